From an optimization exercise on the open Yosys and OpenROAD flow, aimed at small area and a short achievable clock period; shortcuts taken in it are not production practice.
In this exercise RTL edits were held to simulation tests only and were not proved equivalent to the original.
Runs are listed by start time; runs that overlapped did not see each other's results, and the first one shown may already differ from the original design.
Some runs may be left out. An edit can pass the tests and still lose a function that they never use.

$ cat design/flow/design.v
module real48_addsub (
    input  wire [47:0]        a,
    input  wire [47:0]        b,
    input  wire               sub,
    output reg                zero,
    output reg                sign,
    output reg signed [11:0]  e48,
    output reg  [38:0]        man
);
    wire       za = (a[46:39] == 8'd0);
    wire       zb = (b[46:39] == 8'd0);
    wire       sa = a[47];
    wire       sb = b[47] ^ sub;
    wire       a_big = ({a[46:39], a[38:0]} >= {b[46:39], b[38:0]});
    wire       s_big   = a_big ? sa : sb;
    wire       s_small = a_big ? sb : sa;
    wire [7:0] e_big   = a_big ? a[46:39] : b[46:39];
    wire [7:0] e_small = a_big ? b[46:39] : a[46:39];
    wire [39:0] m_big   = a_big ? {1'b1, a[38:0]} : {1'b1, b[38:0]};
    wire [39:0] m_small = a_big ? {1'b1, b[38:0]} : {1'b1, a[38:0]};
    wire [7:0] d  = e_big - e_small;
    wire [6:0] dc = (d > 8'd127) ? 7'd127 : d[6:0];
    wire [167:0] shifted = {m_small, 128'd0} >> dc;
    wire [103:0] aligned = shifted[167:64];
    wire         sticky  = |shifted[63:0];
    wire [105:0] x = {1'b0, m_big, 64'd0, 1'b0};
    wire [105:0] y = {1'b0, aligned, sticky};
    wire         eff_sub = s_big ^ s_small;
    wire [105:0] s = eff_sub ? (x - y) : (x + y);
    reg  [6:0]   p;
    integer      i;
    always @* begin
        p = 7'd0;
        for (i = 0; i < 106; i = i + 1)
            if (s[i]) p = i[6:0];
    end
    wire [105:0] sn     = s << (7'd105 - p);
    wire [52:0]  sig    = sn[105:53];
    wire         rbit   = sn[52];
    wire         stbit  = |sn[51:0];
    wire         rup    = rbit & (stbit | sig[0]);
    wire [53:0]  sig_r  = {1'b0, sig} + {53'd0, rup};
    wire         carry  = sig_r[53];
    always @* begin
        if (za && zb) begin
            zero = 1'b1; sign = 1'b0; e48 = 12'sd0; man = 39'd0;
        end else if (za) begin
            zero = 1'b0; sign = sb; e48 = {4'd0, b[46:39]}; man = b[38:0];
        end else if (zb) begin
            zero = 1'b0; sign = sa; e48 = {4'd0, a[46:39]}; man = a[38:0];
        end else if (s == 106'd0) begin
            zero = 1'b1; sign = 1'b0; e48 = 12'sd0; man = 39'd0;
        end else begin
            zero = 1'b0;
            sign = s_big;
            e48  = $signed({5'd0, p}) + $signed({4'd0, e_big}) - 12'sd104 + $signed({11'd0, carry});
            man  = carry ? 39'd0 : sig_r[51:13];
        end
    end
endmodule
module real48_mul (
    input  wire [47:0]        a,
    input  wire [47:0]        b,
    output reg                zero,
    output reg                sign,
    output reg signed [11:0]  e48,
    output reg  [38:0]        man
);
    wire        za = (a[46:39] == 8'd0);
    wire        zb = (b[46:39] == 8'd0);
    wire [39:0] ma = {1'b1, a[38:0]};
    wire [39:0] mb = {1'b1, b[38:0]};
    wire [79:0] prod = ma * mb;
    wire        top   = prod[79];
    wire [52:0] sig   = top ? prod[79:27] : prod[78:26];
    wire        rbit  = top ? prod[26] : prod[25];
    wire        stbit = top ? (|prod[25:0]) : (|prod[24:0]);
    wire        rup   = rbit & (stbit | sig[0]);
    wire [53:0] sig_r = {1'b0, sig} + {53'd0, rup};
    wire        carry = sig_r[53];
    always @* begin
        if (za || zb) begin
            zero = 1'b1; sign = 1'b0; e48 = 12'sd0; man = 39'd0;
        end else begin
            zero = 1'b0;
            sign = a[47] ^ b[47];
            e48  = $signed({4'd0, a[46:39]}) + $signed({4'd0, b[46:39]}) - 12'sd129
                 + $signed({11'd0, top}) + $signed({11'd0, carry});
            man  = carry ? 39'd0 : sig_r[51:13];
        end
    end
endmodule
module real48_div_rows #(
    parameter integer N = 14
) (
    input  wire [40:0]  r_in,
    input  wire [39:0]  mb,
    output reg  [40:0]  r_out,
    output reg  [N-1:0] q_out
);
    reg  [41:0] diff;
    integer     i;
    always @* begin
        r_out = r_in;
        for (i = N - 1; i >= 0; i = i - 1) begin
            diff = {1'b0, r_out} - {2'b00, mb};
            q_out[i] = ~diff[41];
            if (!diff[41])
                r_out = diff[40:0];
            r_out = {r_out[39:0], 1'b0};
        end
    end
endmodule
module fp_format_converter (
    input  wire        clk,
    input  wire        rst,
    input  wire        req_valid,
    input  wire [4:0]  req_op,
    input  wire [63:0] req_a,
    input  wire [63:0] req_b,
    output reg         rsp_valid,
    output reg  [2:0]  rsp_status,
    output reg  [63:0] rsp_data,
    output reg         rsp_flush
);
    localparam [2:0] ST_OK    = 3'd0,
                     ST_NAN   = 3'd1,
                     ST_INF   = 3'd2,
                     ST_RANGE = 3'd3,
                     ST_ILL   = 3'd5;
    reg        v1;
    reg [4:0]  op1;
    reg [63:0] a1, b1;
    always @(posedge clk) begin
        if (rst) v1 <= 1'b0;
        else     v1 <= req_valid;
        op1 <= req_op;
        a1  <= req_a;
        b1  <= req_b;
    end
    wire [47:0] w = a1[47:0];
    wire [47:0] v = b1[47:0];
    wire        wz = (w[46:39] == 8'd0);
    wire        vz = (v[46:39] == 8'd0);
    wire [7:0]  x_e = a1[30:23];
    wire [22:0] x_f = a1[22:0];
    wire [10:0] y_e = a1[62:52];
    wire [51:0] y_f = a1[51:0];
    wire signed [11:0] y_e48 = $signed({1'b0, y_e}) - 12'sd894;
    wire [7:0]  d32_e = w[46:39] - 8'd2;
    wire [10:0] d64_e = {3'd0, w[46:39]} + 11'd894;
    wire signed [48:0] key_w = wz ? 49'sd0 :
                               (w[47] ? -$signed({2'b00, w[46:0]} + 49'sd1)
                                      :  $signed({2'b00, w[46:0]} + 49'sd1));
    wire signed [48:0] key_v = vz ? 49'sd0 :
                               (v[47] ? -$signed({2'b00, v[46:0]} + 49'sd1)
                                      :  $signed({2'b00, v[46:0]} + 49'sd1));
    wire lt = key_w < key_v;
    wire gt = key_w > key_v;
    wire               as_zero, as_sign;
    wire signed [11:0] as_e48;
    wire [38:0]        as_man;
    real48_addsub u_addsub (
        .a(w), .b(v), .sub(op1[0]),
        .zero(as_zero), .sign(as_sign), .e48(as_e48), .man(as_man)
    );
    wire               mu_zero, mu_sign;
    wire signed [11:0] mu_e48;
    wire [38:0]        mu_man;
    real48_mul u_mul (
        .a(w), .b(v),
        .zero(mu_zero), .sign(mu_sign), .e48(mu_e48), .man(mu_man)
    );
    reg               ar_zero, ar_sign;
    reg signed [11:0] ar_e48;
    reg [38:0]        ar_man;
    always @* begin
        if (op1[3:1] == 3'b011) begin   
            ar_zero = as_zero; ar_sign = as_sign; ar_e48 = as_e48; ar_man = as_man;
        end else begin                  
            ar_zero = mu_zero; ar_sign = mu_sign; ar_e48 = mu_e48; ar_man = mu_man;
        end
    end
    reg [2:0]  st_n;
    reg [63:0] data_n;
    reg        fl_n;
    always @* begin
        st_n   = ST_OK;
        data_n = 64'd0;
        fl_n   = 1'b0;
        if (op1[4]) begin
            st_n = ST_ILL;
        end else begin
            case (op1[3:0])
                4'h0: begin  
                    if (x_e == 8'hFF)
                        st_n = (x_f != 23'd0) ? ST_NAN : ST_INF;
                    else if (x_e == 8'h00)
                        fl_n = (x_f != 23'd0);
                    else if (x_e == 8'hFE)
                        st_n = ST_RANGE;
                    else
                        data_n = {16'd0, a1[31], x_e + 8'd2, x_f, 16'd0};
                end
                4'h1: begin  
                    if (y_e == 11'h7FF)
                        st_n = (y_f != 52'd0) ? ST_NAN : ST_INF;
                    else if (y_e == 11'h000)
                        fl_n = (y_f != 52'd0);
                    else if (y_e48 < 12'sd1 || y_e48 > 12'sd255)
                        st_n = ST_RANGE;
                    else
                        data_n = {16'd0, a1[63], y_e48[7:0], y_f[51:13]};
                end
                4'h2: begin  
                    if (wz)
                        data_n = 64'd0;
                    else if (w[46:39] <= 8'd2)
                        st_n = ST_RANGE;
                    else
                        data_n = {32'd0, w[47], d32_e, w[38:16]};
                end
                4'h3: begin  
                    if (wz) data_n = 64'd0;
                    else    data_n = {w[47], d64_e, w[38:0], 13'd0};
                end
                4'h4: begin  
                    if (wz) data_n = {16'd0, w};
                    else    data_n = {16'd0, ~w[47], w[46:0]};
                end
                4'h5: data_n = {16'd0, w};           
                4'h6, 4'h7, 4'h8: begin              
                    if (ar_zero)
                        data_n = 64'd0;
                    else if (ar_e48 < 12'sd1 || ar_e48 > 12'sd255)
                        st_n = ST_RANGE;
                    else
                        data_n = {16'd0, ar_sign, ar_e48[7:0], ar_man};
                end
                4'hA: data_n = {63'd0, lt};          
                4'hB: data_n = {63'd0, gt};          
                4'hC: data_n = {63'd0, ~wz};         
                4'hD: data_n = 64'h0000_0080_0000_0000;  
                4'hE: data_n = 64'h0000_7FFF_FFFF_FFFF;  
                default: data_n = 64'h0000_2D00_0000_0000;  
            endcase
        end
    end
    wire        is_div = ~op1[4] & (op1[3:0] == 4'h9);
    wire [39:0] mb1    = {1'b1, v[38:0]};
    wire signed [11:0] dexp1 = $signed({4'd0, w[46:39]}) - $signed({4'd0, v[46:39]}) + 12'sd128;
    wire [40:0] r_s1;
    wire [13:0] q_s1;
    real48_div_rows #(.N(14)) u_rows1 (.r_in({2'b01, w[38:0]}), .mb(mb1), .r_out(r_s1), .q_out(q_s1));
    reg        v2, v3, v4;
    reg        dv2, dv3, dv4;
    reg [2:0]  st2, st3, st4;
    reg [63:0] d2, d3, d4;
    reg        f2, f3, f4;
    reg [40:0] r2, r3, r4;
    reg [38:0] mb2, mb3, mb4;
    reg [54:0] q2, q3, q4;
    reg        s2, s3, s4;
    reg        za2, za3, za4, zb2, zb3, zb4;
    reg signed [11:0] e2, e3, e4;
    wire [40:0] r_s2, r_s3;
    wire [13:0] q_s2, q_s3;
    real48_div_rows #(.N(14)) u_rows2 (.r_in(r2), .mb({1'b1, mb2}), .r_out(r_s2), .q_out(q_s2));
    real48_div_rows #(.N(14)) u_rows3 (.r_in(r3), .mb({1'b1, mb3}), .r_out(r_s3), .q_out(q_s3));
    always @(posedge clk) begin
        if (rst) begin v2 <= 1'b0; v3 <= 1'b0; v4 <= 1'b0; end
        else     begin v2 <= v1;   v3 <= v2;   v4 <= v3;   end
        dv2 <= is_div; st2 <= st_n; d2 <= data_n; f2 <= fl_n;
        r2 <= r_s1; mb2 <= v[38:0]; q2 <= {q_s1, 41'd0};
        s2 <= w[47] ^ v[47]; za2 <= wz; zb2 <= vz; e2 <= dexp1;
        dv3 <= dv2; st3 <= st2; d3 <= d2; f3 <= f2;
        r3 <= r_s2; mb3 <= mb2; q3 <= {q2[54:41], q_s2, 27'd0};
        s3 <= s2; za3 <= za2; zb3 <= zb2; e3 <= e2;
        dv4 <= dv3; st4 <= st3; d4 <= d3; f4 <= f3;
        r4 <= r_s3; mb4 <= mb3; q4 <= {q3[54:27], q_s3, 13'd0};
        s4 <= s3; za4 <= za3; zb4 <= zb3; e4 <= e3;
    end
    wire [40:0] r_s4;
    wire [12:0] q_s4;
    real48_div_rows #(.N(13)) u_rows4 (.r_in(r4), .mb({1'b1, mb4}), .r_out(r_s4), .q_out(q_s4));
    wire [54:0] q     = {q4[54:13], q_s4};
    wire        top   = q[54];
    wire [52:0] sig   = top ? q[54:2] : q[53:1];
    wire        rbit  = top ? q[1] : q[0];
    wire        stbit = top ? (q[0] | (r_s4 != 41'd0)) : (r_s4 != 41'd0);
    wire        rup   = rbit & (stbit | sig[0]);
    wire [53:0] sig_r = {1'b0, sig} + {53'd0, rup};
    wire        carry = sig_r[53];
    wire signed [11:0] de48 = e4 + $signed({11'd0, top}) + $signed({11'd0, carry});
    reg [2:0]  st_f;
    reg [63:0] d_f;
    always @* begin
        st_f = st4;
        d_f  = d4;
        if (dv4) begin
            st_f = ST_OK;
            d_f  = 64'd0;
            if (zb4)
                st_f = za4 ? ST_NAN : ST_INF;
            else if (za4)
                d_f = 64'd0;
            else if (de48 < 12'sd1 || de48 > 12'sd255)
                st_f = ST_RANGE;
            else
                d_f = {16'd0, s4, de48[7:0], carry ? 39'd0 : sig_r[51:13]};
        end
    end
    always @(posedge clk) begin
        if (rst) rsp_valid <= 1'b0;
        else     rsp_valid <= v4;
        rsp_status <= st_f;
        rsp_data   <= d_f;
        rsp_flush  <= dv4 ? 1'b0 : f4;
    end
endmodule
$ cat design/flow/run.sh
#!/bin/bash
# synth_recipe.tcl (not shown) runs the flow's synth.tcl, then flattens the netlist and writes it again
# the make line also repeats each setting of config.mk as NAME=value (left out here)
make -C /OpenROAD-flow-scripts/flow DESIGN_CONFIG=/design/flow/config.mk WORK_HOME=/design/flow/orfs CLKGATE_MAP_FILE= SYNTH_SCRIPT=/design/flow/synth_recipe.tcl finish
$ cat design/flow/config.mk
export PLATFORM = sky130hd
export DESIGN_NAME = fp_format_converter
export DESIGN_NICKNAME = fp_format_converter
export VERILOG_FILES = /design/flow/design.v
export SDC_FILE = /design/flow/constraint.sdc
export NUM_CORES = 4
export LEC_CHECK = 0
export CAP_MARGIN = 20
export CORE_MARGIN = 2
export CORE_UTILIZATION = 25
export PLACE_DENSITY = 0.35
export SLEW_MARGIN = 20
$ cat design/flow/constraint.sdc
create_clock -name core_clock -period 110.0 [get_ports {clk}]
set_input_delay 22.0000 -clock core_clock [delete_from_list [all_inputs] [get_ports {clk}]]
set_output_delay 22.0000 -clock core_clock [all_outputs]
set_load 0.01 [all_outputs]
==> run notes, run 1 <==
RSZ-0062 raised after global routing: no
Clk sinks: 757
R2R Setup Slk: 15.25 ns
Max frequency: 10.6 MHz
Worst Path Arrival: 95.50 ns
Final Util: 0.275
Worst-path maximum fanout: 74
Area of the multi-input gates: 189000 um^2
Sequential area share after synthesis: 0.0697
Starting Density: 0.251
Origin of the critical flop-to-flop path: mb3[1]
Post-Syn Nets: 33738
Crit path from: mb3[1]
Port Buffers: 188
Number of global-route vias before repair: 211460
Critical Path End: r4[4]
Area delta synth->final: 9.66%
#FFs+latches synth: 757
GRT Util Overall: 0.231
CTS Buf Count: 104
Period minus WS final: 94.75 ns
CP Launch Type: flop
Final period utilization: 0.861
DRT iter0 DRCs: 16334
Worst Skew: 0.124 ns
Average wire per cell in the routed design: 25.8 um
Pin count of the biggest net entering global routing: 112
Outcome: timing/DRC/antenna clean
Share of layout cells above drive strength 1: 0.0706
Slew Limit Fails: 0
Synth cell count leaders: nand2_1, nor2_1, ha_1
Area leader, netlist: ha_1
Normalized max-slew margin: 0.0872
# IOs: 205
CTS tree: built
GP Congestion: 0.944
Reg-to-reg endpoint: r4[4]
Final antenna-violating net count: 0
Max H-tree Level: 3
Yosys warnings: 5
Reg clk slew, reported paths: 0.06 ns
Via count: 216048
Distinct cell type count after synthesis: 139
Initial DRT Pass Iterations: 8
Hold WC Path Type: reg -> reg
Die W: 937 um
Die outline height: 937 um
Post-cts resize count: 0
Synth Instances: 29523
Post-synth EDFFs: 0
Setup CP Type: reg -> reg
Post CTS Setup Buffer Count: 0
Post-route DRC: 0
Nature of the critical path endpoint: flop
Top_reg_cell synth: dfxtp_1
Top cell type's share of synthesized area: 0.151
First-pass GRT wire length: 1510 mm
Area contributors post-synth: ha_1, fa_1, dfxtp_1, nand2_1, xnor2_1
Die area: 878000 um^2
Fin nets: 33418
Final hold violations: 0
Worst slew pin tran: 1.37 ns
Most frequent cell after synthesis: nand2_1
Antenna violations before repair: 131
Max_cap viols: 0
CTS Buffer Depth: 4
Setup TNS: 0 ns
Post-Syn Area: 218000 um^2
Ys async rst share: 0
Slowest CP cell: dfxtp_1
Core area: 867000 um^2
Post-CTS Hold Fix Bufs: 0
Critical Path RT: 110.75 ns
Root Driver: clkbuf_16
Number of vias per cell: 5.28
Crit path largest cell delay: 0.80 ns
Syn avg cell area: 7.37 um^2
Worst skew pair latency: 0.98 ns
Post-Route WL: 1050 mm
R2R depth: 407
Post-DP HPWL: 849 mm
Final-report setup violation count: 0
Fillers: 94730
Flip-flop and latch area: 15400 um^2
Rows: 342
Overflow left after global routing: 0
Most common cell on crit path: o21ai_0
[cells by family after synthesis]
logic type,share of synthesized area
AOI/OAI and AO/OA,0.240
buffers and inverters,0.0659
xor gates and xnor gates,0.0800
adders and majority gates,0.285
DFF,0.0697
muxes,0.0513
and+or+nand+nor,0.209
[layout make-up]
| cell class | instances | share of cell area |
|---|---|---|
| inverter | 2496 | 0.0393 |
| multi-input combinational | 25022 | 0.792 |
| clock buffer | 125 | 0.0118 |
| sequential | 757 | 0.0646 |
| timing repair buffer | 822 | 0.0286 |
| antenna | 85 | 0.000891 |
| tap | 11524 | 0.0604 |
| clock inverter | 63 | 0.00275 |
[cell usage in the layout, fill, tap and decap left out, drive strengths merged, types with 510 or more instances in the layout]
| cell | instances |
|---|---|
| a21o | 746 |
| a21oi | 2136 |
| and2 | 510 |
| buf | 633 |
| dfxtp | 757 |
| fa | 1451 |
| ha | 2628 |
| inv | 2494 |
| mux2 | 667 |
| nand2 | 3505 |
| nand3 | 696 |
| nor2 | 2659 |
| nor3 | 791 |
| o21ai | 1912 |
| xnor2 | 1304 |
| xor2 | 683 |
[through the flow]
| step | hold slack (ns) | area [um^2] | worst slack (ns) | std cells |
|---|---|---|---|---|
| after detailed placement | 0.312 | 235000 | 16.02 | 40620 |
| after global routing | 0.326 | 239000 | 4.76 | 40854 |
| after floorplan | 0.310 | 218000 | 28.72 | 29523 |
| after CTS | 0.317 | 238000 | 15.24 | 40808 |
| after global placement | 0.310 | 235000 | 15.27 | 40618 |
| final | 0.308 | 239000 | 15.25 | 40894 |
[registers in the layout (all words and copies together), names as in the netlist, 40 cells and up]
signal / flops
a1: 64
d2: 64
d3: 64
d4: 64
rsp_data: 64
b1: 48
q4: 42
r2: 40
r3: 40
r4: 40
[worst max-delay path: cells and delay by family, from the launching register on]
family	cells	cell delay, ns
compound gates	318	72.38
simple gates	51	9.03
buf+inv	19	5.44
fa+ha+maj	14	4.68
mux	5	1.72
flops	1	0.80
[worst min-delay path by stage]
stage / cells past startpoint / to / start
3_5_place_dp: 0 / d3[20] / d2[20]
4_1_cts: 0 / d3[37] / d2[37]
5_1_grt: 0 / d3[28] / d2[28]
2_1_floorplan: 0 / d3[0] / d2[0]
3_3_place_gp: 0 / d4[43] / d3[43]
6_report: 0 / d3[37] / d2[37]
[routing by layer]
layer  GRT usage  vias up  part of all wire
met4      0.0668       32             0.035
li1            -   103160                 -
met3      0.0361     1080             0.060
met5           0        -           0.00022
met1       0.315   106088              0.46
met2       0.377     5688              0.45
Power of run 1 is not shown: default switching activity piles up to over one toggle a cycle in this logic, so the estimate is an artifact.
==> run 2, diff against run 1 <==
==> design/flow/design.v (replaced) <==
module real48_addsub (
    input  wire [47:0]       a,
    input  wire [47:0]       b,
    input  wire              sub,
    input  wire              a_ge_b,    
    output wire              zero,
    output wire              sign,
    output wire signed [9:0] e_pre,
    output wire [38:0]       kept,
    output wire              inc
);
    wire       za = (a[46:39] == 8'd0);
    wire       zb = (b[46:39] == 8'd0);
    wire       sa = a[47];
    wire       sb = b[47] ^ sub;
    wire [39:0] ma = za ? 40'd0 : {1'b1, a[38:0]};
    wire [39:0] mb = zb ? 40'd0 : {1'b1, b[38:0]};
    wire [7:0]  e_big   = a_ge_b ? a[46:39] : b[46:39];
    wire [7:0]  e_small = a_ge_b ? b[46:39] : a[46:39];
    wire [39:0] m_big   = a_ge_b ? ma : mb;
    wire [39:0] m_small = a_ge_b ? mb : ma;
    wire        s_big   = a_ge_b ? sa : sb;
    wire        eff_sub = sa ^ sb;
    wire [7:0]  d  = e_big - e_small;
    wire        dbig = (d > 8'd56);
    wire [5:0]  dc = dbig ? 6'd56 : d[5:0];
    wire [55:0] ysh = {m_small, 16'd0} >> dc;
    wire [6:0]  nlost = (d > 8'd16) ? ((d > 8'd56) ? 7'd40 : {1'b0, d[5:0]} - 7'd16) : 7'd0;
    wire [39:0] lost_mask = ~(40'hFF_FFFF_FFFF << nlost);
    wire        sticky = |(m_small & lost_mask);
    wire [56:0] xf = {1'b0, m_big, 16'd0};
    wire [56:0] yf = {1'b0, ysh};
    wire [56:0] s  = eff_sub ? (xf - yf - {56'd0, sticky}) : (xf + yf);
    reg  [5:0]  p;
    integer     i;
    always @* begin
        p = 6'd0;
        for (i = 0; i < 57; i = i + 1)
            if (s[i]) p = i[5:0];
    end
    wire [56:0] sn = s << (6'd56 - p);
    assign zero  = (s == 57'd0);
    assign sign  = s_big;
    assign e_pre = $signed({2'b00, e_big}) + $signed({4'd0, p}) - 10'sd55;
    assign kept  = sn[55:17];
    assign inc   = &sn[16:3];
endmodule
module real48_mul (
    input  wire [38:0] fa,
    input  wire [38:0] fb,
    output wire        top,
    output wire [38:0] kept,
    output wire        inc
);
    wire [79:0] prod = {1'b1, fa} * {1'b1, fb};
    assign top  = prod[79];
    assign kept = top ? prod[78:40] : prod[77:39];
    assign inc  = top ? (&prod[39:26]) : (&prod[38:25]);
endmodule
module real48_div_rows #(
    parameter integer N = 5
) (
    input  wire [42:0]    ys_in,
    input  wire [42:0]    yc_in,
    input  wire [39:0]    dm,
    output reg  [42:0]    ys_out,
    output reg  [42:0]    yc_out,
    output reg  [3*N-1:0] q_out
);
    function [2:0] sel;    
        input [2:0] k;
        input [6:0] y;
        reg signed [7:0] ys, m2, m1, m0, mm1;
        begin
            ys = {y[6], y};
            case (k)
                3'd0: begin m2 = 8'sd12; mm1 = -8'sd13; end
                3'd1: begin m2 = 8'sd14; mm1 = -8'sd15; end
                3'd2: begin m2 = 8'sd15; mm1 = -8'sd16; end
                3'd3: begin m2 = 8'sd16; mm1 = -8'sd17; end
                3'd4: begin m2 = 8'sd18; mm1 = -8'sd19; end
                3'd5: begin m2 = 8'sd19; mm1 = -8'sd20; end
                3'd6: begin m2 = 8'sd20; mm1 = -8'sd21; end
                default: begin m2 = 8'sd22; mm1 = -8'sd23; end
            endcase
            m1 = k[2] ? 8'sd6 : 8'sd4;
            m0 = k[2] ? -8'sd7 : -8'sd5;
            if (ys >= m2)       sel = 3'b010;
            else if (ys >= m1)  sel = 3'b001;
            else if (ys >= m0)  sel = 3'b000;
            else if (ys >= mm1) sel = 3'b101;
            else                sel = 3'b110;
        end
    endfunction
    reg  [42:0] s, c, cy, mult, opnd;
    reg  [6:0]  est;
    reg  [2:0]  q;
    reg         pos;
    integer     j;
    always @* begin
        s = ys_in;
        c = yc_in;
        for (j = N - 1; j >= 0; j = j - 1) begin
            est  = s[42:36] + c[42:36];
            q    = sel(dm[38:36], est);
            pos  = ~q[2] & (q[1] | q[0]);
            mult = ({2'b00, dm, 1'b0} & {43{q[1]}}) | ({3'b000, dm} & {43{q[0]}});
            opnd = mult ^ {43{pos}};
            cy = (s & c) | (s & opnd) | (c & opnd);
            s  = s ^ c ^ opnd;
            c  = {cy[41:0], pos};
            s  = {s[40:0], 2'b00};
            c  = {c[40:0], 2'b00};
            q_out[3*j +: 3] = q;
        end
        ys_out = s;
        yc_out = c;
    end
endmodule
module fp_format_converter (
    input  wire        clk,
    input  wire        rst,
    input  wire        req_valid,
    input  wire [4:0]  req_op,
    input  wire [63:0] req_a,
    input  wire [63:0] req_b,
    output reg         rsp_valid,
    output reg  [2:0]  rsp_status,
    output reg  [63:0] rsp_data,
    output reg         rsp_flush
);
    localparam [2:0] ST_OK    = 3'd0,
                     ST_NAN   = 3'd1,
                     ST_INF   = 3'd2,
                     ST_RANGE = 3'd3,
                     ST_ILL   = 3'd5;
    localparam integer NS = 6;
    function integer rows;
        input integer st;
        begin
            case (st)
                1: rows = 5;
                2: rows = 5;
                3: rows = 5;
                4: rows = 5;
                5: rows = 5;
                default: rows = 3;
            endcase
        end
    endfunction
    function integer rows_to;    
        input integer st;
        integer k;
        begin
            rows_to = 0;
            for (k = 1; k <= st; k = k + 1) rows_to = rows_to + rows(k);
        end
    endfunction
    localparam integer N1 = 5;
    reg        v1;
    reg [4:0]  op1;
    reg [63:0] a1;
    reg [47:0] b1;
    always @(posedge clk) begin
        if (rst) v1 <= 1'b0;
        else     v1 <= req_valid;
        op1 <= req_op;
        a1  <= req_a;
        b1  <= req_b[47:0];
    end
    wire [47:0] w  = a1[47:0];
    wire [47:0] v  = b1;
    wire        wz = (w[46:39] == 8'd0);
    wire        vz = (v[46:39] == 8'd0);
    wire        w_ge_v = (w[46:0] >= v[46:0]);
    wire        w_eq_v = (w[46:0] == v[46:0]);
    reg lt, gt;
    always @* begin
        if (wz && vz) begin
            lt = 1'b0; gt = 1'b0;
        end else if (wz) begin
            lt = ~v[47]; gt = v[47];
        end else if (vz) begin
            lt = w[47]; gt = ~w[47];
        end else if (w[47] != v[47]) begin
            lt = w[47]; gt = v[47];
        end else begin
            lt = w[47] ? (w_ge_v & ~w_eq_v) : ~w_ge_v;
            gt = w[47] ? ~w_ge_v : (w_ge_v & ~w_eq_v);
        end
    end
    wire [7:0]  x_e = a1[30:23];
    wire [22:0] x_f = a1[22:0];
    wire [10:0] y_e = a1[62:52];
    wire [51:0] y_f = a1[51:0];
    wire [11:0] y_e48 = {1'b0, y_e} - 12'd894;
    wire              as_zero, as_sign, as_inc;
    wire signed [9:0] as_e;
    wire [38:0]       as_kept;
    real48_addsub u_addsub (
        .a(w), .b(v), .sub(op1[0]), .a_ge_b(w_ge_v),
        .zero(as_zero), .sign(as_sign), .e_pre(as_e), .kept(as_kept), .inc(as_inc)
    );
    wire        mu_top, mu_inc;
    wire [38:0] mu_kept;
    real48_mul u_mul (.fa(w[38:0]), .fb(v[38:0]), .top(mu_top), .kept(mu_kept), .inc(mu_inc));
    wire signed [9:0] mu_e = $signed({2'b00, w[46:39]}) + $signed({2'b00, v[46:39]})
                           - 10'sd129 + $signed({9'd0, mu_top});
    wire signed [9:0] dv_e = $signed({2'b00, w[46:39]}) - $signed({2'b00, v[46:39]}) + 10'sd128;
    wire is_div   = ~op1[4] & (op1[3:0] == 4'h9);
    wire is_arith = ~op1[4] & ((op1[3:0] == 4'h6) | (op1[3:0] == 4'h7) | (op1[3:0] == 4'h8) | (op1[3:0] == 4'h9));
    reg [2:0]  st_n;
    reg [63:0] data_n;
    reg        fl_n;
    always @* begin
        st_n   = ST_OK;
        data_n = 64'd0;
        fl_n   = 1'b0;
        if (op1[4]) begin
            st_n = ST_ILL;
        end else begin
            case (op1[3:0])
                4'h0: begin  
                    if (x_e == 8'hFF)
                        st_n = (x_f != 23'd0) ? ST_NAN : ST_INF;
                    else if (x_e == 8'h00)
                        fl_n = (x_f != 23'd0);
                    else if (x_e == 8'hFE)
                        st_n = ST_RANGE;
                    else
                        data_n = {16'd0, a1[31], x_e + 8'd2, x_f, 16'd0};
                end
                4'h1: begin  
                    if (y_e == 11'h7FF)
                        st_n = (y_f != 52'd0) ? ST_NAN : ST_INF;
                    else if (y_e == 11'h000)
                        fl_n = (y_f != 52'd0);
                    else if (y_e < 11'd895 || y_e > 11'd1149)
                        st_n = ST_RANGE;
                    else
                        data_n = {16'd0, a1[63], y_e48[7:0], y_f[51:13]};
                end
                4'h2: begin  
                    if (wz)
                        data_n = 64'd0;
                    else if (w[46:39] <= 8'd2)
                        st_n = ST_RANGE;
                    else
                        data_n = {32'd0, w[47], w[46:39] - 8'd2, w[38:16]};
                end
                4'h3: begin  
                    if (!wz) data_n = {w[47], {3'd0, w[46:39]} + 11'd894, w[38:0], 13'd0};
                end
                4'h4: data_n = {16'd0, w[47] ^ ~wz, w[46:0]};   
                4'h5: data_n = {16'd0, w};                      
                4'h6, 4'h7:                                     
                    data_n = {4'd0, as_zero, as_inc, as_e, as_sign, 8'd0, as_kept};
                4'h8:                                           
                    data_n = {4'd0, wz | vz, mu_inc, mu_e, w[47] ^ v[47], 8'd0, mu_kept};
                4'h9:                                           
                    data_n = {3'd0, vz, wz, 1'b0, dv_e, w[47] ^ v[47], 47'd0};
                4'hA: data_n = {63'd0, lt};                     
                4'hB: data_n = {63'd0, gt};                     
                4'hC: data_n = {63'd0, ~wz};                    
                4'hD: data_n = 64'h0000_0080_0000_0000;         
                4'hE: data_n = 64'h0000_7FFF_FFFF_FFFF;         
                default: data_n = 64'h0000_2D00_0000_0000;      
            endcase
        end
    end
    wire [42:0] ys_s1, yc_s1;
    wire [3*N1-1:0] q_s1;
    real48_div_rows #(.N(N1)) u_rows1 (
        .ys_in({3'b000, 1'b1, w[38:0]}), .yc_in(43'd0), .dm({1'b1, v[38:0]}),
        .ys_out(ys_s1), .yc_out(yc_s1), .q_out(q_s1)
    );
    wire [67:0] pay1 = is_div ? {1'b0, w[47] ^ v[47], dv_e, wz, vz, v[38:0], q_s1}
                              : {st_n, fl_n, data_n};
    genvar b;
    generate for (b = 1; b < NS; b = b + 1) begin : stg
        localparam integer PW = 68 + 3 * (rows_to(b) - N1);
        reg          vld, ar, dv;
        reg [42:0]   ys, yc;
        reg [PW-1:0] pay;
        if (b == 1) begin : s1
            always @(posedge clk) begin
                if (rst) vld <= 1'b0;
                else     vld <= v1;
                ar <= is_arith; dv <= is_div;
                ys <= ys_s1; yc <= yc_s1; pay <= pay1;
            end
        end else begin : sn
            localparam integer PP = 68 + 3 * (rows_to(b - 1) - N1);
            localparam integer NR = rows(b);
            wire [42:0]     ys_n, yc_n;
            wire [3*NR-1:0] q_n;
            real48_div_rows #(.N(NR)) u_rows (
                .ys_in(stg[b-1].ys), .yc_in(stg[b-1].yc),
                .dm({1'b1, stg[b-1].pay[PP-15 -: 39]}),
                .ys_out(ys_n), .yc_out(yc_n), .q_out(q_n)
            );
            always @(posedge clk) begin
                if (rst) vld <= 1'b0;
                else     vld <= stg[b-1].vld;
                ar <= stg[b-1].ar; dv <= stg[b-1].dv;
                ys <= ys_n; yc <= yc_n; pay <= {stg[b-1].pay, q_n};
            end
        end
    end endgenerate
    localparam integer PL = 68 + 3 * (rows_to(NS - 1) - N1);
    localparam integer NL = rows(NS);
    wire [PL-1:0]   payl = stg[NS-1].pay;
    wire            vl   = stg[NS-1].vld;
    wire            arl  = stg[NS-1].ar;
    wire            dvl  = stg[NS-1].dv;
    wire [42:0]     ys_l, yc_l;
    wire [3*NL-1:0] q_l;
    real48_div_rows #(.N(NL)) u_rowsl (
        .ys_in(stg[NS-1].ys), .yc_in(stg[NS-1].yc), .dm({1'b1, payl[PL-15 -: 39]}),
        .ys_out(ys_l), .yc_out(yc_l), .q_out(q_l)
    );
    wire [83:0] qd = {payl[3*(rows_to(NS-1)) - 1 : 0], q_l};
    reg  [55:0] qp, qn;
    integer m;
    always @* begin
        for (m = 0; m < 28; m = m + 1) begin
            qp[2*m +: 2] = qd[3*m+2] ? 2'b00 : qd[3*m +: 2];
            qn[2*m +: 2] = qd[3*m+2] ? qd[3*m +: 2] : 2'b00;
        end
    end
    wire [42:0] rem  = ys_l + yc_l;
    wire [55:0] quo  = qp + ~qn + {55'd0, ~rem[42]};
    wire        d_top  = quo[54];
    wire [38:0] d_kept = d_top ? quo[53:15] : quo[52:14];
    wire        d_inc  = d_top ? (&quo[14:1]) : (&quo[13:0]);
    wire [63:0] d4 = payl[PL-5 -: 64];
    wire [2:0]  st4 = payl[PL-1 -: 3];
    wire        fl4 = payl[PL-4];
    wire        d_sign = payl[PL-2];
    wire [9:0]  d_e    = payl[PL-3 -: 10];
    wire        d_za   = payl[PL-13];
    wire        d_zb   = payl[PL-14];
    wire        f_zero = dvl ? d_za : d4[59];
    wire        f_sign = dvl ? d_sign : d4[47];
    wire        f_inc  = dvl ? d_inc : d4[58];
    wire [38:0] f_kept = dvl ? d_kept : d4[38:0];
    wire signed [9:0] f_e = dvl ? $signed(d_e) + $signed({9'd0, d_top}) : $signed(d4[57:48]);
    wire [39:0] man_r = {1'b0, f_kept} + {39'd0, f_inc};
    wire signed [9:0] e48 = f_e + $signed({9'd0, man_r[39]});
    reg [2:0]  st_f;
    reg [63:0] data_f;
    reg        fl_f;
    always @* begin
        st_f   = st4;
        fl_f   = fl4;
        data_f = d4;
        if (arl) begin
            fl_f   = 1'b0;
            st_f   = ST_OK;
            data_f = 64'd0;
            if (dvl && d_zb)
                st_f = f_zero ? ST_NAN : ST_INF;
            else if (f_zero)
                data_f = 64'd0;
            else if (e48 < 10'sd1 || e48 > 10'sd255)
                st_f = ST_RANGE;
            else
                data_f = {16'd0, f_sign, e48[7:0], man_r[38:0]};
        end
    end
    always @(posedge clk) begin
        if (rst) rsp_valid <= 1'b0;
        else     rsp_valid <= vl;
        rsp_status <= st_f;
        rsp_data   <= data_f;
        rsp_flush  <= fl_f;
    end
endmodule
--- a/design/flow/config.mk
+++ b/design/flow/config.mk
@@ -7,6 +7,6 @@
 export LEC_CHECK = 0
 export CAP_MARGIN = 20
 export CORE_MARGIN = 2
-export CORE_UTILIZATION = 25
-export PLACE_DENSITY = 0.35
+export CORE_UTILIZATION = 40
+export PLACE_DENSITY = 0.55
 export SLEW_MARGIN = 20
==> run notes, run 2 <==
Top_reg_cell synth: dfxtp_1
Area delta synth->final: 6.99%
Number of global-route vias before repair: 138274 (-35%)
Post-Syn Nets: 22456 (-33%)
Max frequency: 40.2 MHz (+280%)
Most common cell on crit path: a21o_1
Period minus WS final: 24.85 ns (-69.90 ns)
Top cell type's share of synthesized area: 0.298 (+0.147)
Die outline height: 642 um (-31%)
Sequential area share after synthesis: 0.134 (+0.0646)
Ys async rst share: 0 (unchanged)
Max_cap viols: 0 (unchanged)
Hold endpoint: stg[5].pay[69]
Critical Path RT: 110.61 ns (-0.14 ns)
Reg clk slew, reported paths: 0.06 ns (about the same)
Crit path largest cell delay: 0.94 ns (+0.14 ns)
Syn avg cell area: 8.71 um^2 (+18%)
Met3 Usage GRT: 0.0579 (+0.0218)
Worst-path maximum fanout: 49 (-34%)
Normalized max-slew margin: 0.113 (+0.0259)
CTS tree: built
Worst skew pair latency: 0.92 ns (-0.06 ns)
Antenna violations before repair: 47 (-64%)
Outcome: timing/DRC/antenna clean
CTS Buffer Depth: 4 (unchanged)
Overflow left after global routing: 0 (unchanged)
Post CTS Setup Buffer Count: 0 (unchanged)
# IOs: 205 (unchanged)
Post-route DRC: 0 (unchanged)
Area contributors post-synth: fa_1, dfxtp_1, ha_1, inv_1, xnor2_1
Die area: 412000 um^2 (-53%)
Via count: 137625 (-36%)
Simple-gate share of the synthesized area: 0.113 (-0.0957)
WHS Path Cells: 0 (unchanged)
M2 GR Usage: 0.463 (+0.0852)
Post-Route WL: 617 mm (-41%)
Distinct cell type count after synthesis: 125 (-10%)
Post-CTS Hold Fix Bufs: 0 (unchanged)
Port Buffers: 188 (unchanged)
Synth Instances: 18697 (-37%)
Share of layout cells above drive strength 1: 0.0555 (-0.0151)
Rows: 234 (-32%)
Final period utilization: 0.226 (-0.635)
Hold WC Path Type: reg -> reg
DRT iter0 DRCs: 13648 (-16%)
Final-report setup violation count: 0 (unchanged)
Pin count of the biggest net entering global routing: 79 (-29%)
Most common cell after layout, fill and taps aside: inv_1
RSZ-0062 raised after global routing: no
Mux cell area share after synthesis: 0.0162 (-0.0350)
First-pass GRT wire length: 924 mm (-39%)
CP Launch Type: flop
Reg-to-reg endpoint: rsp_data[13]
Max reg flops: 490
Most flop-heavy register: stg.pay
Fillers: 40671 (-57%)
GRT Util Overall: 0.294 (+0.0626)
Fin nets: 21759 (-35%)
Biggest regs: stg.pay: 490 flops, stg.ys: 205 flops, stg.yc: 195 flops
Synth cell count leaders: inv_1, fa_1, nand2_1
Starting Density: 0.401 (+0.151)
Initial DRT Pass Iterations: 8 (unchanged)
Hold Path Origin: stg[4].pay[54]
Post-cts resize count: 0 (unchanged)
Most frequent cell after synthesis: inv_1
Top Usage Layer GRT: met2
Clk sinks: 1092 (+44%)
Max H-tree Level: 3 (unchanged)
Met1 Track Usage GR: 0.382 (+0.0670)
Xor-xnor portion of the synthesized cell area: 0.0608 (-0.0192)
Setup TNS: 0 ns (unchanged)
Area leader, netlist: fa_1
#FFs+latches synth: 1092 (+44%)
Nature of the critical path endpoint: flop
Average wire per cell in the routed design: 26.2 um (+1.6%)
Slowest CP cell: dfxtp_1
Die W: 642 um (-31%)
Root Driver: clkbuf_16
Origin of the critical flop-to-flop path: stg[5].pay[112]
Number of vias per cell: 5.84 (+11%)
Adder-cell share of the synthesized area: 0.390 (+0.105)
Final hold violations: 0 (unchanged)
Post-Syn Area: 163000 um^2 (-25%)
Worst Skew: 0.120 ns (-0.00404 ns)
R2R depth: 96 (-76%)
Setup CP Type: reg -> reg
GP Congestion: 0.978 (+3.6%)
Post-synthesis compound-gate area fraction: 0.184 (-0.0557)
R2R Setup Slk: 85.15 ns (+69.90 ns)
Yosys warnings: 4 (-1)
Post-DP HPWL: 468 mm (-45%)
Core area: 406000 um^2 (-53%)
Worst Path Arrival: 25.46 ns (-70.04 ns)
Post-synth EDFFs: 0 (unchanged)
Largest family of logic cells by synthesized area: adder cells
Final antenna-violating net count: 0 (unchanged)
Commonest cells after routing, fill and taps aside: inv_1, fa_1, nand2_1
Worst slew pin tran: 1.32 ns (-0.0527 ns)
CTS Buf Count: 122 (+17%)
Slew Limit Fails: 0 (unchanged)
[run 2: cell count changes after synthesis, moves of 551 or more]
cell     delta
fa_1      +974
nand2_1  -1865
a22oi_1   +568
xnor2_1   -551
o21ai_0  -1136
a21oi_1  -1275
mux2_2    -617
ha_1     -1430
nor3_1    -582
nor2_1   -1955
[run 2: critical path, delay by kind of cell (launching register included)]
family          cells  cell delay, ns
flops               1            0.94
xor+xnor            5            1.03
fa+ha+maj          13            4.34
simple gates       27            5.41
compound gates     37            9.45
buf+inv            14            3.25
[run 2: metrics by stage]
step | setup slack [ns] | cells | utilization | hold WS (ns) | instance area [um^2]
after floorplan | 87.67 | 18697 | - | 0.310 | 163000
after global routing | 83.48 | 23547 | 0.429 | 0.235 | 174000
after global placement | 85.35 | 23302 | 0.419 | 0.310 | 170000
after detailed placement | 85.26 | 23304 | 0.419 | 0.312 | 170000
final | 85.15 | 23570 | 0.429 | 0.215 | 174000
after CTS | 85.16 | 23527 | 0.429 | 0.222 | 174000
[run 2: cells by family after synthesis]
group | Yosys count
buffers and inverters | 4367
and+or+nand+nor | 3918
muxes | 201
DFF | 1092
xor gates and xnor gates | 1130
adders and majority gates | 3623
AOI/OAI and AO/OA | 4366
[run 2: layer usage]
layer	share of wire	wire [um]
met3	0.088	54200
met1	0.40	249000
met4	0.063	39000
met5	0.00070	433
met2	0.44	274000
[run 2: how the worst max path moves through the flow]
stage	start	slack, ns	depth (start not counted)	endpoint
after floorplan	rsp_data[0]	87.67	0	rsp_data[0]
after global placement	stg[5].pay[112]	85.35	97	rsp_data[9]
after detailed placement	stg[5].pay[112]	85.26	97	rsp_data[9]
after CTS	stg[5].pay[112]	85.16	97	rsp_data[9]
after global routing	stg[5].pay[112]	83.48	96	rsp_data[26]
final	stg[5].pay[112]	85.15	96	rsp_data[13]
[run 2: area by class of cell]
| type | count | area (um^2) | area share |
|---|---|---|---|
| clock inverter | 68 | 853 | 0.00490 |
| clock buffer | 155 | 3340 | 0.0191 |
| sequential | 1092 | 22000 | 0.126 |
| multi-input combinational | 13238 | 125000 | 0.718 |
| inverter | 2934 | 11000 | 0.0632 |
| timing repair buffer | 612 | 5120 | 0.0294 |
| tap | 5428 | 6790 | 0.0390 |
| antenna | 43 | 108 | 0.000617 |
Power of run 2 is left out for the same reason.
--- run 3: outline of the changes from run 2 ---
design/flow/design.v: 378 -> 2144 lines; modules unchanged: 0
  real48_addsub: edited, 47 -> 47 lines
  real48_mul: edited, 12 -> 13 lines
  real48_div_rows: edited, 60 -> 67 lines
  real48_fa: new, 10 lines
  real48_ha: new, 9 lines
  real48_mul_core: new, 1728 lines, shown in part
  fp_format_converter: edited, 259 -> 270 lines
==> module real48_addsub, changes in run 3 <==
@@ -30,7 +30,7 @@
     wire        sticky = |(m_small & lost_mask);
     wire [56:0] xf = {1'b0, m_big, 16'd0};
     wire [56:0] yf = {1'b0, ysh};
-    wire [56:0] s  = eff_sub ? (xf - yf - {56'd0, sticky}) : (xf + yf);
+    wire [56:0] s  = xf + (yf ^ {57{eff_sub}}) + {56'd0, eff_sub & ~sticky};
     reg  [5:0]  p;
     integer     i;
     always @* begin
==> module real48_mul as of run 3 <==
module real48_mul (
    input  wire [38:0] fa,
    input  wire [38:0] fb,
    output wire        top,
    output wire [38:0] kept,
    output wire        inc
);
    wire [79:0] prod;
    real48_mul_core u_core (.a({1'b1, fa}), .b({1'b1, fb}), .p(prod));
    assign top  = prod[79];
    assign kept = top ? prod[78:40] : prod[77:39];
    assign inc  = top ? (&prod[39:26]) : (&prod[38:25]);
endmodule
==> module real48_div_rows as of run 3 <==
module real48_div_rows #(
    parameter integer N = 5,
    parameter integer FIRST = 0
) (
    input  wire [42:0]    ys_in,
    input  wire [42:0]    yc_in,
    input  wire [39:0]    dm,
    output wire [42:0]    ys_out,
    output wire [42:0]    yc_out,
    output wire [3*N-1:0] q_out
);
    function [2:0] sel;    
        input [2:0] k;
        input [6:0] y;
        reg signed [7:0] ys, m2, m1, m0, mm1;
        begin
            ys = {y[6], y};
            case (k)
                3'd0: begin m2 = 8'sd12; mm1 = -8'sd13; end
                3'd1: begin m2 = 8'sd14; mm1 = -8'sd15; end
                3'd2: begin m2 = 8'sd15; mm1 = -8'sd16; end
                3'd3: begin m2 = 8'sd16; mm1 = -8'sd17; end
                3'd4: begin m2 = 8'sd18; mm1 = -8'sd19; end
                3'd5: begin m2 = 8'sd19; mm1 = -8'sd20; end
                3'd6: begin m2 = 8'sd20; mm1 = -8'sd21; end
                default: begin m2 = 8'sd22; mm1 = -8'sd23; end
            endcase
            m1 = k[2] ? 8'sd6 : 8'sd4;
            m0 = k[2] ? -8'sd7 : -8'sd5;
            if (ys >= m2)       sel = 3'b010;
            else if (ys >= m1)  sel = 3'b001;
            else if (ys >= m0)  sel = 3'b000;
            else if (ys >= mm1) sel = 3'b101;
            else                sel = 3'b110;
        end
    endfunction
    wire [42:0] s [0:N];
    wire [42:0] c [0:N];
    assign s[0] = ys_in;
    assign c[0] = yc_in;
    wire [40:0] dhi = {1'b0, dm};    
    wire [40:0] dlo = {dm, 1'b0};    
    genvar j, i;
    generate for (j = 0; j < N; j = j + 1) begin : row
        wire [6:0]  est = s[j][42:36] + c[j][42:36];
        wire [2:0]  q   = sel(dm[38:36], est);
        wire        pos = ~q[2] & (q[1] | q[0]);
        wire [40:0] opnd = ((dlo & {41{q[1]}}) | (dhi & {41{q[0]}})) ^ {41{pos}};
        wire [40:0] fs, fc;
        assign q_out[3*(N-1-j) +: 3] = q;
        if (FIRST != 0 && j == 0) begin : first
            for (i = 0; i < 41; i = i + 1) begin : bit_
                real48_ha u (.a(s[j][i]), .b(opnd[i]), .s(fs[i]), .co(fc[i]));
            end
        end else begin : next
            assign fs[1:0] = opnd[1:0];
            assign fc[1:0] = 2'b00;
            for (i = 2; i < 41; i = i + 1) begin : bit_
                real48_fa u (.a(s[j][i]), .b(c[j][i]), .c(opnd[i]), .s(fs[i]), .co(fc[i]));
            end
        end
        assign s[j+1] = {fs[40:0], 2'b00};
        assign c[j+1] = {fc[39:0], pos, 2'b00};
    end endgenerate
    assign ys_out = s[N];
    assign yc_out = c[N];
endmodule
==> module real48_fa as of run 3 <==
module real48_fa (
    input  wire a,
    input  wire b,
    input  wire c,
    output wire s,
    output wire co
);
    assign s  = a ^ b ^ c;
    assign co = (a & b) | (a & c) | (b & c);
endmodule
==> module real48_ha as of run 3 <==
module real48_ha (
    input  wire a,
    input  wire b,
    output wire s,
    output wire co
);
    assign s  = a ^ b;
    assign co = a & b;
endmodule
==> module real48_mul_core as of run 3, first 38 of 1728 lines <==
module real48_mul_core (
    input  wire [39:0] a,
    input  wire [39:0] b,
    output wire [79:0] p
);
    wire [41:0] bx = {2'b00, b};
    wire [40:0] ax = {1'b0, a};
    wire [41:0] al = {1'b0, a, 1'b0};
    wire ng0 = b[1] & ~(b[0] & 1'b0);
    wire on0 = b[0] ^ 1'b0;
    wire tw0 = (b[1] & ~b[0] & ~1'b0) | (~b[1] & b[0] & 1'b0);
    wire [40:0] x0 = ((ax & {41{on0}}) | (al[40:0] & {41{tw0}})) ^ {41{ng0}};
    wire ng1 = b[3] & ~(b[2] & b[1]);
    wire on1 = b[2] ^ b[1];
    wire tw1 = (b[3] & ~b[2] & ~b[1]) | (~b[3] & b[2] & b[1]);
    wire [40:0] x1 = ((ax & {41{on1}}) | (al[40:0] & {41{tw1}})) ^ {41{ng1}};
    wire ng2 = b[5] & ~(b[4] & b[3]);
    wire on2 = b[4] ^ b[3];
    wire tw2 = (b[5] & ~b[4] & ~b[3]) | (~b[5] & b[4] & b[3]);
    wire [40:0] x2 = ((ax & {41{on2}}) | (al[40:0] & {41{tw2}})) ^ {41{ng2}};
    wire ng3 = b[7] & ~(b[6] & b[5]);
    wire on3 = b[6] ^ b[5];
    wire tw3 = (b[7] & ~b[6] & ~b[5]) | (~b[7] & b[6] & b[5]);
    wire [40:0] x3 = ((ax & {41{on3}}) | (al[40:0] & {41{tw3}})) ^ {41{ng3}};
    wire ng4 = b[9] & ~(b[8] & b[7]);
    wire on4 = b[8] ^ b[7];
    wire tw4 = (b[9] & ~b[8] & ~b[7]) | (~b[9] & b[8] & b[7]);
    wire [40:0] x4 = ((ax & {41{on4}}) | (al[40:0] & {41{tw4}})) ^ {41{ng4}};
    wire ng5 = b[11] & ~(b[10] & b[9]);
    wire on5 = b[10] ^ b[9];
    wire tw5 = (b[11] & ~b[10] & ~b[9]) | (~b[11] & b[10] & b[9]);
    wire [40:0] x5 = ((ax & {41{on5}}) | (al[40:0] & {41{tw5}})) ^ {41{ng5}};
    wire ng6 = b[13] & ~(b[12] & b[11]);
    wire on6 = b[12] ^ b[11];
    wire tw6 = (b[13] & ~b[12] & ~b[11]) | (~b[13] & b[12] & b[11]);
    wire [40:0] x6 = ((ax & {41{on6}}) | (al[40:0] & {41{tw6}})) ^ {41{ng6}};
    wire ng7 = b[15] & ~(b[14] & b[13]);
    wire on7 = b[14] ^ b[13];
==> module fp_format_converter, changes in run 3 <==
@@ -151,7 +151,7 @@
     end
     wire [42:0] ys_s1, yc_s1;
     wire [3*N1-1:0] q_s1;
-    real48_div_rows #(.N(N1)) u_rows1 (
+    real48_div_rows #(.N(N1), .FIRST(1)) u_rows1 (
         .ys_in({3'b000, 1'b1, w[38:0]}), .yc_in(43'd0), .dm({1'b1, v[38:0]}),
         .ys_out(ys_s1), .yc_out(yc_s1), .q_out(q_s1)
     );
@@ -226,32 +226,43 @@
     wire        f_inc  = dvl ? d_inc : d4[58];
     wire [38:0] f_kept = dvl ? d_kept : d4[38:0];
     wire signed [9:0] f_e = dvl ? $signed(d_e) + $signed({9'd0, d_top}) : $signed(d4[57:48]);
-    wire [39:0] man_r = {1'b0, f_kept} + {39'd0, f_inc};
-    wire signed [9:0] e48 = f_e + $signed({9'd0, man_r[39]});
+    reg        vx, arx, zbx;
+    reg [67:0] resx;
+    always @(posedge clk) begin
+        if (rst) vx <= 1'b0;
+        else     vx <= vl;
+        arx  <= arl;
+        zbx  <= dvl & d_zb;
+        resx <= arl ? {4'd0, 4'd0, f_zero, f_inc, f_e, f_sign, 8'd0, f_kept} : {st4, fl4, d4};
+    end
+    wire [63:0]       dx    = resx[63:0];
+    wire              x_zero = dx[59];
+    wire [39:0]       man_r = {1'b0, dx[38:0]} + {39'd0, dx[58]};
+    wire signed [9:0] e48   = $signed(dx[57:48]) + $signed({9'd0, man_r[39]});
     reg [2:0]  st_f;
     reg [63:0] data_f;
     reg        fl_f;
     always @* begin
-        st_f   = st4;
-        fl_f   = fl4;
-        data_f = d4;
-        if (arl) begin
+        st_f   = resx[67:65];
+        fl_f   = resx[64];
+        data_f = dx;
+        if (arx) begin
             fl_f   = 1'b0;
             st_f   = ST_OK;
             data_f = 64'd0;
-            if (dvl && d_zb)
-                st_f = f_zero ? ST_NAN : ST_INF;
-            else if (f_zero)
+            if (zbx)
+                st_f = x_zero ? ST_NAN : ST_INF;
+            else if (x_zero)
                 data_f = 64'd0;
             else if (e48 < 10'sd1 || e48 > 10'sd255)
                 st_f = ST_RANGE;
             else
-                data_f = {16'd0, f_sign, e48[7:0], man_r[38:0]};
+                data_f = {16'd0, dx[47], e48[7:0], man_r[38:0]};
         end
     end
     always @(posedge clk) begin
         if (rst) rsp_valid <= 1'b0;
-        else     rsp_valid <= vl;
+        else     rsp_valid <= vx;
         rsp_status <= st_f;
         rsp_data   <= data_f;
         rsp_flush  <= fl_f;
--- a/design/flow/config.mk
+++ b/design/flow/config.mk
@@ -7,6 +7,6 @@
 export LEC_CHECK = 0
 export CAP_MARGIN = 20
 export CORE_MARGIN = 2
-export CORE_UTILIZATION = 40
-export PLACE_DENSITY = 0.55
+export CORE_UTILIZATION = 35
+export PLACE_DENSITY = 0.5
 export SLEW_MARGIN = 20
==> run notes, run 3 <==
Outcome: timing/DRC/antenna clean
Post-route DRC: 0 (unchanged)
Reg-to-reg endpoint: stg[4].ys[38]
#FFs+latches synth: 1163 (+6.5%)
R2R depth: 81 (-16%)
Worst slew pin tran: 1.30 ns (-0.0193 ns)
Period minus WS final: 23.81 ns (-1.04 ns)
Worst Skew: 0.110 ns (-0.00953 ns)
Reg clk slew, reported paths: 0.06 ns (about the same)
CP Buf/Inv Count: 1 (-13)
Post-DP HPWL: 465 mm (-0.69%)
CP Launch Type: flop
Die area: 429000 um^2 (+3.9%)
Sequential area share after synthesis: 0.157 (+0.0229)
Post-synth EDFFs: 0 (unchanged)
Top cell type's share of synthesized area: 0.231 (-0.0666)
Starting Density: 0.352 (-0.0492)
Pin count of the biggest net entering global routing: 78 (-1.3%)
CTS Buf Count: 146 (+20%)
Most common cell after layout, fill and taps aside: inv_1
Average wire per cell in the routed design: 28.1 um (+7.2%)
Die W: 655 um (+2.0%)
Post-Syn Nets: 19563 (-13%)
Setup TNS: 0 ns (unchanged)
Core area: 421000 um^2 (+3.7%)
Hold WC Path Type: reg -> reg
Initial DRT Pass Iterations: 9 (+1)
DRT iter0 DRCs: 13257 (-2.9%)
Yosys warnings: 5 (+1)
Critical Path RT: 88.00 ns (-22.61 ns)
# IOs: 205 (unchanged)
Critical Path End: rsp_data[12]
Post-Syn Area: 148000 um^2 (-9.0%)
Fin cells: 22003 (-6.6%)
Root Driver: clkbuf_16
Area leader, netlist: fa_1
Worst path cell trace: clkdlybuf4s50_1
Post CTS Setup Buffer Count: 0 (unchanged)
Top_reg_cell synth: dfxtp_1
Synth cell count leaders: inv_1, fa_1, a22oi_1
Syn avg cell area: 8.82 um^2 (+1.3%)
Slack of the critical path: 86.19 ns (+1.04 ns)
Post-Route WL: 618 mm (+0.12%)
Final Util: 0.384 (-0.0453)
Clk sinks: 1163 (+6.5%)
Nature of the critical path endpoint: output port
Fillers: 42824 (+5.3%)
Max H-tree Level: 4 (+1)
Crit path from: rsp_data[12]
Crit path largest cell delay: 0.54 ns (-0.40 ns)
Normalized max-slew margin: 0.133 (+0.0195)
GRT Util Overall: 0.281 (-0.0128)
Worst-path maximum fanout: 1 (-98%)
Max frequency: 42.0 MHz (+4.4%)
Ys async rst share: 0 (unchanged)
Final period utilization: 0.216 (-0.00949)
Rows: 238 (+1.7%)
Slew Limit Fails: 0 (unchanged)
Final hold violations: 0 (unchanged)
Origin of the critical flop-to-flop path: stg[3].pay[82]
GP Congestion: 0.987 (+0.88%)
Post-cts resize count: 0 (unchanged)
Setup Slack @ Placement: 87.10 ns (+1.84 ns)
Biggest regs: stg.pay: 490 flops, stg.ys: 205 flops, stg.yc: 195 flops
Die outline height: 655 um (+2.0%)
Number of vias per cell: 5.79 (-0.83%)
Via count: 127404 (-7.4%)
Commonest cells after routing, fill and taps aside: inv_1, fa_1, a22oi_1
Area delta synth->final: 9.08%
Worst Path Arrival: 1.81 ns (-23.65 ns)
RSZ-0062 raised after global routing: no
Crit. path cell count: 1 (-99%)
Most frequent cell after synthesis: inv_1
Port Buffers: 188 (unchanged)
CTS tree: built
R2R Setup Slk: 87.14 ns (+1.99 ns)
Setup CP Type: reg -> out
Slowest CP cell: clkdlybuf4s50_1
CTS Buffer Depth: 4 (unchanged)
Max_cap viols: 0 (unchanged)
Distinct cell type count after synthesis: 122 (-2.4%)
Number of global-route vias before repair: 126555 (-8.5%)
Final-report setup violation count: 0 (unchanged)
Fin nets: 18979 (-13%)
Placed cells: 21702 (-6.9%)
CP delay by family, top: buffers and inverters
Final antenna-violating net count: 0 (unchanged)
Area contributors post-synth: fa_1, dfxtp_1, a22oi_1, ha_1, xnor2_1
Synth Instances: 16795 (-10%)
Share of layout cells above drive strength 1: 0.0673 (+0.0118)
Overflow left after global routing: 0 (unchanged)
Worst skew pair latency: 0.91 ns (about the same)
Post-CTS Hold Fix Bufs: 0 (unchanged)
Most flop-heavy register: stg.pay
Max reg flops: 490 (unchanged)
Antenna violations before repair: 63 (+34%)
First-pass GRT wire length: 898 mm (-2.8%)
run 3: per-layer routing:
metal  vias up  global-route usage  wire (um)
met4        34               0.169      44500
met3      1624              0.0563      54600
met1     63405               0.356     244000
li1      55994                   -          -
met2      6347               0.442     274000
met5         -            0.000566        235
run 3: layout make-up:
type | count | area [um^2] | area share
antenna | 42 | 105 | 0.000650
clock buffer | 186 | 4110 | 0.0254
clock inverter | 72 | 971 | 0.00601
inverter | 2171 | 8150 | 0.0504
multi-input combinational | 12076 | 112000 | 0.696
sequential | 1163 | 23300 | 0.144
tap | 5640 | 7060 | 0.0437
timing repair buffer | 653 | 5480 | 0.0339
run 3: kinds of logic after synthesis:
kind of cell	share of synthesized area
xor+xnor	0.130
buf+inv	0.0910
flops	0.157
mux	0.0187
compound gates	0.213
fa+ha+maj	0.309
simple gates	0.0820
run 3: stage by stage:
| step | instance area [um^2] | hold slack (ns) |
|---|---|---|
| after floorplan | 148000 | 0.310 |
| after global placement | 156000 | 0.312 |
| after detailed placement | 156000 | 0.312 |
| after CTS | 161000 | 0.226 |
| after global routing | 162000 | 0.231 |
| final | 162000 | 0.225 |
run 3: worst min path at each step:
stage | from | endpoint | slack (ns) | depth (start not counted)
global placement | stg[2].pay[2] | stg[3].pay[17] | 0.31 | 0
global route | stg[2].pay[73] | stg[3].pay[88] | 0.23 | 0
detailed placement | stg[2].ar | stg[3].ar | 0.31 | 0
finish | stg[2].pay[69] | stg[3].pay[84] | 0.22 | 0
floorplan | stg[1].ar | stg[2].ar | 0.31 | 0
CTS | stg[4].pay[44] | stg[5].pay[59] | 0.23 | 0
Power of run 3 is left out for the same reason.
==> run 4, diff against run 3 <==
--- a/design/flow/config.mk
+++ b/design/flow/config.mk
@@ -5,6 +5,7 @@
 export SDC_FILE = /design/flow/constraint.sdc
 export NUM_CORES = 4
 export LEC_CHECK = 0
+export ABC_AREA = 1
 export CAP_MARGIN = 20
 export CORE_MARGIN = 2
 export CORE_UTILIZATION = 35
==> run notes, run 4 <==
Root Driver: clkbuf_16
Post-synth EDFFs: 0 (unchanged)
Worst Path Arrival: 1.75 ns (-0.06 ns)
Normalized max-slew margin: 0.163 (+0.0300)
CP Launch Type: flop
Worst skew pair latency: 0.91 ns (about the same)
Max reg flops: 490 (unchanged)
Post-Syn Nets: 20655 (+5.6%)
Max_cap viols: 0 (unchanged)
Nature of the critical path endpoint: output port
CP delay by family, top: buffers and inverters
Average wire per cell in the routed design: 25.6 um (-8.6%)
Starting Density: 0.351 (-0.000840)
Max frequency: 42.1 MHz (+0.22%)
Area delta synth->final: 8.98% (about the same)
CP Buf/Inv Count: 1 (unchanged)
Via count: 127292 (-0.088%)
Top_reg_cell synth: dfxtp_1
Final period utilization: 0.216 (-0.000479)
Die outline height: 645 um (-1.4%)
Final hold violations: 0 (unchanged)
Post-Syn Area: 144000 um^2 (-2.9%)
Most common cell after layout, fill and taps aside: inv_1
GRT Util Overall: 0.279 (-0.00206)
Worst-path maximum fanout: 1 (unchanged)
GP Congestion: 1.02 (+3.7%)
Period minus WS final: 23.75 ns (-0.0527 ns)
Distinct cell type count after synthesis: 84 (-31%)
Placed cells: 22926 (+5.6%)
Post-route DRC: 0 (unchanged)
Rows: 235 (-1.3%)
Setup TNS: 0 ns (unchanged)
Area contributors post-synth: fa_1, dfxtp_1, xor2_1, o22ai_1, ha_1
Port Buffers: 188 (unchanged)
#FFs+latches synth: 1163 (unchanged)
Post-cts resize count: 0 (unchanged)
Syn avg cell area: 8.05 um^2 (-8.8%)
Number of global-route vias before repair: 125869 (-0.54%)
Fin nets: 20388 (+7.4%)
Post-DP HPWL: 456 mm (-1.8%)
Post-Route WL: 595 mm (-3.6%)
Worst Skew: 0.120 ns (+0.00911 ns)
Final-report setup violation count: 0 (unchanged)
DRT iter0 DRCs: 12048 (-9.1%)
Core area: 410000 um^2 (-2.7%)
Initial DRT Pass Iterations: 9 (unchanged)
Yosys warnings: 5 (unchanged)
CTS tree: built
CTS Buffer Depth: 4 (unchanged)
Setup CP Type: reg -> out
Max H-tree Level: 4 (unchanged)
Die area: 416000 um^2 (-2.9%)
Number of vias per cell: 5.48 (-5.3%)
First-pass GRT wire length: 865 mm (-3.7%)
Ys async rst share: 0 (unchanged)
Commonest cells after routing, fill and taps aside: inv_1, nand2_1, xor2_1
Slowest CP cell: clkdlybuf4s50_1
Antenna violations before repair: 37 (-41%)
RSZ-0062 raised after global routing: no
Most flop-heavy register: stg.pay
Fin cells: 23209 (+5.5%)
# IOs: 205 (unchanged)
Most frequent cell after synthesis: inv_1
Worst path cell trace: clkdlybuf4s50_1
Crit path largest cell delay: 0.54 ns (about the same)
Reg clk slew, reported paths: 0.06 ns (about the same)
Final antenna-violating net count: 0 (unchanged)
Overflow left after global routing: 0 (unchanged)
Hold WC Path Type: reg -> reg
Slew Limit Fails: 0 (unchanged)
Worst slew pin tran: 1.24 ns (-0.0542 ns)
Critical Path RT: 88.00 ns (about the same)
Sequential area share after synthesis: 0.162 (+0.00468)
Synth cell count leaders: inv_1, nand2_1, xor2_1
CTS Buf Count: 142 (-2.7%)
Biggest regs: stg.pay: 490 flops, stg.ys: 205 flops, stg.yc: 195 flops
Area leader, netlist: fa_1
Share of layout cells above drive strength 1: 0.0507 (-0.0166)
Clk sinks: 1163 (unchanged)
Outcome: timing/DRC/antenna clean
Die W: 645 um (-1.4%)
Pin count of the biggest net entering global routing: 79 (+1.3%)
Post-CTS Hold Fix Bufs: 0 (unchanged)
Post CTS Setup Buffer Count: 0 (unchanged)
Top cell type's share of synthesized area: 0.238 (+0.00689)
Synth Instances: 17887 (+6.5%)
run 4: cell types whose count changed after synthesis, sizes merged, moves of 924 or more:
cell / before / now
o22ai: 104 / 1846
a22oi: 1629 / 1
nand2: 782 / 2096
xor2: 972 / 2067
xnor2: 1219 / 209
inv: 2163 / 3087
run 4: through the flow:
stage               utilization  hold slack, ns  cell area (um^2)  setup slack [ns]
CTS                       0.383           0.271            157000             86.17
floorplan                     -           0.310            144000             87.61
global route              0.383           0.288            157000             85.42
detailed placement        0.371           0.312            152000             87.13
finish                    0.383           0.278            157000             86.25
global placement          0.371           0.311            152000             87.14
run 4: logic make-up after synthesis:
group	share of synthesized area
flip-flops	0.162
AO/OA/AOI/OAI	0.147
adder cells (fa/ha/maj)	0.318
multiplexers	0.000522
XOR/XNOR	0.139
buffers and inverters	0.114
AND/OR/NAND/NOR	0.120
run 4: cell type report:
type                            instances  area, um^2
Clock buffer                          170        3840
Sequential cell                      1163       23300
Timing Repair Buffer                  598        4980
Multi-Input combinational cell      12446      105000
Antenna cell                           30        75.1
Clock inverter                         82        1010
Inverter                             3269       12300
Tap cell                             5451        6820
Fill cell                           42684      253000
run 4: layer usage:
layer / vias to the layer above / global-route usage / part of all wire
met5: - / 0 / 0.00023
met4: 20 / 0.180 / 0.077
met3: 1701 / 0.0617 / 0.086
met2: 6010 / 0.440 / 0.44
met1: 62099 / 0.345 / 0.39
li1: 57462 / - / -
run 4: path summary, 6_finish.rpt:
kind                       start             end  slack, ns  cells after the start
hold / removal    stg[4].pay[41]  stg[5].pay[56]       0.28                      0
setup reg to reg   stg[3].ys[36]   stg[4].ys[21]      87.13                    112
setup / recovery    rsp_data[58]    rsp_data[58]      86.25                      1
hold reg to reg   stg[4].pay[41]  stg[5].pay[56]       0.28                      0
Power of run 4 is left out for the same reason.
## Run 5: large edit since run 4, in outline
design/flow/design.v: 2144 -> 2196 lines; modules unchanged: 4
  real48_addsub: edited, 47 -> 49 lines
  real48_add: new, 40 lines
  real48_mul_core: edited, 1728 -> 1729 lines, shown in part
  fp_format_converter: edited, 270 -> 279 lines
==> module real48_addsub, changes in run 5 <==
@@ -30,7 +30,9 @@
     wire        sticky = |(m_small & lost_mask);
     wire [56:0] xf = {1'b0, m_big, 16'd0};
     wire [56:0] yf = {1'b0, ysh};
-    wire [56:0] s  = xf + (yf ^ {57{eff_sub}}) + {56'd0, eff_sub & ~sticky};
+    wire [56:0] s;
+    wire        s_co;
+    real48_add #(.W(57)) u_add (.a(xf), .b(yf ^ {57{eff_sub}}), .cin(eff_sub & ~sticky), .s(s), .cout(s_co));
     reg  [5:0]  p;
     integer     i;
     always @* begin
==> module real48_add as of run 5 <==
module real48_add #(
    parameter integer W = 8
) (
    input  wire [W-1:0] a,
    input  wire [W-1:0] b,
    input  wire         cin,
    output wire [W-1:0] s,
    output wire         cout
);
    function integer pow2_below;
        input integer n;
        integer k;
        begin
            pow2_below = 1;
            for (k = 1; k < n; k = k * 2)
                pow2_below = k;
        end
    endfunction
    localparam integer DT = pow2_below(W);
    reg [W-1:0] g, p, pp;
    integer d, i;
    always @* begin
        pp = a ^ b;
        g  = a & b;
        g[0] = g[0] | (pp[0] & cin);
        p  = pp;
        for (d = 1; d < W; d = d * 2)
            for (i = 2 * d - 1; i < W; i = i + 2 * d) begin
                g[i] = g[i] | (p[i] & g[i-d]);
                p[i] = p[i] & p[i-d];
            end
        for (d = DT / 2; d >= 1; d = d / 2)
            for (i = 3 * d - 1; i < W; i = i + 2 * d) begin
                g[i] = g[i] | (p[i] & g[i-d]);
                p[i] = p[i] & p[i-d];
            end
    end
    assign s    = pp ^ {g[W-2:0], cin};
    assign cout = g[W-1];
endmodule
==> module real48_mul_core as of run 5, first 38 of 1729 lines <==
module real48_mul_core (
    input  wire [39:0] a,
    input  wire [39:0] b,
    output wire [79:0] p
);
    wire [41:0] bx = {2'b00, b};
    wire [40:0] ax = {1'b0, a};
    wire [41:0] al = {1'b0, a, 1'b0};
    wire ng0 = b[1] & ~(b[0] & 1'b0);
    wire on0 = b[0] ^ 1'b0;
    wire tw0 = (b[1] & ~b[0] & ~1'b0) | (~b[1] & b[0] & 1'b0);
    wire [40:0] x0 = ((ax & {41{on0}}) | (al[40:0] & {41{tw0}})) ^ {41{ng0}};
    wire ng1 = b[3] & ~(b[2] & b[1]);
    wire on1 = b[2] ^ b[1];
    wire tw1 = (b[3] & ~b[2] & ~b[1]) | (~b[3] & b[2] & b[1]);
    wire [40:0] x1 = ((ax & {41{on1}}) | (al[40:0] & {41{tw1}})) ^ {41{ng1}};
    wire ng2 = b[5] & ~(b[4] & b[3]);
    wire on2 = b[4] ^ b[3];
    wire tw2 = (b[5] & ~b[4] & ~b[3]) | (~b[5] & b[4] & b[3]);
    wire [40:0] x2 = ((ax & {41{on2}}) | (al[40:0] & {41{tw2}})) ^ {41{ng2}};
    wire ng3 = b[7] & ~(b[6] & b[5]);
    wire on3 = b[6] ^ b[5];
    wire tw3 = (b[7] & ~b[6] & ~b[5]) | (~b[7] & b[6] & b[5]);
    wire [40:0] x3 = ((ax & {41{on3}}) | (al[40:0] & {41{tw3}})) ^ {41{ng3}};
    wire ng4 = b[9] & ~(b[8] & b[7]);
    wire on4 = b[8] ^ b[7];
    wire tw4 = (b[9] & ~b[8] & ~b[7]) | (~b[9] & b[8] & b[7]);
    wire [40:0] x4 = ((ax & {41{on4}}) | (al[40:0] & {41{tw4}})) ^ {41{ng4}};
    wire ng5 = b[11] & ~(b[10] & b[9]);
    wire on5 = b[10] ^ b[9];
    wire tw5 = (b[11] & ~b[10] & ~b[9]) | (~b[11] & b[10] & b[9]);
    wire [40:0] x5 = ((ax & {41{on5}}) | (al[40:0] & {41{tw5}})) ^ {41{ng5}};
    wire ng6 = b[13] & ~(b[12] & b[11]);
    wire on6 = b[12] ^ b[11];
    wire tw6 = (b[13] & ~b[12] & ~b[11]) | (~b[13] & b[12] & b[11]);
    wire [40:0] x6 = ((ax & {41{on6}}) | (al[40:0] & {41{tw6}})) ^ {41{ng6}};
    wire ng7 = b[15] & ~(b[14] & b[13]);
    wire on7 = b[14] ^ b[13];
==> module fp_format_converter, changes in run 5 <==
@@ -20,12 +20,12 @@
         input integer st;
         begin
             case (st)
-                1: rows = 5;
+                1: rows = 4;
                 2: rows = 5;
                 3: rows = 5;
                 4: rows = 5;
                 5: rows = 5;
-                default: rows = 3;
+                default: rows = 4;
             endcase
         end
     endfunction
@@ -37,7 +37,7 @@
             for (k = 1; k <= st; k = k + 1) rows_to = rows_to + rows(k);
         end
     endfunction
-    localparam integer N1 = 5;
+    localparam integer N1 = 4;
     reg        v1;
     reg [4:0]  op1;
     reg [63:0] a1;
@@ -53,7 +53,9 @@
     wire [47:0] v  = b1;
     wire        wz = (w[46:39] == 8'd0);
     wire        vz = (v[46:39] == 8'd0);
-    wire        w_ge_v = (w[46:0] >= v[46:0]);
+    wire        w_ge_v;
+    wire [46:0] w_m_v;
+    real48_add #(.W(47)) u_cmp (.a(w[46:0]), .b(~v[46:0]), .cin(1'b1), .s(w_m_v), .cout(w_ge_v));
     wire        w_eq_v = (w[46:0] == v[46:0]);
     reg lt, gt;
     always @* begin
@@ -155,7 +157,7 @@
         .ys_in({3'b000, 1'b1, w[38:0]}), .yc_in(43'd0), .dm({1'b1, v[38:0]}),
         .ys_out(ys_s1), .yc_out(yc_s1), .q_out(q_s1)
     );
-    wire [67:0] pay1 = is_div ? {1'b0, w[47] ^ v[47], dv_e, wz, vz, v[38:0], q_s1}
+    wire [67:0] pay1 = is_div ? {1'b0, w[47] ^ v[47], dv_e, wz, vz, v[38:0], 3'b000, q_s1}
                               : {st_n, fl_n, data_n};
     genvar b;
     generate for (b = 1; b < NS; b = b + 1) begin : stg
@@ -201,50 +203,57 @@
         .ys_out(ys_l), .yc_out(yc_l), .q_out(q_l)
     );
     wire [83:0] qd = {payl[3*(rows_to(NS-1)) - 1 : 0], q_l};
-    reg  [55:0] qp, qn;
-    integer m;
-    always @* begin
-        for (m = 0; m < 28; m = m + 1) begin
-            qp[2*m +: 2] = qd[3*m+2] ? 2'b00 : qd[3*m +: 2];
-            qn[2*m +: 2] = qd[3*m+2] ? qd[3*m +: 2] : 2'b00;
-        end
-    end
-    wire [42:0] rem  = ys_l + yc_l;
-    wire [55:0] quo  = qp + ~qn + {55'd0, ~rem[42]};
-    wire        d_top  = quo[54];
-    wire [38:0] d_kept = d_top ? quo[53:15] : quo[52:14];
-    wire        d_inc  = d_top ? (&quo[14:1]) : (&quo[13:0]);
+    wire [42:0] rem;
+    wire        rem_co;
+    real48_add #(.W(43)) u_rem (.a(ys_l), .b(yc_l), .cin(1'b0), .s(rem), .cout(rem_co));
     wire [63:0] d4 = payl[PL-5 -: 64];
     wire [2:0]  st4 = payl[PL-1 -: 3];
     wire        fl4 = payl[PL-4];
-    wire        d_sign = payl[PL-2];
-    wire [9:0]  d_e    = payl[PL-3 -: 10];
-    wire        d_za   = payl[PL-13];
-    wire        d_zb   = payl[PL-14];
-    wire        f_zero = dvl ? d_za : d4[59];
-    wire        f_sign = dvl ? d_sign : d4[47];
-    wire        f_inc  = dvl ? d_inc : d4[58];
-    wire [38:0] f_kept = dvl ? d_kept : d4[38:0];
-    wire signed [9:0] f_e = dvl ? $signed(d_e) + $signed({9'd0, d_top}) : $signed(d4[57:48]);
-    reg        vx, arx, zbx;
-    reg [67:0] resx;
+    reg        vx, arx, dvx;
+    reg [97:0] resx;
     always @(posedge clk) begin
         if (rst) vx <= 1'b0;
         else     vx <= vl;
         arx  <= arl;
-        zbx  <= dvl & d_zb;
-        resx <= arl ? {4'd0, 4'd0, f_zero, f_inc, f_e, f_sign, 8'd0, f_kept} : {st4, fl4, d4};
-    end
-    wire [63:0]       dx    = resx[63:0];
-    wire              x_zero = dx[59];
-    wire [39:0]       man_r = {1'b0, dx[38:0]} + {39'd0, dx[58]};
-    wire signed [9:0] e48   = $signed(dx[57:48]) + $signed({9'd0, man_r[39]});
+        dvx  <= dvl;
+        resx <= dvl ? {payl[PL-2 -: 13], qd, rem[42]} : {st4, fl4, d4, 30'd0};
+    end
+    wire [83:0] qdx = resx[84:1];
+    reg  [55:0] qp, qn;
+    integer m;
+    always @* begin
+        for (m = 0; m < 28; m = m + 1) begin
+            qp[2*m +: 2] = qdx[3*m+2] ? 2'b00 : qdx[3*m +: 2];
+            qn[2*m +: 2] = qdx[3*m+2] ? qdx[3*m +: 2] : 2'b00;
+        end
+    end
+    wire [55:0] quo;
+    wire        quo_co;
+    real48_add #(.W(56)) u_quo (.a(qp), .b(~qn), .cin(~resx[0]), .s(quo), .cout(quo_co));
+    wire        d_top  = quo[54];
+    wire [38:0] d_kept = d_top ? quo[53:15] : quo[52:14];
+    wire        d_inc  = d_top ? (&quo[14:1]) : (&quo[13:0]);
+    wire        d_sign = resx[97];
+    wire [9:0]  d_e    = resx[96:87];
+    wire        d_za   = resx[86];
+    wire        d_zb   = resx[85];
+    wire [63:0]       dx     = resx[93:30];
+    wire              x_zero = dvx ? d_za : dx[59];
+    wire              x_sign = dvx ? d_sign : dx[47];
+    wire              x_inc  = dvx ? d_inc : dx[58];
+    wire [38:0]       x_kept = dvx ? d_kept : dx[38:0];
+    wire signed [9:0] x_exp  = dvx ? $signed(d_e) + $signed({9'd0, d_top}) : $signed(dx[57:48]);
+    wire              zbx    = dvx & d_zb;
+    wire [39:0]       man_r;
+    wire              man_co;
+    real48_add #(.W(40)) u_inc (.a({1'b0, x_kept}), .b(40'd0), .cin(x_inc), .s(man_r), .cout(man_co));
+    wire signed [9:0] e48   = x_exp + $signed({9'd0, man_r[39]});
     reg [2:0]  st_f;
     reg [63:0] data_f;
     reg        fl_f;
     always @* begin
-        st_f   = resx[67:65];
-        fl_f   = resx[64];
+        st_f   = resx[97:95];
+        fl_f   = resx[94];
         data_f = dx;
         if (arx) begin
             fl_f   = 1'b0;
@@ -257,7 +266,7 @@
             else if (e48 < 10'sd1 || e48 > 10'sd255)
                 st_f = ST_RANGE;
             else
-                data_f = {16'd0, dx[47], e48[7:0], man_r[38:0]};
+                data_f = {16'd0, x_sign, e48[7:0], man_r[38:0]};
         end
     end
     always @(posedge clk) begin
==> run notes, run 5 <==
CTS tree: built
Crit path largest cell delay: 0.56 ns (+0.02 ns)
Slew Limit Fails: 0 (unchanged)
Normalized max-slew margin: 0.120 (-0.0422)
Die area: 413000 um^2 (-0.87%)
Critical Path RT: 88.00 ns (about the same)
Synth cell count leaders: inv_1, xor2_1, o22ai_1
Most flop-heavy register: stg.pay
R2R depth: 107 (-4.5%)
Worst slew pin tran: 1.29 ns (+0.0431 ns)
Max H-tree Level: 4 (unchanged)
Clk sinks: 1193 (+2.6%)
Worst Path Arrival: 1.77 ns (+0.02 ns)
Area contributors post-synth: fa_1, dfxtp_1, xor2_1, o22ai_1, ha_1
Top Usage Layer GRT: met2
Number of global-route vias before repair: 124333 (-1.2%)
Share of layout cells above drive strength 1: 0.0524 (+0.00176)
Syn avg cell area: 8.26 um^2 (+2.6%)
Most common cell after layout, fill and taps aside: inv_1
Most frequent cell after synthesis: inv_1
Max frequency: 42.1 MHz (about the same)
Top cell type's share of synthesized area: 0.247 (+0.00871)
Area delta synth->final: 8.97% (about the same)
Largest family of logic cells by synthesized area: adder cells
Sequential area share after synthesis: 0.167 (+0.00564)
Port Buffers: 188 (unchanged)
Final period utilization: 0.216 (about the same)
Xor-xnor portion of the synthesized cell area: 0.136 (-0.00327)
Die outline height: 642 um (-0.44%)
Worst-path maximum fanout: 1 (unchanged)
Post-synth EDFFs: 0 (unchanged)
GP Congestion: 0.983 (-4.0%)
Origin of the critical flop-to-flop path: stg[4].pay[97]
Hold Path Origin: stg[3].pay[24]
Post-synthesis compound-gate area fraction: 0.150 (+0.00222)
Reg-to-reg endpoint: stg[5].ys[16]
Commonest cells after routing, fill and taps aside: inv_1, xor2_1, o22ai_1
CP delay by family, top: buffers and inverters
Worst Skew: 0.106 ns (-0.0134 ns)
First-pass GRT wire length: 843 mm (-2.5%)
Ys async rst share: 0 (unchanged)
CTS Buffer Depth: 4 (unchanged)
Met3 Usage GRT: 0.0594 (-0.00230)
Post-Route WL: 574 mm (-3.5%)
Post-route DRC: 0 (unchanged)
Crit. path cell count: 1 (unchanged)
Biggest regs: stg.pay: 490 flops, stg.ys: 205 flops, stg.yc: 195 flops
Adder-cell share of the synthesized area: 0.330 (+0.0115)
Fin nets: 19823 (-2.8%)
Period minus WS final: 23.77 ns (+0.0214 ns)
Simple-gate share of the synthesized area: 0.101 (-0.0183)
Setup TNS: 0 ns (unchanged)
Core area: 406000 um^2 (-0.85%)
Final antenna-violating net count: 0 (unchanged)
Worst path cell trace: clkdlybuf4s50_1
Met1 Track Usage GR: 0.328 (-0.0162)
# IOs: 205 (unchanged)
CP Launch Type: flop
WHS Path Cells: 0 (unchanged)
Max_cap viols: 0 (unchanged)
Antenna violations before repair: 28 (-24%)
Via count: 123052 (-3.3%)
Max reg flops: 490 (unchanged)
Post-DP HPWL: 434 mm (-4.9%)
Pin count of the biggest net entering global routing: 77 (-2.5%)
CP Buf/Inv Count: 1 (unchanged)
Final-report setup violation count: 0 (unchanged)
RSZ-0062 raised after global routing: no
Hold WC Path Type: reg -> reg
Post-Syn Nets: 20117 (-2.6%)
Nature of the critical path endpoint: output port
Distinct cell type count after synthesis: 93 (+11%)
Setup CP Type: reg -> out
Post-cts resize count: 0 (unchanged)
Worst skew pair latency: 0.90 ns (about the same)
Starting Density: 0.351 (about the same)
Final hold violations: 0 (unchanged)
Area leader, netlist: fa_1
Average wire per cell in the routed design: 25.5 um (-0.71%)
Mux cell area share after synthesis: 0.000825 (+0.000303)
Initial DRT Pass Iterations: 6 (-3)
Overflow left after global routing: 0 (unchanged)
Reg clk slew, reported paths: 0.06 ns (about the same)
Yosys warnings: 11 (+6)
Post-CTS Hold Fix Bufs: 0 (unchanged)
Post CTS Setup Buffer Count: 0 (unchanged)
Outcome: timing/DRC/antenna clean
Synth Instances: 17278 (-3.4%)
Number of vias per cell: 5.46 (-0.51%)
Rows: 234 (-0.43%)
GRT Util Overall: 0.273 (-0.00649)
Hold endpoint: stg[4].pay[39]
Post-Syn Area: 143000 um^2 (-0.88%)
Top_reg_cell synth: dfxtp_1
R2R Setup Slk: 87.73 ns (+0.60 ns)
CTS Buf Count: 145 (+2.1%)
Slowest CP cell: clkdlybuf4s50_1
Root Driver: clkbuf_16
#FFs+latches synth: 1193 (+2.6%)
Die W: 642 um (-0.44%)
DRT iter0 DRCs: 11645 (-3.3%)
M2 GR Usage: 0.441 (+0.00108)
==> run 5: cell count changes in the layout (fill, tap and decap cells not counted), sizes merged, moves of 38 or more <==
cell	before	now
nand2	2096	1834
nand3	871	702
nor2	702	540
xor2	2067	1957
o22ai	1846	1903
a21oi	559	507
fa	1713	1760
clkinv	221	262
nor3	90	50
xnor2	209	247
==> run 5: metrics by stage <==
stage | hold WS (ns) | cell area, um^2 | utilization | cells | worst slack (ns)
6_report | 0.244 | 155000 | 0.383 | 22551 | 86.23
5_1_grt | 0.266 | 155000 | 0.383 | 22531 | 86.04
4_1_cts | 0.236 | 155000 | 0.383 | 22522 | 86.16
3_5_place_dp | 0.312 | 150000 | 0.370 | 22264 | 87.11
3_3_place_gp | 0.310 | 150000 | 0.370 | 22263 | 87.12
2_1_floorplan | 0.310 | 143000 | - | 17278 | 87.61
==> run 5: final cells by class <==
type	count	area [um^2]
fillers	42140	251000
multi-input cells	11783	103000
flip-flops and latches	1193	23900
inverters	3297	12400
well taps	5428	6790
repair buffers	564	4730
clock buffers	181	3990
clock inverters	77	943
diodes	28	70.1
==> run 5: how the worst max path moves through the flow <==
stage,from,to,slack (ns)
2_1_floorplan,rst,rsp_valid,87.61
3_3_place_gp,rsp_data[17],rsp_data[17],87.12
3_5_place_dp,rsp_data[17],rsp_data[17],87.11
4_1_cts,rsp_data[3],rsp_data[3],86.16
5_1_grt,stg[2].pay[67],stg[3].ys[14],86.04
6_report,rsp_data[3],rsp_data[3],86.23
==> run 5: metal layers <==
layer | wire [um] | share of wire
met1 | 223000 | 0.39
met2 | 259000 | 0.45
met3 | 47600 | 0.083
met4 | 44300 | 0.077
met5 | 54 | 0.000094
==> run 5: cell families after synthesis <==
| logic type | after synthesis |
|---|---|
| AND/OR/NAND/NOR | 3371 |
| XOR/XNOR | 2204 |
| multiplexers | 11 |
| AO/OA/AOI/OAI | 3494 |
| adder cells (fa/ha/maj) | 2703 |
| buffers and inverters | 4302 |
| flip-flops | 1193 |
Power of run 5 is left out for the same reason.
==> run 6, diff against run 5 <==
--- a/design/flow/design.v
+++ b/design/flow/design.v
@@ -1937,12 +1937,12 @@
         input integer st;
         begin
             case (st)
-                1: rows = 4;
+                1: rows = 5;
                 2: rows = 5;
                 3: rows = 5;
                 4: rows = 5;
                 5: rows = 5;
-                default: rows = 4;
+                default: rows = 3;
             endcase
         end
     endfunction
@@ -1954,7 +1954,7 @@
             for (k = 1; k <= st; k = k + 1) rows_to = rows_to + rows(k);
         end
     endfunction
-    localparam integer N1 = 4;
+    localparam integer N1 = 5;
     reg        v1;
     reg [4:0]  op1;
     reg [63:0] a1;
@@ -2074,7 +2074,7 @@
         .ys_in({3'b000, 1'b1, w[38:0]}), .yc_in(43'd0), .dm({1'b1, v[38:0]}),
         .ys_out(ys_s1), .yc_out(yc_s1), .q_out(q_s1)
     );
-    wire [67:0] pay1 = is_div ? {1'b0, w[47] ^ v[47], dv_e, wz, vz, v[38:0], 3'b000, q_s1}
+    wire [67:0] pay1 = is_div ? {1'b0, w[47] ^ v[47], dv_e, wz, vz, v[38:0], q_s1}
                               : {st_n, fl_n, data_n};
     genvar b;
     generate for (b = 1; b < NS; b = b + 1) begin : stg
@@ -2120,57 +2120,56 @@
         .ys_out(ys_l), .yc_out(yc_l), .q_out(q_l)
     );
     wire [83:0] qd = {payl[3*(rows_to(NS-1)) - 1 : 0], q_l};
-    wire [42:0] rem;
-    wire        rem_co;
-    real48_add #(.W(43)) u_rem (.a(ys_l), .b(yc_l), .cin(1'b0), .s(rem), .cout(rem_co));
-    wire [63:0] d4 = payl[PL-5 -: 64];
-    wire [2:0]  st4 = payl[PL-1 -: 3];
-    wire        fl4 = payl[PL-4];
-    reg        vx, arx, dvx;
-    reg [97:0] resx;
-    always @(posedge clk) begin
-        if (rst) vx <= 1'b0;
-        else     vx <= vl;
-        arx  <= arl;
-        dvx  <= dvl;
-        resx <= dvl ? {payl[PL-2 -: 13], qd, rem[42]} : {st4, fl4, d4, 30'd0};
-    end
-    wire [83:0] qdx = resx[84:1];
     reg  [55:0] qp, qn;
     integer m;
     always @* begin
         for (m = 0; m < 28; m = m + 1) begin
-            qp[2*m +: 2] = qdx[3*m+2] ? 2'b00 : qdx[3*m +: 2];
-            qn[2*m +: 2] = qdx[3*m+2] ? qdx[3*m +: 2] : 2'b00;
+            qp[2*m +: 2] = qd[3*m+2] ? 2'b00 : qd[3*m +: 2];
+            qn[2*m +: 2] = qd[3*m+2] ? qd[3*m +: 2] : 2'b00;
         end
     end
+    wire [42:0] rem;
+    wire        rem_co;
+    real48_add #(.W(43)) u_rem (.a(ys_l), .b(yc_l), .cin(1'b0), .s(rem), .cout(rem_co));
     wire [55:0] quo;
     wire        quo_co;
-    real48_add #(.W(56)) u_quo (.a(qp), .b(~qn), .cin(~resx[0]), .s(quo), .cout(quo_co));
+    real48_add #(.W(56)) u_quo (.a(qp), .b(~qn), .cin(~rem[42]), .s(quo), .cout(quo_co));
     wire        d_top  = quo[54];
     wire [38:0] d_kept = d_top ? quo[53:15] : quo[52:14];
     wire        d_inc  = d_top ? (&quo[14:1]) : (&quo[13:0]);
-    wire        d_sign = resx[97];
-    wire [9:0]  d_e    = resx[96:87];
-    wire        d_za   = resx[86];
-    wire        d_zb   = resx[85];
-    wire [63:0]       dx     = resx[93:30];
-    wire              x_zero = dvx ? d_za : dx[59];
-    wire              x_sign = dvx ? d_sign : dx[47];
-    wire              x_inc  = dvx ? d_inc : dx[58];
-    wire [38:0]       x_kept = dvx ? d_kept : dx[38:0];
-    wire signed [9:0] x_exp  = dvx ? $signed(d_e) + $signed({9'd0, d_top}) : $signed(dx[57:48]);
-    wire              zbx    = dvx & d_zb;
+    wire [63:0] d4 = payl[PL-5 -: 64];
+    wire [2:0]  st4 = payl[PL-1 -: 3];
+    wire        fl4 = payl[PL-4];
+    wire        d_sign = payl[PL-2];
+    wire [9:0]  d_e    = payl[PL-3 -: 10];
+    wire        d_za   = payl[PL-13];
+    wire        d_zb   = payl[PL-14];
+    wire        f_zero = dvl ? d_za : d4[59];
+    wire        f_sign = dvl ? d_sign : d4[47];
+    wire        f_inc  = dvl ? d_inc : d4[58];
+    wire [38:0] f_kept = dvl ? d_kept : d4[38:0];
+    wire signed [9:0] f_e = dvl ? $signed(d_e) + $signed({9'd0, d_top}) : $signed(d4[57:48]);
+    reg        vx, arx, zbx;
+    reg [67:0] resx;
+    always @(posedge clk) begin
+        if (rst) vx <= 1'b0;
+        else     vx <= vl;
+        arx  <= arl;
+        zbx  <= dvl & d_zb;
+        resx <= arl ? {4'd0, 4'd0, f_zero, f_inc, f_e, f_sign, 8'd0, f_kept} : {st4, fl4, d4};
+    end
+    wire [63:0]       dx    = resx[63:0];
+    wire              x_zero = dx[59];
     wire [39:0]       man_r;
     wire              man_co;
-    real48_add #(.W(40)) u_inc (.a({1'b0, x_kept}), .b(40'd0), .cin(x_inc), .s(man_r), .cout(man_co));
-    wire signed [9:0] e48   = x_exp + $signed({9'd0, man_r[39]});
+    real48_add #(.W(40)) u_inc (.a({1'b0, dx[38:0]}), .b(40'd0), .cin(dx[58]), .s(man_r), .cout(man_co));
+    wire signed [9:0] e48   = $signed(dx[57:48]) + $signed({9'd0, man_r[39]});
     reg [2:0]  st_f;
     reg [63:0] data_f;
     reg        fl_f;
     always @* begin
-        st_f   = resx[97:95];
-        fl_f   = resx[94];
+        st_f   = resx[67:65];
+        fl_f   = resx[64];
         data_f = dx;
         if (arx) begin
             fl_f   = 1'b0;
@@ -2183,7 +2182,7 @@
             else if (e48 < 10'sd1 || e48 > 10'sd255)
                 st_f = ST_RANGE;
             else
-                data_f = {16'd0, x_sign, e48[7:0], man_r[38:0]};
+                data_f = {16'd0, dx[47], e48[7:0], man_r[38:0]};
         end
     end
     always @(posedge clk) begin
==> run notes, run 6 <==
Commonest cells after routing, fill and taps aside: inv_1, xor2_1, o22ai_1
# IOs: 205 (unchanged)
Worst path cell trace: clkdlybuf4s50_1
Max H-tree Level: 4 (unchanged)
Nature of the critical path endpoint: output port
Worst slew pin tran: 1.34 ns (+0.0560 ns)
Area leader, netlist: fa_1
Hold WC Path Type: reg -> reg
Top_reg_cell synth: dfxtp_1
Starting Density: 0.351 (-0.000374)
Yosys warnings: 11 (unchanged)
Fin nets: 19630 (-0.97%)
Normalized max-slew margin: 0.0955 (-0.0249)
Root Driver: clkbuf_16
Port Buffers: 188 (unchanged)
Core area: 402000 um^2 (-1.0%)
Synth cell count leaders: inv_1, xor2_1, o22ai_1
Post CTS Setup Buffer Count: 0 (unchanged)
Xor-xnor portion of the synthesized cell area: 0.137 (+0.00187)
Setup CP Type: reg -> out
Post-cts resize count: 0 (unchanged)
Worst-path maximum fanout: 1 (unchanged)
Post-synth EDFFs: 0 (unchanged)
Slowest CP cell: clkdlybuf4s50_1
Mux cell area share after synthesis: 0.000674 (-0.000150)
Reg clk slew, reported paths: 0.06 ns (about the same)
Synth Instances: 17062 (-1.3%)
Clk sinks: 1163 (-2.5%)
Initial DRT Pass Iterations: 7 (+1)
GP Congestion: 1.02 (+3.3%)
Pin count of the biggest net entering global routing: 81 (+5.2%)
Most common cell after layout, fill and taps aside: inv_1
Overflow left after global routing: 0 (unchanged)
Most flop-heavy register: stg.pay
Setup TNS: 0 ns (unchanged)
Worst Skew: 0.106 ns (-0.0000140 ns)
Crit path largest cell delay: 0.58 ns (+0.02 ns)
CP Buf/Inv Count: 1 (unchanged)
Max frequency: 42.1 MHz (about the same)
Top cell type's share of synthesized area: 0.250 (+0.00277)
Rows: 233 (-0.43%)
Final hold violations: 0 (unchanged)
Area delta synth->final: 9.06% (about the same)
Die area: 408000 um^2 (-1.1%)
Sequential area share after synthesis: 0.165 (-0.00238)
Fillers: 41619 (-1.2%)
Worst hold slack: 0.253 ns (+0.00951 ns)
Ys async rst share: 0 (unchanged)
Biggest regs: stg.pay: 490 flops, stg.ys: 205 flops, stg.yc: 195 flops
CTS tree: built
Antenna violations before repair: 35 (+25%)
Worst skew pair latency: 0.89 ns (about the same)
Final antenna-violating net count: 0 (unchanged)
Share of layout cells above drive strength 1: 0.0501 (-0.00231)
Simple-gate share of the synthesized area: 0.103 (+0.00207)
GRT Util Overall: 0.276 (+0.00359)
Post-route DRC: 0 (unchanged)
Number of vias per cell: 5.49 (+0.67%)
Worst Path Arrival: 1.77 ns (about the same)
Max reg flops: 490 (unchanged)
Area contributors post-synth: fa_1, dfxtp_1, xor2_1, o22ai_1, ha_1
CTS Buffer Depth: 4 (unchanged)
#FFs+latches synth: 1163 (-2.5%)
Number of global-route vias before repair: 122633 (-1.4%)
Post-DP HPWL: 433 mm (-0.24%)
Flip-flop and latch area: 23300 um^2 (-2.5%)
Most frequent cell after synthesis: inv_1
Post-Syn Area: 141000 um^2 (-1.1%)
Post-synthesis compound-gate area fraction: 0.147 (-0.00233)
Distinct cell type count after synthesis: 83 (-11%)
Critical Path RT: 88.00 ns (about the same)
Max_cap viols: 0 (unchanged)
First-pass GRT wire length: 838 mm (-0.63%)
Largest family of logic cells by synthesized area: adder cells
Final-report setup violation count: 0 (unchanged)
Outcome: timing/DRC/antenna clean
Adder-cell share of the synthesized area: 0.333 (+0.00369)
Post-Route WL: 572 mm (-0.37%)
Area of the multi-input gates: 102000 um^2 (-0.45%)
Slew Limit Fails: 0 (unchanged)
CTS Buf Count: 145 (unchanged)
Period minus WS final: 23.77 ns (-0.00870 ns)
Final period utilization: 0.216 (about the same)
Syn avg cell area: 8.27 um^2 (+0.14%)
Die W: 639 um (-0.55%)
Die outline height: 639 um (-0.55%)
DRT iter0 DRCs: 11386 (-2.2%)
Average wire per cell in the routed design: 25.8 um (+1.1%)
CP delay by family, top: buffers and inverters
Via count: 122017 (-0.84%)
Post-CTS Hold Fix Bufs: 0 (unchanged)
Post-Syn Nets: 19901 (-1.1%)
RSZ-0062 raised after global routing: no
CP Launch Type: flop
==> run 6: final cells by class <==
type / instances / area share
inverters: 3195 / 0.0780
clock inverters: 70 / 0.00582
well taps: 5287 / 0.0430
diodes: 22 / 0.000358
multi-input cells: 11717 / 0.664
clock buffers: 190 / 0.0263
flip-flops and latches: 1163 / 0.151
repair buffers: 569 / 0.0310
==> run 6: cells by family after synthesis <==
family / after synthesis
buffers and inverters: 4182
and+or+nand+nor: 3400
AOI/OAI and AO/OA: 3394
adders and majority gates: 2703
xor gates and xnor gates: 2211
DFF: 1163
muxes: 9
==> run 6: path summary, 6_finish.rpt <==
| check | to | slack (ns) | cells past startpoint | start |
|---|---|---|---|---|
| max | rsp_data[21] | 86.23 | 1 | rsp_data[21] |
| min | stg[5].pay[119] | 0.25 | 0 | stg[4].pay[104] |
| max reg2reg | stg[4].ys[25] | 87.72 | 114 | stg[3].pay[82] |
| min reg2reg | stg[5].pay[119] | 0.25 | 0 | stg[4].pay[104] |
==> run 6: per-stage QoR <==
step | utilization | instances | area (um^2) | setup WS [ns]
floorplan | - | 17062 | 141000 | 87.61
global placement | 0.370 | 21929 | 149000 | 87.10
detailed placement | 0.370 | 21929 | 149000 | 87.10
CTS | 0.382 | 22189 | 154000 | 86.14
global route | 0.383 | 22195 | 154000 | 85.86
finish | 0.383 | 22213 | 154000 | 86.23
==> run 6: routing by layer <==
| metal | up-vias | track usage | wire length [um] |
|---|---|---|---|
| met1 | 59835 | 0.342 | 226000 |
| met2 | 5700 | 0.438 | 253000 |
| met5 | - | 0.00414 | 331 |
| li1 | 54820 | - | - |
| met4 | 18 | 0.171 | 43500 |
| met3 | 1644 | 0.0598 | 49700 |
Power of run 6 is left out for the same reason.
==> run 7, diff against run 6 <==
--- a/design/flow/config.mk
+++ b/design/flow/config.mk
@@ -8,6 +8,6 @@
 export ABC_AREA = 1
 export CAP_MARGIN = 20
 export CORE_MARGIN = 2
-export CORE_UTILIZATION = 35
-export PLACE_DENSITY = 0.5
+export CORE_UTILIZATION = 50
+export PLACE_DENSITY = 0.62
 export SLEW_MARGIN = 20
==> run notes, run 7 <==
Syn avg cell area: 8.27 um^2 (unchanged)
Worst Path Arrival: 1.78 ns (about the same)
Die W: 535 um (-16%)
Fillers: 26841 (-36%)
Hold Path Origin: stg[4].pay[51]
Hold WC Path Type: reg -> reg
R2R depth: 112 (-1.8%)
Fin nets: 19587 (-0.22%)
Top cell type's share of synthesized area: 0.250 (unchanged)
Outcome: timing/DRC/antenna clean
Normalized max-slew margin: 0.0548 (-0.0407)
CP Launch Type: flop
Reg clk slew, reported paths: 0.07 ns (about the same)
Number of global-route vias before repair: 122701 (+0.055%)
DRT iter0 DRCs: 13190 (+16%)
Starting Density: 0.501 (+0.150)
Origin of the critical flop-to-flop path: stg[1].pay[53]
Via count: 123329 (+1.1%)
Fin area: 151000 um^2 (-1.9%)
CTS Buffer Depth: 3 (-1)
Post-CTS Hold Fix Bufs: 0 (unchanged)
Post-Syn Nets: 19901 (unchanged)
Max frequency: 42.0 MHz (about the same)
Worst path cell trace: clkdlybuf4s50_1
Die outline height: 535 um (-16%)
Share of layout cells above drive strength 1: 0.0469 (-0.00321)
WHS Path Cells: 0 (unchanged)
Commonest cells after routing, fill and taps aside: inv_1, xor2_1, o22ai_1
Max_cap viols: 0 (unchanged)
Max H-tree Level: 3 (-1)
Crit path largest cell delay: 0.66 ns (+0.08 ns)
CP delay by family, top: buffers and inverters
Synth cell count leaders: inv_1, xor2_1, o22ai_1
Post-Syn Area: 141000 um^2 (unchanged)
Placed cells: 20369 (-7.1%)
Adder-cell share of the synthesized area: 0.333 (unchanged)
Number of vias per cell: 5.98 (+8.9%)
Post-synthesis compound-gate area fraction: 0.147 (unchanged)
Largest family of logic cells by synthesized area: adder cells
Synth Instances: 17062 (unchanged)
Port Buffers: 188 (unchanged)
CTS tree: built
Ys async rst share: 0 (unchanged)
Setup TNS: 0 ns (unchanged)
Most flop-heavy register: stg.pay
Setup CP Type: reg -> out
GP Congestion: 1.12 (+10%)
Slew Limit Fails: 0 (unchanged)
R2R Setup Slk: 86.99 ns (-0.73 ns)
DP Area: 147000 um^2 (-1.4%)
Yosys warnings: 11 (unchanged)
First-pass GRT wire length: 789 mm (-5.8%)
Simple-gate share of the synthesized area: 0.103 (unchanged)
Post-cts resize count: 0 (unchanged)
Overflow left after global routing: 0 (unchanged)
#FFs+latches synth: 1163 (unchanged)
Mux cell area share after synthesis: 0.000674 (unchanged)
Nature of the critical path endpoint: output port
Worst skew pair latency: 0.83 ns (-0.06 ns)
Post CTS Setup Buffer Count: 0 (unchanged)
Area contributors post-synth: fa_1, dfxtp_1, xor2_1, o22ai_1, ha_1
Average wire per cell in the routed design: 25.8 um (+0.13%)
Fin cells: 20615 (-7.2%)
Biggest regs: stg.pay: 490 flops, stg.ys: 205 flops, stg.yc: 195 flops
Slowest CP cell: clkdlybuf4s50_1
Reg-to-reg endpoint: stg[2].ys[8]
Post-route DRC: 0 (unchanged)
Post-Route WL: 532 mm (-7.1%)
Final hold violations: 0 (unchanged)
Worst Skew: 0.110 ns (+0.00351 ns)
Period minus WS final: 23.78 ns (+0.0168 ns)
Final period utilization: 0.216 (about the same)
Rows: 195 (-16%)
Final antenna-violating net count: 0 (unchanged)
Distinct cell type count after synthesis: 83 (unchanged)
Antenna violations before repair: 39 (+11%)
Die area: 286000 um^2 (-30%)
Top_reg_cell synth: dfxtp_1
GRT Util Overall: 0.368 (+0.0914)
Most frequent cell after synthesis: inv_1
RSZ-0062 raised after global routing: no
# IOs: 205 (unchanged)
Root Driver: clkbuf_16
Core area: 282000 um^2 (-30%)
Initial DRT Pass Iterations: 9 (+2)
CTS Buf Count: 119 (-18%)
Area delta synth->final: 6.99%
Area leader, netlist: fa_1
Worst-path maximum fanout: 1 (unchanged)
Worst slew pin tran: 1.42 ns (+0.0758 ns)
Hold endpoint: stg[5].pay[66]
Post-synth EDFFs: 0 (unchanged)
Clk sinks: 1163 (unchanged)
Max reg flops: 490 (unchanged)
CP Buf/Inv Count: 1 (unchanged)
Most common cell after layout, fill and taps aside: inv_1
Pin count of the biggest net entering global routing: 81 (unchanged)
Critical Path RT: 88.00 ns (about the same)
Sequential area share after synthesis: 0.165 (unchanged)
Xor-xnor portion of the synthesized cell area: 0.137 (unchanged)
Final-report setup violation count: 0 (unchanged)
Post-DP HPWL: 404 mm (-6.8%)
## run 7: cell type report
| cell class | count | area, um^2 | area share |
|---|---|---|---|
| Antenna cell | 28 | 70.1 | 0.000464 |
| Clock buffer | 152 | 3280 | 0.0217 |
| Clock inverter | 65 | 835 | 0.00553 |
| Inverter | 3195 | 12000 | 0.0795 |
| Multi-Input combinational cell | 11717 | 102000 | 0.677 |
| Sequential cell | 1163 | 23300 | 0.154 |
| Tap cell | 3743 | 4680 | 0.0310 |
| Timing Repair Buffer | 552 | 4630 | 0.0307 |
## run 7: worst max-delay path by stage
| stage | from | to | slack [ns] | cells after the start |
|---|---|---|---|---|
| 2_1_floorplan | rst | rsp_valid | 87.61 | 2 |
| 4_1_cts | rsp_data[19] | rsp_data[19] | 86.20 | 1 |
| 5_1_grt | stg[1].pay[53] | stg[2].ys[9] | 85.04 | 112 |
| 6_report | rsp_data[19] | rsp_data[19] | 86.22 | 1 |
| 3_5_place_dp | rsp_data[29] | rsp_data[29] | 87.09 | 1 |
| 3_3_place_gp | rsp_data[29] | rsp_data[29] | 87.09 | 1 |
## run 7: per-layer routing
layer / routed length (um) / global-route usage
met1: 197000 / 0.435
met2: 231000 / 0.568
met3: 56900 / 0.110
met4: 47100 / 0.265
met5: 130 / 0
## run 7: kinds of logic after synthesis
family	after synthesis
flops	1163
buf+inv	4182
simple gates	3400
fa+ha+maj	2703
xor+xnor	2211
compound gates	3394
mux	9
## run 7: stage by stage
| stage | setup slack (ns) | hold WS [ns] | util |
|---|---|---|---|
| floorplan | 87.61 | 0.310 | - |
| global placement | 87.09 | 0.310 | 0.521 |
| detailed placement | 87.09 | 0.312 | 0.521 |
| CTS | 86.20 | 0.318 | 0.536 |
| global route | 85.04 | 0.326 | 0.536 |
| finish | 86.22 | 0.314 | 0.536 |
Power of run 7 is left out for the same reason.

-- static timing again, ports no longer ideal --
The results above use ideal ports. As a check the final layouts listed here were re-extracted and re-timed, cells and wires unchanged. Step 1, drivers: a clkbuf_16 drives clk and a buf_2 each remaining input, both assumed. Step 2 also shifts input and output timing later by t, the mid clock arrival at the registers, as if the neighbouring blocks saw the same clock. Three values: ideal ports, drivers, drivers and shift; two values: the first two.
run	t, ns	slack for setup (ns)	worst setup path at the end	pins driven straight from the clock port
run 1	1.034	15.255 / 15.255 / 15.255	register to register	1
run 2	0.971	85.151 / 85.151 / 85.151	register to register	1
run 3	0.968	86.195 / 86.079 / 87.048	register to output	1
run 4	0.958	86.248 / 86.135 / 87.092	register to output	1
run 5	0.950	86.226 / 86.124 / 87.074	register to output	1
run 6	0.951	86.235 / 86.124 / 87.075	register to output	1
run 7	0.897	86.218 / 86.098 / 86.986	register to register	1
After both steps setup and hold are still met in every run listed.
